What follows belongs to an exercise in optimizing a design on an open flow for small area, a short achievable clock period and few clock cycles; a production flow would make more cautious choices.
Function was checked by simulation only, so behaviour that the tests miss may differ from the original.
Order is by start time. A run may have started before the one above it ended, and the first run may already hold edits.
Not every run is shown, and edits may drop behaviour that the tests do not exercise.
Power is estimated from default activity; no workload was simulated.

**flow/design.v**
```verilog
module frame_rx (
  input  wire       clk,
  input  wire       rst,           
  input  wire       in_valid,
  input  wire [7:0] in_byte,
  output wire       in_ready,
  output reg        res_valid,
  output reg  [1:0] res_status,    
  output reg  [7:0] res_ack,
  output reg  [7:0] res_seq,
  output reg  [7:0] res_len,
  input  wire [7:0] rd_addr,
  output wire [7:0] rd_data
);
  localparam [7:0] SYNC0 = 8'h0A;
  localparam [7:0] SYNC1 = 8'h3C;
  localparam [1:0] ST_INCOMPLETE = 2'd0;
  localparam [1:0] ST_PARSED     = 2'd1;
  localparam [1:0] ST_HDR_ERR    = 2'd2;
  localparam [1:0] ST_DATA_ERR   = 2'd3;
  localparam HIST_N = 264;         
  localparam S_IDLE   = 1'b0;
  localparam S_RESYNC = 1'b1;
  reg        state;
  reg [7:0]  hist [0:HIST_N-1];
  reg [8:0]  base;                 
  reg [8:0]  hlen;                 
  reg [8:0]  pos;
  reg [7:0]  ha, hb, da, db;
  reg [7:0]  p_ack, p_seq, p_len;
  reg [7:0]  data [0:255];
  reg [8:0]  k;                    
  reg [8:0]  n;                    
  reg [1:0]  err_status;
  reg [7:0]  err_ack, err_seq, err_len;
  function [8:0] wrap;
    input [9:0] x;
    begin
      if (x >= HIST_N) wrap = x - HIST_N;
      else             wrap = x[8:0];
    end
  endfunction
  wire [8:0] trial_idx = wrap({1'b0, base} + {1'b0, k} + {1'b0, pos});
  wire [7:0] hist_rd   = hist[trial_idx];
  wire [7:0] s_b       = (state == S_IDLE) ? in_byte : hist_rd;
  reg  [1:0] s_st;
  reg  [8:0] s_pos;
  reg  [7:0] s_ha, s_hb, s_da, s_db, s_ack, s_seq, s_len;
  reg        s_wr;                 
  wire [8:0] pay_end = 9'd7 + {1'b0, p_len};
  always @* begin
    s_st  = ST_INCOMPLETE;
    s_pos = pos + 9'd1;
    s_ha  = ha;   s_hb  = hb;
    s_da  = da;   s_db  = db;
    s_ack = p_ack; s_seq = p_seq; s_len = p_len;
    s_wr  = 1'b0;
    if (pos <= 9'd4) begin
      if ((pos == 9'd0 && s_b != SYNC0) || (pos == 9'd1 && s_b != SYNC1)) begin
        s_st = ST_HDR_ERR;
      end else begin
        s_ha = ha + s_b;
        s_hb = hb + ha + s_b;
        if (pos == 9'd2) s_ack = s_b;
        if (pos == 9'd3) s_seq = s_b;
        if (pos == 9'd4) s_len = s_b;
      end
    end else if (pos == 9'd5) begin
      if (s_b != ha) s_st = ST_HDR_ERR;
    end else if (pos == 9'd6) begin
      if (s_b != hb) s_st = ST_HDR_ERR;
    end else if (pos < pay_end) begin
      s_wr = 1'b1;
      s_da = da + s_b;
      s_db = db + da + s_b;
    end else if (pos == pay_end) begin
      if (s_b != da) s_st = ST_DATA_ERR;
    end else begin
      if (s_b != db) s_st = ST_DATA_ERR;
      else           s_st = ST_PARSED;
    end
  end
  wire s_err = s_st[1];
  assign in_ready = (state == S_IDLE) && !rst;
  wire   accept   = in_valid && in_ready;
  wire [8:0] last_idx   = k + pos;           
  wire       trial_last = (last_idx == n - 9'd1);
  task clear_parser;
    begin
      pos <= 9'd0;
      ha <= 8'd0; hb <= 8'd0; da <= 8'd0; db <= 8'd0;
      p_ack <= 8'd0; p_seq <= 8'd0; p_len <= 8'd0;
    end
  endtask
  task take_step;
    begin
      pos <= s_pos;
      ha <= s_ha; hb <= s_hb; da <= s_da; db <= s_db;
      p_ack <= s_ack; p_seq <= s_seq; p_len <= s_len;
    end
  endtask
  always @(posedge clk) begin
    res_valid <= 1'b0;
    if (rst) begin
      state <= S_IDLE;
      base  <= 9'd0;
      hlen  <= 9'd0;
      k     <= 9'd0;
      n     <= 9'd0;
      err_status <= ST_INCOMPLETE;
      err_ack <= 8'd0; err_seq <= 8'd0; err_len <= 8'd0;
      res_status <= ST_INCOMPLETE;
      res_ack <= 8'd0; res_seq <= 8'd0; res_len <= 8'd0;
      clear_parser;
    end else if (state == S_IDLE) begin
      if (accept) begin
        hist[wrap({1'b0, base} + {1'b0, hlen})] <= in_byte;
        if (s_wr) data[pos - 9'd7] <= in_byte;
        res_valid <= !s_err || hlen == 9'd0;
        res_status <= s_st;
        res_ack <= s_ack; res_seq <= s_seq; res_len <= s_len;
        case (s_st)
          ST_INCOMPLETE: begin
            take_step;
            hlen <= hlen + 9'd1;
          end
          ST_PARSED: begin
            clear_parser;
            base <= 9'd0;
            hlen <= 9'd0;
          end
          default: begin
            if (hlen == 9'd0) begin
              clear_parser;
            end else begin
              err_status <= s_st;
              err_ack <= p_ack; err_seq <= p_seq; err_len <= p_len;
              n <= hlen + 9'd1;
              k <= 9'd1;
              clear_parser;
              state <= S_RESYNC;
            end
          end
        endcase
      end
    end else begin
      if (s_wr) data[pos - 9'd7] <= hist_rd;
      if (s_err || (s_st == ST_PARSED && !trial_last)) begin
        clear_parser;
        if (k + 9'd1 == n) begin
          res_valid  <= 1'b1;
          res_status <= err_status;
          res_ack <= err_ack; res_seq <= err_seq; res_len <= err_len;
          base  <= 9'd0;
          hlen  <= 9'd0;
          state <= S_IDLE;
        end else begin
          k <= k + 9'd1;
        end
      end else if (trial_last) begin
        res_valid  <= 1'b1;
        res_status <= s_st;
        res_ack <= s_ack; res_seq <= s_seq; res_len <= s_len;
        state <= S_IDLE;
        if (s_st == ST_PARSED) begin
          clear_parser;
          base <= 9'd0;
          hlen <= 9'd0;
        end else begin
          take_step;
          base <= wrap({1'b0, base} + {1'b0, k});
          hlen <= n - k;
        end
      end else begin
        take_step;
      end
    end
  end
  assign rd_data = data[rd_addr];
endmodule
```
**flow/config.mk**
```make
export PLATFORM = sky130hd
export DESIGN_NAME = frame_rx
export DESIGN_NICKNAME = frame_rx
export VERILOG_FILES = /design/flow/design.v
export SDC_FILE = /design/flow/constraint.sdc
export NUM_CORES = 4
export LEC_CHECK = 0
export CAP_MARGIN = 20
export CORE_MARGIN = 2
export CORE_UTILIZATION = 40
export SLEW_MARGIN = 20
```
**flow/run.sh**
```bash
#!/bin/bash
# synth_recipe.tcl (not shown) runs the flow's synth.tcl, then flattens the netlist and writes it again
# the make line also repeats each setting of config.mk as NAME=value (left out here)
make -C /OpenROAD-flow-scripts/flow DESIGN_CONFIG=/design/flow/config.mk WORK_HOME=/design/flow/orfs CLKGATE_MAP_FILE= SYNTH_SCRIPT=/design/flow/synth_recipe.tcl finish
```
**flow/constraint.sdc**
```tcl
create_clock -name core_clock -period 12.0 [get_ports {clk}]
set_input_delay 2.4000 -clock core_clock [delete_from_list [all_inputs] [get_ports {clk}]]
set_output_delay 2.4000 -clock core_clock [all_outputs]
set_load 0.01 [all_outputs]
```
==> results.ini, run 1 <==
[grt]
grtUsageTotal_pct = 20.8
grt_first_pass_wirelength_um = 669000
antenna_found_initial = 15
grt_remaining_overflow = 0
grt_max_degree = 216
grt_pass1_vias = 89000

[setup_path]
crit_fanout = 22
critPathSlowestCell = o2111ai_1
end_kind = flip-flop
cp_num_buf_inv = 3
worst_setup_path_start_kind = flip-flop
r2r_end = res_len[2]$_SDFFE_PP0P_
cpLargestDelayFamily = compound AO/OA/AOI/OAI gates
slowest_delay_ps = 880
reg2reg_from = k[0]$_SDFFE_PP0P_
cpMostUsedCell = ha_1
required_ps = 12850
reg2reg_slack_ps = 660
reg2regPathDepth = 31
critical_path_class = flip-flop to flip-flop
arrival_ps = 12190

[floorplan]
std_cell_rows = 243
io_pins = 55
initial_core_util_pct = 40.1
fp.dieW_um = 666
dieHeight_um = 666
core_area_mm2 = 0.437
die-area_mm2 = 0.443

[pwr]
p_per_area_mw_per_mm2 = 165
finalPower_mw = 32.5
irDropWorstVdd_mv = 0.126
cellLeakagePower_nw = 61.7

[clocking]
cts-hold-fix-buffers = 0
path_clk_slew_ps = 70
cts_setup_buffers = 0
cts.sinks = 4315
cts_resized = 0
clkLatencyLatePin_ps = 1010
cts_root_buffer = clkbuf_16
cts_tree = built
cts_made_buffers = 434
clk_path_buf_depth = 4
cts_max_level = 5

[synthesis]
synth_top_cells_by_count = edfxtp_1, mux4_2, nor2_1
ys_types = 101
syn_nets = 9004
netlist_instances = 8871
ys_seq_area_share_pct = 73.1
async_flop_share_pct = 0
synth_edf_count = 4160
yosysMostFrequentCell = edfxtp_1
synth_flop_cell = edfxtp_1
netlist_top_cells_area = edfxtp_1, mux4_2, dfxtp_1
synth_seq_cells = 4315
synth_area_mm2 = 0.175
yosys.area.top_type = edfxtp_1
syn-mean-instance-area_um2 = 19.8
yosysWarnings = 1
synth_top_area_share_pct = 71.3

[routing]
avgViaCountPerCell = 5.87
wl_met1_um = 192000
ant_nets = 0
vias = 88700
avgRoutedWirePerCell_um = 31.0
wl_met3_um = 40000
first_iter_violations = 10500
dr_wl_met2_um = 223000
drc = 0
wirelength_um = 469000
dr.pass1.iters = 6
top_layer_used = met5

[hold_path]
hold_depth = 2
hold_start = p_ack[3]$_SDFFE_PP0N_
hp-class = flip-flop to flip-flop
worstHoldEndpoint = p_ack[3]$_SDFFE_PP0N_

[outcome]
status = complete, no violations

[layout]
drive_above_1_share_pct = 23.2
fin_nets = 9146
area_growth_pct = 12.2

[placed_design]
hpwlAfterDp_um = 293000
gp_congestion = 0.948
io_buffer_count = 54

[timing]
worstMarginPinSlew_ps = 1210
final_max_slew_viol_count = 0
report.final.hold_viol_count = 0
rsz0062_at_grt = no
whs_ps = 472
setup_tns_ps = 0
fmax_mhz = 88.2
clock_skew_ps = 128
fin_crit_ps = 11340
setup_violations = 0
finalCritPeriodShare_pct = 94.5
max_slew_margin_pct = 19.0

[job]
maxCapViolCount = 0

## through the flow
| stage | cell area [µm²] | worst slack, ps | std cells | util [%] |
|---|---|---|---|---|
| finish | 197000 | 656 | 15100 | 45.0 |
| global route | 197000 | 208 | 15100 | 45.0 |
| CTS | 196000 | 1040 | 15100 | 44.9 |
| detailed placement | 183000 | 1110 | 14300 | 41.8 |
| global placement | 183000 | 1260 | 14300 | 41.8 |
| floorplan | 175000 | 1140 | 8871 | - |
## cell type report
| type | instances | area, µm² |
|---|---|---|
| repair buffers | 236 | 2520 |
| fillers | 36600 | 241000 |
| multi-input cells | 3930 | 45000 |
| clock buffers | 541 | 11400 |
| diodes | 9 | 22.5 |
| inverters | 96 | 362 |
| flip-flops and latches | 4315 | 128000 |
| clock inverters | 239 | 2130 |
| well taps | 5757 | 7200 |
## per-layer routing
layer	vias to the layer above	track usage, %
li1	36600	-
met1	47600	29.2
met2	3780	33.1
met3	749	4.43
met4	8	5.81
met5	-	0
## registers in the layout, indices dropped and copies added, names as in the netlist, 9 cells and up
register	flops
base	9
k	9
data	2048
n	9
hist	2112
pos	9
hlen	9
## power breakdown
part / leakage, nW / total, mW / switching (mW) / internal (mW)
logic: 16.5 / 3.03 / 1.79 / 1.23
clock network: 6.55 / 12.9 / 5.75 / 7.20
registers: 38.6 / 16.5 / 0.0251 / 16.5
## cells by family after synthesis
| logic type | Yosys count | share of synthesized area (%) |
|---|---|---|
| xor gates and xnor gates | 151 | 0.763 |
| muxes | 1501 | 17.5 |
| and+or+nand+nor | 1570 | 3.78 |
| buffers and inverters | 626 | 1.48 |
| DFF | 4315 | 73.1 |
| AOI/OAI and AO/OA | 594 | 2.48 |
| adders and majority gates | 114 | 0.912 |
## layout by cell type, fill, tap and decap left out, drive strengths merged, types with 82 or more instances in the layout
master,count
nand3,135
nor2,754
xnor2,93
inv,108
ha,91
clkinv,192
nand2,465
mux4,1252
o21ai,82
mux2i,217
edfxtp,4160
dfxtp,155
clkbuf,541
a21oi,131
buf,197
## worst min-delay path, stage by stage, from the launching register on
cell,delay [ps]
dfxtp_1,320
nand2_1,60
a21oi_1,50
## worst max-delay path by stage
stage                            startpoint                 endpoint  depth (start not counted)
after floorplan           k[0]$_SDFFE_PP0P_     data[0][1]$_DFFE_PP_                         25
after global placement    k[0]$_SDFFE_PP0P_  res_seq[3]$_SDFFE_PP0P_                         31
after detailed placement  k[0]$_SDFFE_PP0P_  res_len[0]$_SDFFE_PP0P_                         31
after CTS                 k[0]$_SDFFE_PP0P_  res_len[7]$_SDFFE_PP0P_                         31
after global routing      k[0]$_SDFFE_PP0P_  res_seq[5]$_SDFFE_PP0P_                         31
final                     k[0]$_SDFFE_PP0P_  res_len[2]$_SDFFE_PP0P_                         31
Testbench counts, summed over its fixed seeds: cycles 224,998.
==> inputs of run 2 (changes only) <==
==> flow/design.v (replaced) <==
module frame_rx (
  input  wire       clk,
  input  wire       rst,           
  input  wire       in_valid,
  input  wire [7:0] in_byte,
  output wire       in_ready,
  output reg        res_valid,
  output reg  [1:0] res_status,    
  output reg  [7:0] res_ack,
  output reg  [7:0] res_seq,
  output reg  [7:0] res_len,
  input  wire [7:0] rd_addr,
  output wire [7:0] rd_data
);
  localparam [7:0] SYNC0 = 8'h0A;
  localparam [7:0] SYNC1 = 8'h3C;
  localparam [1:0] ST_INCOMPLETE = 2'd0;
  localparam [1:0] ST_PARSED     = 2'd1;
  localparam [1:0] ST_HDR_ERR    = 2'd2;
  localparam [1:0] ST_DATA_ERR   = 2'd3;
  localparam C = 4;                
  reg [7:0]  ring [0:255];
  reg [7:0]  wptr;                 
  reg [7:0]  base;                 
  reg        rpl;                  
  reg [8:0]  rcnt;                 
  reg [8:0]  roff;                 
  reg [7:0]  bsave;                
  reg        drop;                 
  reg [8:0]  dpos;                 
  reg [C-1:0] alive;
  reg [8:0]  pos  [0:C-1];
  reg [7:0]  ra   [0:C-1];         
  reg [7:0]  rb   [0:C-1];         
  reg [7:0]  rack [0:C-1];
  reg [7:0]  rseq [0:C-1];
  reg [7:0]  rlen [0:C-1];
  wire [7:0] rd_idx = base + (rd_addr & {8{~rpl}});
  wire [7:0] rd_q   = ring[rd_idx];
  assign rd_data = rd_q;
  wire [7:0] h_ha = 8'h46 + res_ack + res_seq + res_len;
  wire [7:0] h_hb = 8'h22 + {res_ack[6:0], 1'b0} + res_ack + {res_seq[6:0], 1'b0} + res_len;
  reg  [7:0] hdr_b;
  always @* begin
    case (roff[2:0])
      3'd2:    hdr_b = res_ack;
      3'd3:    hdr_b = res_seq;
      3'd4:    hdr_b = res_len;
      3'd5:    hdr_b = h_ha;
      default: hdr_b = h_hb;
    endcase
  end
  assign in_ready = !rpl && !rst;
  wire   accept   = in_valid && in_ready;
  wire   go       = rpl || accept;
  wire   last     = !rpl || rcnt == 9'd0;
  wire [7:0] x = !rpl              ? in_byte :
                 (rcnt == 9'd0)    ? bsave   :
                 (roff < 9'd7)     ? hdr_b   : rd_q;
  wire [C-1:0] okv, parv, derrv;
  wire [8:0] npos [0:C-1];
  wire [7:0] na [0:C-1], nb [0:C-1], nack [0:C-1], nseq [0:C-1], nlen [0:C-1];
  genvar g;
  generate
    for (g = 0; g < C; g = g + 1) begin : sl
      wire [8:0] p    = pos[g];
      wire [8:0] pend = 9'd7 + {1'b0, rlen[g]};
      wire       hdr  = p <= 9'd4;
      wire       at_end  = p == pend;
      wire       at_end1 = p == pend + 9'd1;
      wire       acc  = hdr || (p >= 9'd7 && p < pend);
      wire       eq_a = x == ra[g];
      wire       eq_b = x == rb[g];
      assign okv[g]   = (p == 9'd1) ? (x == SYNC1) :
                        (p == 9'd5) ? eq_a :
                        (p == 9'd6) ? eq_b :
                        at_end      ? eq_a :
                        at_end1     ? eq_b : 1'b1;
      assign parv[g]  = at_end1 && eq_b;
      assign derrv[g] = (at_end && !eq_a) || (at_end1 && !eq_b);
      assign npos[g]  = p + 9'd1;
      assign na[g]    = (p == 9'd6) ? 8'd0 : acc ? ra[g] + x : ra[g];
      assign nb[g]    = (p == 9'd6) ? 8'd0 : acc ? rb[g] + ra[g] + x : rb[g];
      assign nack[g]  = (p == 9'd2) ? x : rack[g];
      assign nseq[g]  = (p == 9'd3) ? x : rseq[g];
      assign nlen[g]  = (p == 9'd4) ? x : rlen[g];
    end
  endgenerate
  wire [C-1:0] succ = alive & okv;
  reg  [C-1:0] win, mainv, olddrop;
  integer i, k;
  always @* begin
    for (i = 0; i < C; i = i + 1) begin
      win[i]   = succ[i];
      mainv[i] = alive[i];
      for (k = 0; k < C; k = k + 1) begin
        if (k != i && pos[k] > pos[i]) begin
          if (succ[k])  win[i]   = 1'b0;
          if (alive[k]) mainv[i] = 1'b0;
        end
      end
      olddrop[i] = pos[i] > dpos;
    end
  end
  wire sp       = x == SYNC0;
  wire any_succ = |succ;
  wire wpar     = |(win & parv);
  wire need_rpl = last && drop && !(|(succ & olddrop));
  wire fin      = wpar || (!any_succ && !sp);       
  wire clr      = last && (need_rpl || fin);
  wire [C-1:0] keep = succ & ~parv & {C{~clr}};
  wire [C-1:0] freev = ~keep;
  wire [C-1:0] spsel = (sp && !clr) ? (freev & (~freev + 1'b1)) : {C{1'b0}};
  wire spdrop = sp && !clr && !(|freev);
  reg [7:0] w_ack, w_seq, w_len, w_pos, m_ack, m_seq, m_len;
  reg [8:0] m_pos;
  reg       m_derr;
  always @* begin
    w_ack = 8'd0; w_seq = 8'd0; w_len = 8'd0; w_pos = 8'd0;
    m_ack = 8'd0; m_seq = 8'd0; m_len = 8'd0; m_pos = 9'd0; m_derr = 1'b0;
    for (i = 0; i < C; i = i + 1) begin
      if (win[i]) begin
        w_ack = w_ack | nack[i]; w_seq = w_seq | nseq[i]; w_len = w_len | nlen[i];
        w_pos = w_pos | pos[i][7:0];
      end
      if (mainv[i]) begin
        m_ack = m_ack | rack[i]; m_seq = m_seq | rseq[i]; m_len = m_len | rlen[i];
        m_pos = m_pos | pos[i];
        m_derr = m_derr | derrv[i];
      end
    end
  end
  always @(posedge clk) begin
    if (go) begin
      for (i = 0; i < C; i = i + 1) begin
        if (spsel[i]) begin
          pos[i]  <= 9'd1;
          ra[i]   <= SYNC0;
          rb[i]   <= SYNC0;
          rack[i] <= 8'd0;
          rseq[i] <= 8'd0;
          rlen[i] <= 8'd0;
        end else begin
          pos[i]  <= npos[i];
          ra[i]   <= na[i];
          rb[i]   <= nb[i];
          rack[i] <= nack[i];
          rseq[i] <= nseq[i];
          rlen[i] <= nlen[i];
        end
      end
    end
  end
  always @(posedge clk) begin
    if (go && last && !need_rpl && !wpar)
      ring[wptr] <= x;
  end
  always @(posedge clk) begin
    res_valid <= 1'b0;
    if (rst) begin
      alive <= {C{1'b0}};
      rpl   <= 1'b0;
      drop  <= 1'b0;
    end else if (go) begin
      alive <= keep | spsel;
      if (clr)
        drop <= 1'b0;
      else if (spdrop && !drop) begin
        drop <= 1'b1;
        dpos <= 9'd1;
      end else
        dpos <= dpos + 9'd1;
      if (!last) begin
        base <= base + 8'd1;
        rcnt <= rcnt - 9'd1;
        roff <= roff + 9'd1;
      end else if (need_rpl) begin
        rpl  <= 1'b1;
        base <= wptr - dpos[7:0];
        rcnt <= dpos;
        roff <= (rpl ? roff : m_pos) - dpos;
        if (!rpl) begin
          bsave      <= x;
          res_status <= {1'b1, m_derr};
          res_ack <= m_ack; res_seq <= m_seq; res_len <= m_len;
        end
      end else begin
        rpl       <= 1'b0;
        res_valid <= 1'b1;
        wptr      <= wptr + 8'd1;
        if (any_succ) begin
          res_status <= wpar ? ST_PARSED : ST_INCOMPLETE;
          res_ack <= w_ack; res_seq <= w_seq; res_len <= w_len;
          if (wpar) base <= wptr + 8'd7 - w_pos;
        end else if (sp) begin
          res_status <= ST_INCOMPLETE;
          res_ack <= 8'd0; res_seq <= 8'd0; res_len <= 8'd0;
        end else if (!rpl) begin
          res_status <= {1'b1, m_derr};
          res_ack <= m_ack; res_seq <= m_seq; res_len <= m_len;
        end
      end
    end
  end
endmodule
==> results.ini, run 2 <==
[clocking]
clkLatencyLatePin_ps = 950
cts_made_buffers = 244
cts_setup_buffers = 0
clk_path_buf_depth = 4
cts.sinks = 2328
cts_max_level = 4
cts_root_buffer = clkbuf_16
cts_resized = 0
cts-hold-fix-buffers = 0
cts_tree = built
path_clk_slew_ps = 60

[grt]
top_usage_layer = met2
grt_remaining_overflow = 0
use_met3_pct = 5.35
grt_first_pass_wirelength_um = 483000
grt_max_degree = 185
grt_pass1_vias = 67400
grt_use_met2_pct = 36.4
use_met1_pct = 35.1
antenna_found_initial = 12
grtUsageTotal_pct = 24.2

[floorplan]
dieHeight_um = 522
io_pins = 55
fp.dieW_um = 522
std_cell_rows = 190
core_area_mm2 = 0.268
die-area_mm2 = 0.273
initial_core_util_pct = 40.2

[timing]
rsz0062_at_grt = no
worstMarginPinSlew_ps = 1250
clock_skew_ps = 130
max_slew_margin_pct = 16.5
report.final.hold_viol_count = 0
fin_crit_ps = 11650
fmax_mhz = 85.8
final_max_slew_viol_count = 0
setup_tns_ps = 0
setup_violations = 0
finalCritPeriodShare_pct = 97.1

[pwr]
combPwrFrac_pct = 10.7
power_frac_clock_pct = 40.2
cellLeakagePower_nw = 43.3
internal_power_mw = 14.1
p_seq_share_pct = 49.1
finalPower_mw = 18.6
power_switching_mw = 4.48
p_per_area_mw_per_mm2 = 146
p_sw_share_pct = 24.0
irDropWorstVdd_mv = 0.127

[job]
maxCapViolCount = 0

[layout]
area_growth_pct = 18.9
multi_input_area_mm2 = 0.0363
fin_nets = 7955
drive_above_1_share_pct = 27.5
largest_reg_flops = 2048
stdcell_area_mm2 = 0.128
layout.cells.non_filler = 11400
seq_area_mm2 = 0.0698
layout_commonest_cell = edfxtp_1
top_regs = ring (2048), pos (36)
regMostFlops = ring
fillers = 22700
mostFrequentLayoutCells = edfxtp_1, buf_4, mux4_2

[placed_design]
hpwlAfterDp_um = 224000
gp_congestion = 0.944
io_buffer_count = 54
placed_cell_area_mm2 = 0.120
dp_cells = 10900

[synthesis]
synth_seq_cells = 2328
netlist_top_cells_area = edfxtp_1, mux4_2, ha_1
yosysMostFrequentCell = edfxtp_1
yosys.area.top_type = edfxtp_1
netlist_instances = 6801
synth_top_area_share_pct = 64.8
ys_types = 106
synth_edf_count = 2321
synth_comb_area_leader = multiplexers
synth-xor-area-share_pct = 1.98
synth_area_mm2 = 0.108
syn-mean-instance-area_um2 = 15.8
synth_fa_ha_area_share_pct = 4.26
ys_seq_area_share_pct = 65.0
yosys-mux-area-fraction_pct = 12.1
synth_flop_cell = edfxtp_1
yosysWarnings = 7
synth_top_cells_by_count = edfxtp_1, mux4_2, nor3_1
yosys.area_share.simple_pct = 7.12
async_flop_share_pct = 0
synth_compound_area_share_pct = 6.84
syn_nets = 7150

[outcome]
status = complete, no violations

[hold_path]
hold_depth = 2
hp-class = flip-flop to flip-flop
hold_start = dpos[5]$_SDFFCE_PP0P_

[setup_path]
cpMostUsedCell = buf_4
critPathSlowestCell = fa_4
arrival_ps = 12270
crit_fanout = 26
reg2reg_slack_ps = 1960
crit_start = rd_addr[0]
reg2reg_from = res_ack[2]$_DFFE_PP_
reg2regPathDepth = 35
worst_setup_path_start_kind = primary input
endpoint = base[7]$_DFFE_PP_
required_ps = 12620
end_kind = flip-flop
slowest_delay_ps = 840
critical_path_class = primary input to flip-flop
r2r_end = base[7]$_DFFE_PP_

[routing]
vias = 68500
avgRoutedWirePerCell_um = 29.5
drc = 0
wirelength_um = 335000
ant_nets = 0
dr.pass1.iters = 9
first_iter_violations = 8761
avgViaCountPerCell = 6.03

## run 2: area by class of cell
class                      count  area share, %
antenna                        7         0.0137
clock buffer                 298           4.97
clock inverter               144           1.12
inverter                     180          0.543
multi-input combinational   3863           28.4
sequential                  2328           54.6
tap                         3552           3.48
timing repair buffer         989           6.84
## run 2: per-layer routing
| layer | vias to the layer above | share of wire (%) |
|---|---|---|
| met5 | - | 0.043 |
| met4 | 4 | 2.9 |
| met3 | 569 | 10 |
| met2 | 3690 | 45 |
| met1 | 35300 | 42 |
| li1 | 28900 | - |
## run 2: stage by stage
step	hold slack, ps	utilization [%]	setup WS [ps]
floorplan	512	-	-1120
global placement	531	44.8	-458
detailed placement	554	44.8	-351
CTS	571	47.7	546
global route	610	47.8	82.2
finish	572	47.8	348
## run 2: how the worst min path moves through the flow
stage / end
3_3_place_gp: rcnt[5]$_DFFE_PP_
4_1_cts: rcnt[5]$_DFFE_PP_
3_5_place_dp: rcnt[5]$_DFFE_PP_
5_1_grt: drop$_SDFFE_PP0P_
6_report: rcnt[5]$_DFFE_PP_
2_1_floorplan: drop$_SDFFE_PP0P_
## run 2: power groups by stage
stage	Sequential, mW	Clock (mW)	Combinational [mW]
after floorplan	9.31	0	1.10
final	9.14	7.49	1.99
after global routing	9.14	7.90	2.10
after detailed placement	9.31	0	1.96
after CTS	9.14	7.59	1.97
after global placement	9.31	0	1.93
## run 2: kinds of logic after synthesis
kind of cell | after synthesis
buffers and inverters | 610
muxes | 650
adders and majority gates | 330
and+or+nand+nor | 1531
xor gates and xnor gates | 241
DFF | 2328
AOI/OAI and AO/OA | 1111
## run 2: critical path, delay by kind of cell
family	cells	cell delay, ps
AO/OA/AOI/OAI	9	2270
XOR/XNOR	1	100
buffers and inverters	10	2200
adder cells (fa/ha/maj)	5	1820
multiplexers	2	560
AND/OR/NAND/NOR	12	2820
Testbench counts for the RTL of run 2, summed over its fixed seeds: cycles 155,838.
==> inputs of run 3 (changes only) <==
--- a/flow/design.v
+++ b/flow/design.v
@@ -18,14 +18,18 @@
   localparam [1:0] ST_PARSED     = 2'd1;
   localparam [1:0] ST_HDR_ERR    = 2'd2;
   localparam [1:0] ST_DATA_ERR   = 2'd3;
-  localparam C = 4;                
-  reg [7:0]  ring [0:255];
-  reg [7:0]  wptr;                 
+  localparam C = 3;                
+  reg [7:0]  hist [0:255];
   reg [7:0]  base;                 
+  reg        ib_v;                 
+  reg [7:0]  ib;
   reg        rpl;                  
+  reg        prime;                
   reg [8:0]  rcnt;                 
   reg [8:0]  roff;                 
   reg [7:0]  bsave;                
+  reg [7:0]  rbyte;                
+  reg        rlastf;               
   reg        drop;                 
   reg [8:0]  dpos;                 
   reg [C-1:0] alive;
@@ -35,8 +39,29 @@
   reg [7:0]  rack [0:C-1];
   reg [7:0]  rseq [0:C-1];
   reg [7:0]  rlen [0:C-1];
-  wire [7:0] rd_idx = base + (rd_addr & {8{~rpl}});
-  wire [7:0] rd_q   = ring[rd_idx];
+  reg  [15:0] sel_lo, sel_h0, sel_hi;
+  reg  [3:0]  k_lo, k_hi;
+  reg         rd_b;
+  reg  [7:0]  rd_q, rd_grp;
+  integer gi, gj;
+  always @* begin
+    for (gj = 0; gj < 16; gj = gj + 1) begin
+      k_lo = base[3:0] - gj;
+      k_hi = base[7:4] - gj;
+      sel_lo[gj] = rpl ? (k_lo == 4'd0) : (rd_addr[3:0] == k_lo);
+      sel_h0[gj] = rpl ? (k_hi == 4'd0) : (rd_addr[7:4] == k_hi);
+    end
+    rd_b = !rpl && (rd_addr[3:0] > base[3:0]);
+    for (gj = 0; gj < 16; gj = gj + 1)
+      sel_hi[gj] = rd_b ? sel_h0[(gj + 1) & 15] : sel_h0[gj];
+    rd_q = 8'd0;
+    for (gi = 0; gi < 16; gi = gi + 1) begin
+      rd_grp = 8'd0;
+      for (gj = 0; gj < 16; gj = gj + 1)
+        rd_grp = rd_grp | (hist[gi*16 + gj] & {8{sel_lo[gj]}});
+      rd_q = rd_q | (rd_grp & {8{sel_hi[gi]}});
+    end
+  end
   assign rd_data = rd_q;
   wire [7:0] h_ha = 8'h46 + res_ack + res_seq + res_len;
   wire [7:0] h_hb = 8'h22 + {res_ack[6:0], 1'b0} + res_ack + {res_seq[6:0], 1'b0} + res_len;
@@ -50,13 +75,11 @@
       default: hdr_b = h_hb;
     endcase
   end
-  assign in_ready = !rpl && !rst;
+  assign in_ready = !rst && !(ib_v && rpl);
   wire   accept   = in_valid && in_ready;
-  wire   go       = rpl || accept;
-  wire   last     = !rpl || rcnt == 9'd0;
-  wire [7:0] x = !rpl              ? in_byte :
-                 (rcnt == 9'd0)    ? bsave   :
-                 (roff < 9'd7)     ? hdr_b   : rd_q;
+  wire   go       = rpl ? !prime : ib_v;
+  wire   last     = !rpl || rlastf;
+  wire [7:0] x = rpl ? rbyte : ib;
   wire [C-1:0] okv, parv, derrv;
   wire [8:0] npos [0:C-1];
   wire [7:0] na [0:C-1], nb [0:C-1], nack [0:C-1], nseq [0:C-1], nlen [0:C-1];
@@ -112,16 +135,15 @@
   wire [C-1:0] freev = ~keep;
   wire [C-1:0] spsel = (sp && !clr) ? (freev & (~freev + 1'b1)) : {C{1'b0}};
   wire spdrop = sp && !clr && !(|freev);
-  reg [7:0] w_ack, w_seq, w_len, w_pos, m_ack, m_seq, m_len;
+  reg [7:0] w_ack, w_seq, w_len, m_ack, m_seq, m_len;
   reg [8:0] m_pos;
   reg       m_derr;
   always @* begin
-    w_ack = 8'd0; w_seq = 8'd0; w_len = 8'd0; w_pos = 8'd0;
+    w_ack = 8'd0; w_seq = 8'd0; w_len = 8'd0;
     m_ack = 8'd0; m_seq = 8'd0; m_len = 8'd0; m_pos = 9'd0; m_derr = 1'b0;
     for (i = 0; i < C; i = i + 1) begin
       if (win[i]) begin
         w_ack = w_ack | nack[i]; w_seq = w_seq | nseq[i]; w_len = w_len | nlen[i];
-        w_pos = w_pos | pos[i][7:0];
       end
       if (mainv[i]) begin
         m_ack = m_ack | rack[i]; m_seq = m_seq | rseq[i]; m_len = m_len | rlen[i];
@@ -151,17 +173,47 @@
       end
     end
   end
+  reg        pw_v;
+  reg [7:0]  pw_d;
+  integer hi_k;
   always @(posedge clk) begin
-    if (go && last && !need_rpl && !wpar)
-      ring[wptr] <= x;
+    if (rst)
+      pw_v <= 1'b0;
+    else
+      pw_v <= go && last && !need_rpl;
+    pw_d <= x;
+    if (pw_v) begin
+      hist[0] <= pw_d;
+      for (hi_k = 1; hi_k < 256; hi_k = hi_k + 1)
+        hist[hi_k] <= hist[hi_k - 1];
+    end
   end
   always @(posedge clk) begin
     res_valid <= 1'b0;
     if (rst) begin
+      ib_v  <= 1'b0;
       alive <= {C{1'b0}};
       rpl   <= 1'b0;
       drop  <= 1'b0;
-    end else if (go) begin
+    end else begin
+     if (accept) begin
+       ib_v <= 1'b1;
+       ib   <= in_byte;
+     end else if (!rpl)
+       ib_v <= 1'b0;
+     if (rpl) begin
+      prime <= 1'b0;
+      if (rcnt != 9'd0) begin
+        rbyte <= (roff < 9'd7) ? hdr_b : rd_q;
+        base  <= base - 8'd1;
+        rcnt  <= rcnt - 9'd1;
+        roff  <= roff + 9'd1;
+      end else begin
+        rbyte  <= bsave;
+        rlastf <= 1'b1;
+      end
+     end
+     if (go) begin
       alive <= keep | spsel;
       if (clr)
         drop <= 1'b0;
@@ -171,14 +223,13 @@
       end else
         dpos <= dpos + 9'd1;
       if (!last) begin
-        base <= base + 8'd1;
-        rcnt <= rcnt - 9'd1;
-        roff <= roff + 9'd1;
       end else if (need_rpl) begin
-        rpl  <= 1'b1;
-        base <= wptr - dpos[7:0];
-        rcnt <= dpos;
-        roff <= (rpl ? roff : m_pos) - dpos;
+        rpl    <= 1'b1;
+        prime  <= 1'b1;
+        rlastf <= 1'b0;
+        base   <= dpos[7:0] - 8'd1;
+        rcnt   <= dpos;
+        roff   <= (rpl ? roff : m_pos) - dpos;
         if (!rpl) begin
           bsave      <= x;
           res_status <= {1'b1, m_derr};
@@ -187,11 +238,10 @@
       end else begin
         rpl       <= 1'b0;
         res_valid <= 1'b1;
-        wptr      <= wptr + 8'd1;
         if (any_succ) begin
           res_status <= wpar ? ST_PARSED : ST_INCOMPLETE;
           res_ack <= w_ack; res_seq <= w_seq; res_len <= w_len;
-          if (wpar) base <= wptr + 8'd7 - w_pos;
+          if (wpar) base <= w_len;
         end else if (sp) begin
           res_status <= ST_INCOMPLETE;
           res_ack <= 8'd0; res_seq <= 8'd0; res_len <= 8'd0;
@@ -200,6 +250,7 @@
           res_ack <= m_ack; res_seq <= m_seq; res_len <= m_len;
         end
       end
+     end
     end
   end
 endmodule
--- a/flow/config.mk
+++ b/flow/config.mk
@@ -5,7 +5,11 @@
 export SDC_FILE = /design/flow/constraint.sdc
 export NUM_CORES = 4
 export LEC_CHECK = 0
+export ABC_AREA = 1
 export CAP_MARGIN = 20
 export CORE_MARGIN = 2
 export CORE_UTILIZATION = 40
+export CTS_BUF_LIST = sky130_fd_sc_hd__clkbuf_8
+export CTS_CLUSTER_SIZE = 30
+export SETUP_SLACK_MARGIN = 4.5
 export SLEW_MARGIN = 20
==> results.ini, run 3 <==
[hold_path]
hp-class = flip-flop to flip-flop

[floorplan]
dieHeight_um = 499
initial_core_util_pct = 40.3
io_pins = 55
core_area_mm2 = 0.243
die-area_mm2 = 0.249
fp.dieW_um = 499
std_cell_rows = 181

[layout]
layout.cells.non_filler = 11700
mostFrequentLayoutCells = edfxtp_1, nand2_1, inv_1
top_regs = hist (2048), pos (27)
drive_above_1_share_pct = 12.1
layout_commonest_cell = edfxtp_1
regMostFlops = hist
fin_nets = 8447
area_growth_pct = 16.6
largest_reg_flops = 2048

[pwr]
finalPower_mw = 18.0
cellLeakagePower_nw = 42.9
p_per_area_mw_per_mm2 = 157
p_sw_share_pct = 27.2
p_seq_share_pct = 51.1
irDropWorstVdd_mv = 0.109
combPwrFrac_pct = 13.2
internal_power_mw = 13.1
power_frac_clock_pct = 35.7
power_switching_mw = 4.90

[routing]
avgRoutedWirePerCell_um = 26.4
dr.pass1.iters = 6
vias = 67200
wirelength_um = 308000
avgViaCountPerCell = 5.77
first_iter_violations = 9341
drc = 0
ant_nets = 0

[grt]
grt_max_degree = 196
grt_remaining_overflow = 0
grt_first_pass_wirelength_um = 438000
antenna_found_initial = 28
grtUsageTotal_pct = 23.8
grt_pass1_vias = 64400

[clocking]
cts-hold-fix-buffers = 0
cts_made_buffers = 388
path_clk_slew_ps = 70
cts_max_level = 5
clkLatencyLatePin_ps = 1120
cts_tree = built
clk_path_buf_depth = 4
cts.sinks = 2298
cts_root_buffer = clkbuf_8

[synthesis]
ys_seq_area_share_pct = 70.2
async_flop_share_pct = 0
netlist_instances = 7716
yosysWarnings = 8
synth_top_area_share_pct = 69.9
synth_edf_count = 2282
synth_top_cells_by_count = edfxtp_1, nand2_1, inv_1
syn-mean-instance-area_um2 = 12.7
syn_nets = 7991
synth_flop_cell = edfxtp_1
ys_types = 68
netlist_top_cells_area = edfxtp_1, nand2_1, inv_1
synth_area_mm2 = 0.0980
yosys.area.top_type = edfxtp_1
synth_seq_cells = 2298
yosysMostFrequentCell = edfxtp_1

[timing]
max_slew_margin_pct = 18.4
fin_crit_ps = 7700
setup_violations = 0
worstMarginPinSlew_ps = 1220
rsz0062_at_grt = yes
report.final.hold_viol_count = 0
finalCritPeriodShare_pct = 64.2
fmax_mhz = 130
clock_skew_ps = 109
final_max_slew_viol_count = 0

[job]
maxCapViolCount = 0

[setup_path]
end_kind = output pin
critical_path_class = primary input to output pin
required_ps = 9600
worst_setup_path_start_kind = primary input
crit_fanout = 12
arrival_ps = 5300

[placed_design]
hpwlAfterDp_um = 151000
dp_cells = 10800
io_buffer_count = 54
gp_congestion = 0.890

[outcome]
status = complete, no violations

==> run 3: cell count changes after synthesis, sizes merged, moves of 99 or more <==
cell / change
buf: -145
a21oi: -140
nor3: -319
a22o: +154
mux2i: -109
xnor2: -140
o21ai: +207
mux4: -520
a221oi: +241
nand2: +891
nand4: +99
inv: +835
nor2: +302
==> run 3: final timing paths <==
kind	startpoint	to	slack, ps	cells past startpoint
setup / recovery	rd_addr[0]	rd_data[5]	4300	16
hold / removal	pw_d[7]$_DFF_P_	hist[0][7]$_DFFE_PP_	360	0
setup reg to reg	rpl$_SDFFE_PP0P_	rb[1][5]$_SDFFCE_PP0P_	4780	23
hold reg to reg	pw_d[7]$_DFF_P_	hist[0][7]$_DFFE_PP_	360	0
==> run 3: final cells by class <==
| class | instances | area [µm²] |
|---|---|---|
| fill | 21300 | 129000 |
| sequential | 2298 | 68900 |
| multi-input combinational | 4098 | 25400 |
| clock buffer | 396 | 5450 |
| timing repair buffer | 335 | 4750 |
| inverter | 1018 | 4090 |
| tap | 3202 | 4010 |
| clock inverter | 267 | 1290 |
| timing repair inverter | 33 | 452 |
| antenna | 13 | 32.5 |
==> run 3: timing repair <==
item | CTS | global route
gates resized for setup | 424 | 123
pin swaps | 79 | 70
gates cloned | 64 | 6
setup buffers | 117 | 26
endpoints found under the setup margin | 8 | 24
==> run 3: cells by family after synthesis <==
group / share of synthesized area [%]
fa+ha+maj: 3.63
compound gates: 9.84
buf+inv: 5.16
flops: 70.2
simple gates: 9.87
xor+xnor: 1.29
==> run 3: metrics by stage <==
stage               TNS (ps)  util (%)  hold WS [ps]  setup slack, ps  area, µm²
detailed placement         0      42.1           389             1850     103000
finish                     0      47.0           357             4300     114000
CTS                        0      46.6           340             4310     113000
global placement           0      42.1           386             1870     103000
floorplan           -5743330         -           386            -2800      98000
global route               0      46.9           363             4220     114000
==> run 3: layer usage <==
layer / vias to the layer above / GRT usage, % / wire length, µm
li1: 29000 / - / -
met1: 33500 / 34.0 / 124000
met2: 4164 / 35.1 / 134000
met3: 607 / 6.51 / 39500
met4: 10 / 7.97 / 9930
met5: - / 0 / 125
==> run 3: power groups by stage <==
stage	Clock [mW]	Combinational, mW	Sequential [mW]
final	6.42	2.38	9.20
after CTS	6.53	2.27	9.20
after global placement	0	1.82	9.35
after global routing	6.87	2.51	9.22
after floorplan	0	1.02	9.50
after detailed placement	0	1.84	9.36
==> run 3: critical path: stages <==
cell and delay, ps:
buf_8 90, inv_4 40, ha_4 250, nand2_4 90, nor3_4 70, a32oi_4 220
bufinv_16 240, bufbuf_16 340, a22o_1 190, a221oi_1 210, nand4_1 160, nand2_1 90
nand4_1 210, nor2_2 200, nand4_1 210, buf_6 210
Testbench counts for the RTL of run 3, summed over its fixed seeds: cycles 156,096.
==> inputs of run 4 (changes only) <==
--- a/flow/design.v
+++ b/flow/design.v
@@ -20,12 +20,11 @@
   localparam [1:0] ST_DATA_ERR   = 2'd3;
   localparam C = 3;                
   reg [7:0]  hist [0:255];
-  reg [7:0]  base;                 
+  reg [8:0]  base;                 
   reg        ib_v;                 
   reg [7:0]  ib;
   reg        rpl;                  
   reg        prime;                
-  reg [8:0]  rcnt;                 
   reg [8:0]  roff;                 
   reg [7:0]  bsave;                
   reg [7:0]  rbyte;                
@@ -33,6 +32,8 @@
   reg        drop;                 
   reg [8:0]  dpos;                 
   reg [C-1:0] alive;
+  reg [C*C-1:0] older;             
+  reg [C-1:0] od;                  
   reg [8:0]  pos  [0:C-1];
   reg [7:0]  ra   [0:C-1];         
   reg [7:0]  rb   [0:C-1];         
@@ -42,7 +43,7 @@
   reg  [15:0] sel_lo, sel_h0, sel_hi;
   reg  [3:0]  k_lo, k_hi;
   reg         rd_b;
-  reg  [7:0]  rd_q, rd_grp;
+  reg  [7:0]  rd_q;
   integer gi, gj;
   always @* begin
     for (gj = 0; gj < 16; gj = gj + 1) begin
@@ -54,13 +55,20 @@
     rd_b = !rpl && (rd_addr[3:0] > base[3:0]);
     for (gj = 0; gj < 16; gj = gj + 1)
       sel_hi[gj] = rd_b ? sel_h0[(gj + 1) & 15] : sel_h0[gj];
-    rd_q = 8'd0;
-    for (gi = 0; gi < 16; gi = gi + 1) begin
-      rd_grp = 8'd0;
-      for (gj = 0; gj < 16; gj = gj + 1)
-        rd_grp = rd_grp | (hist[gi*16 + gj] & {8{sel_lo[gj]}});
-      rd_q = rd_q | (rd_grp & {8{sel_hi[gi]}});
-    end
+  end
+  reg [2047:0] rd_t1;               
+  reg [127:0]  rd_t2;               
+  integer gb;
+  always @* begin
+    for (gi = 0; gi < 16; gi = gi + 1)
+      for (gb = 0; gb < 8; gb = gb + 1)
+        for (gj = 0; gj < 16; gj = gj + 1)
+          rd_t1[(gi*8 + gb)*16 + gj] = ~hist[gi*16 + gj][gb] & sel_lo[gj];
+    for (gb = 0; gb < 8; gb = gb + 1)
+      for (gi = 0; gi < 16; gi = gi + 1)
+        rd_t2[gb*16 + gi] = (|rd_t1[(gi*8 + gb)*16 +: 16]) & sel_hi[gi];
+    for (gb = 0; gb < 8; gb = gb + 1)
+      rd_q[gb] = |rd_t2[gb*16 +: 16];
   end
   assign rd_data = rd_q;
   wire [7:0] h_ha = 8'h46 + res_ack + res_seq + res_len;
@@ -117,12 +125,12 @@
       win[i]   = succ[i];
       mainv[i] = alive[i];
       for (k = 0; k < C; k = k + 1) begin
-        if (k != i && pos[k] > pos[i]) begin
+        if (k != i && older[k*C + i]) begin
           if (succ[k])  win[i]   = 1'b0;
           if (alive[k]) mainv[i] = 1'b0;
         end
       end
-      olddrop[i] = pos[i] > dpos;
+      olddrop[i] = od[i];
     end
   end
   wire sp       = x == SYNC0;
@@ -132,8 +140,15 @@
   wire fin      = wpar || (!any_succ && !sp);       
   wire clr      = last && (need_rpl || fin);
   wire [C-1:0] keep = succ & ~parv & {C{~clr}};
-  wire [C-1:0] freev = ~keep;
-  wire [C-1:0] spsel = (sp && !clr) ? (freev & (~freev + 1'b1)) : {C{1'b0}};
+  wire [C-1:0] freev;
+  genvar gf;
+  generate
+    for (gf = 0; gf < C; gf = gf + 1) begin : fr
+      assign freev[gf] = !alive[gf] || pos[gf] == 9'd1;
+    end
+  endgenerate
+  wire [C-1:0] ffree = freev & (~freev + 1'b1);
+  wire [C-1:0] spsel = (sp && !clr) ? ffree : {C{1'b0}};
   wire spdrop = sp && !clr && !(|freev);
   reg [7:0] w_ack, w_seq, w_len, m_ack, m_seq, m_len;
   reg [8:0] m_pos;
@@ -155,7 +170,7 @@
   always @(posedge clk) begin
     if (go) begin
       for (i = 0; i < C; i = i + 1) begin
-        if (spsel[i]) begin
+        if (!alive[i] || (sp && pos[i] == 9'd1)) begin
           pos[i]  <= 9'd1;
           ra[i]   <= SYNC0;
           rb[i]   <= SYNC0;
@@ -181,7 +196,7 @@
       pw_v <= 1'b0;
     else
       pw_v <= go && last && !need_rpl;
-    pw_d <= x;
+    pw_d <= ~x;                
     if (pw_v) begin
       hist[0] <= pw_d;
       for (hi_k = 1; hi_k < 256; hi_k = hi_k + 1)
@@ -203,10 +218,9 @@
        ib_v <= 1'b0;
      if (rpl) begin
       prime <= 1'b0;
-      if (rcnt != 9'd0) begin
+      if (base != 9'h1FF) begin
         rbyte <= (roff < 9'd7) ? hdr_b : rd_q;
-        base  <= base - 8'd1;
-        rcnt  <= rcnt - 9'd1;
+        base  <= base - 9'd1;
         roff  <= roff + 9'd1;
       end else begin
         rbyte  <= bsave;
@@ -215,6 +229,16 @@
      end
      if (go) begin
       alive <= keep | spsel;
+      for (i = 0; i < C; i = i + 1)
+        if (spsel[i])
+          for (k = 0; k < C; k = k + 1) begin
+            older[k*C + i] <= 1'b1;
+            older[i*C + k] <= 1'b0;
+          end
+      if (!clr && spdrop && !drop)
+        od <= keep;
+      else
+        od <= od & ~spsel;
       if (clr)
         drop <= 1'b0;
       else if (spdrop && !drop) begin
@@ -227,8 +251,7 @@
         rpl    <= 1'b1;
         prime  <= 1'b1;
         rlastf <= 1'b0;
-        base   <= dpos[7:0] - 8'd1;
-        rcnt   <= dpos;
+        base   <= dpos - 9'd1;
         roff   <= (rpl ? roff : m_pos) - dpos;
         if (!rpl) begin
           bsave      <= x;
@@ -241,7 +264,7 @@
         if (any_succ) begin
           res_status <= wpar ? ST_PARSED : ST_INCOMPLETE;
           res_ack <= w_ack; res_seq <= w_seq; res_len <= w_len;
-          if (wpar) base <= w_len;
+          if (wpar) base <= {1'b0, w_len};
         end else if (sp) begin
           res_status <= ST_INCOMPLETE;
           res_ack <= 8'd0; res_seq <= 8'd0; res_len <= 8'd0;
--- a/flow/config.mk
+++ b/flow/config.mk
@@ -8,8 +8,10 @@
 export ABC_AREA = 1
 export CAP_MARGIN = 20
 export CORE_MARGIN = 2
-export CORE_UTILIZATION = 40
-export CTS_BUF_LIST = sky130_fd_sc_hd__clkbuf_8
-export CTS_CLUSTER_SIZE = 30
+export CORE_UTILIZATION = 65
+export CTS_BUF_LIST = sky130_fd_sc_hd__clkbuf_16
+export CTS_CLUSTER_DIAMETER = 130
+export CTS_CLUSTER_SIZE = 20
 export SETUP_SLACK_MARGIN = 4.5
 export SLEW_MARGIN = 20
+export TNS_END_PERCENT = 5
==> results.ini, run 4 <==
[grt]
grt_first_pass_wirelength_um = 394000
antenna_found_initial = 9
grt_remaining_overflow = 0
grtUsageTotal_pct = 37.1
grt_pass1_vias = 58000
grt_max_degree = 225

[timing]
finalCritPeriodShare_pct = 66.1
setup_tns_ps = 0
fmax_mhz = 126
setup_violations = 0
fin_crit_ps = 7930
final_max_slew_viol_count = 0
report.final.hold_viol_count = 0
clock_skew_ps = 56.8
rsz0062_at_grt = yes
worstMarginPinSlew_ps = 1180
max_slew_margin_pct = 21.5

[synthesis]
synth_area_mm2 = 0.0926
yosys.area.top_type = edfxtp_1
syn_nets = 6804
synth_flop_cell = edfxtp_1
netlist_instances = 6580
yosysWarnings = 8
async_flop_share_pct = 0
ys_seq_area_share_pct = 74.4
synth_top_cells_by_count = edfxtp_1, o22ai_1, nand2_1
yosysMostFrequentCell = edfxtp_1
synth_edf_count = 2283
netlist_top_cells_area = edfxtp_1, o22ai_1, nand2_1
ys_types = 62
synth_top_area_share_pct = 74.0
synth_seq_cells = 2299
syn-mean-instance-area_um2 = 14.1

[layout]
top_regs = hist (2048), pos (27)
fin_nets = 7068
mostFrequentLayoutCells = edfxtp_1, o22ai_1, nand2_1
largest_reg_flops = 2048
final_util_pct = 74.3
layout_commonest_cell = edfxtp_1
drive_above_1_share_pct = 11.7
regMostFlops = hist
area_growth_pct = 13.6
fillers = 8807

[routing]
first_iter_violations = 9021
ant_nets = 0
vias = 61400
drc = 0
dr.pass1.iters = 6
avgViaCountPerCell = 7.00
wirelength_um = 273000
avgRoutedWirePerCell_um = 31.1

[floorplan]
fp.dieW_um = 382
io_pins = 55
die-area_mm2 = 0.146
std_cell_rows = 138
dieHeight_um = 382
initial_core_util_pct = 65.4
core_area_mm2 = 0.142

[clocking]
cts_tree = built
path_clk_slew_ps = 70
cts.sinks = 2299
clk_path_buf_depth = 3
cts_max_level = 4
cts_made_buffers = 133
clkLatencyLatePin_ps = 820
cts-hold-fix-buffers = 0
cts_root_buffer = clkbuf_16

[pwr]
cellLeakagePower_nw = 36.4
p_per_area_mw_per_mm2 = 155
irDropWorstVdd_mv = 0.150

[job]
maxCapViolCount = 0

[placed_design]
io_buffer_count = 54
gp_congestion = 0.932
hpwlAfterDp_um = 142000

[setup_path]
critical_path_class = primary input to output pin
required_ps = 9600
worst_setup_path_start_kind = primary input
arrival_ps = 5530
end_kind = output pin
crit_fanout = 12
reg2regPathDepth = 23

[outcome]
status = complete, no violations

[hold_path]
hp-class = flip-flop to flip-flop
hold_depth = 0

==> run 4: through the flow <==
| stage | cell area [µm²] | power (mW) | hold slack, ps | std cells | setup WS, ps |
|---|---|---|---|---|---|
| final | 105000 | 16.3 | 409 | 8772 | 4070 |
| after global routing | 105000 | 16.7 | 421 | 8769 | 4080 |
| after CTS | 105000 | 16.2 | 413 | 8737 | 4260 |
| after detailed placement | 96000 | 11.2 | 400 | 8358 | 1850 |
| after global placement | 95800 | 11.2 | 389 | 8351 | 1720 |
| after floorplan | 92600 | 10.5 | 386 | 6580 | -2800 |
==> run 4: what timing repair did <==
action                                  in CTS  in global routing
cloned                                      59                  2
endpoints found under the setup margin       8                  8
gates resized for setup                    421                 54
setup buffers                              150                 27
pin swaps                                  121                 48
==> run 4: kinds of logic (layout without fill, tap and decap cells) <==
group,count (synthesis),count (layout),synth area share [%]
compound gates,1492,1492,9.82
xor+xnor,126,126,1.20
fa+ha+maj,205,205,3.16
buf+inv,684,982,2.88
flops,2299,2299,74.4
other cells,0,3,0
simple gates,1774,1775,8.59
==> run 4: final cells by class <==
class | count | area, µm² | share of cell area [%]
Sequential cell | 2299 | 68900 | 65.4
Multi-Input combinational cell | 3598 | 22400 | 21.3
Timing Repair Buffer | 423 | 6370 | 6.06
Clock buffer | 134 | 3350 | 3.19
Tap cell | 1890 | 2360 | 2.25
Inverter | 383 | 1510 | 1.44
Clock inverter | 36 | 319 | 0.303
Timing Repair inverter | 6 | 52.6 | 0.0499
Antenna cell | 3 | 7.51 | 0.00713
==> run 4: worst paths after layout <==
path | from | endpoint | slack, ps
min | pw_d[5]$_DFF_P_ | hist[0][5]$_DFFE_PP_ | 410
max | rd_addr[0] | rd_data[0] | 4070
min reg2reg | pw_d[5]$_DFF_P_ | hist[0][5]$_DFFE_PP_ | 410
max reg2reg | rpl$_SDFFE_PP0P_ | dpos[8]$_SDFFCE_PP0P_ | 5000
==> run 4: per-layer routing <==
layer | routed length (µm) | global-route usage, % | part of all wire [%]
met2 | 120000 | 54.1 | 44
met1 | 103000 | 54.0 | 38
met4 | 13800 | 16.2 | 5.1
met5 | 72 | 0 | 0.026
met3 | 36800 | 9.15 | 13
==> run 4: power by group <==
group / total (mW) / switching, mW / internal, mW / leakage, nW
clock: 4.64 / 2.59 / 2.04 / 1.87
combinational: 2.44 / 1.56 / 0.883 / 13.4
sequential: 9.19 / 0.150 / 9.04 / 21.2
total: 16.3 / 4.30 / 12.0 / 36.4
==> run 4: critical path, stage by stage <==
cell	delay (ps)
buf_6	80
inv_4	30
ha_4	280
or2_4	170
nor3b_4	70
a21oi_4	190
buf_12	180
buf_16	200
buf_12	180
o22ai_1	90
nor4_1	340
nand2_1	110
nand2_1	110
nand4_1	160
nor3_4	570
nand2_4	190
buf_6	170
Testbench counts for the RTL of run 4, summed over its fixed seeds: cycles 156,119.
==> inputs of run 5 (changes only) <==
--- a/flow/config.mk
+++ b/flow/config.mk
@@ -12,6 +12,8 @@
 export CTS_BUF_LIST = sky130_fd_sc_hd__clkbuf_16
 export CTS_CLUSTER_DIAMETER = 130
 export CTS_CLUSTER_SIZE = 20
+export GPL_ROUTABILITY_DRIVEN = 0
+export PLACE_DENSITY = 0.8
 export SETUP_SLACK_MARGIN = 4.5
 export SLEW_MARGIN = 20
 export TNS_END_PERCENT = 5
==> results.ini, run 5 <==
[outcome]
status = complete, no violations

[floorplan]
core_area_mm2 = 0.142
die-area_mm2 = 0.146
dieHeight_um = 382
std_cell_rows = 138
fp.dieW_um = 382
io_pins = 55
initial_core_util_pct = 65.4

[synthesis]
netlist_top_cells_area = edfxtp_1, o22ai_1, nand2_1
synth_area_mm2 = 0.0926
yosysMostFrequentCell = edfxtp_1
synth_top_area_share_pct = 74.0
yosys.area.top_type = edfxtp_1
ys_seq_area_share_pct = 74.4
synth_edf_count = 2283
synth_flop_cell = edfxtp_1
synth_seq_cells = 2299
async_flop_share_pct = 0
ys_types = 62
syn-mean-instance-area_um2 = 14.1
yosysWarnings = 8
syn_nets = 6804
synth_top_cells_by_count = edfxtp_1, o22ai_1, nand2_1
netlist_instances = 6580

[pwr]
p_per_area_mw_per_mm2 = 158
internal_power_mw = 12.0
power_frac_clock_pct = 28.6
p_sw_share_pct = 28.3
combPwrFrac_pct = 16.6
finalPower_mw = 16.8
power_switching_mw = 4.76
irDropWorstVdd_mv = 0.119
cellLeakagePower_nw = 36.8
p_seq_share_pct = 54.9

[routing]
first_iter_violations = 14000
vias = 67500
avgRoutedWirePerCell_um = 36.5
drc = 0
avgViaCountPerCell = 7.65
dr.pass1.iters = 14
wirelength_um = 323000
ant_nets = 0

[grt]
grt_pass1_vias = 62700
antenna_found_initial = 38
use_met3_pct = 17.3
grtUsageTotal_pct = 40.6
grt_max_degree = 209
grt_use_met2_pct = 58.5
grt_first_pass_wirelength_um = 426000
top_usage_layer = met2
use_met1_pct = 49.3
grt_remaining_overflow = 0

[setup_path]
required_ps = 9600
cpMostUsedCell = nand2_1
cpLargestDelayFamily = simple AND/OR/NAND/NOR gates
critPathSlowestCell = nor4_4
worst_setup_path_start_kind = primary input
critical_path_class = primary input to output pin
crit_fanout = 7
cp_cell_sequence = buf_8 -> inv_4 -> ha_4 -> inv_8 -> nor2_4 -> nand3_2 -> inv_4 -> a32oi_4 -> buf_12 -> buf_6 -> buf_12 -> o22ai_1 -> nor4_4 -> nand2_1 -> nand2_1 -> nand2_1 -> nor3_4 -> nand2_4 -> buf_6
cp_num_buf_inv = 8
arrival_ps = 5630
slowest_delay_ps = 610
end_kind = output pin

[clocking]
cts_tree = built
path_clk_slew_ps = 90
cts_max_level = 4
clkLatencyLatePin_ps = 890
clk_path_buf_depth = 3
cts.sinks = 2299
cts_root_buffer = clkbuf_16
cts_made_buffers = 132

[timing]
fin_crit_ps = 8030
worstMarginPinSlew_ps = 1250
whs_ps = 410
max_slew_margin_pct = 16.6
report.final.hold_viol_count = 0
fmax_mhz = 125
setup_violations = 0
clock_skew_ps = 64.1
rsz0062_at_grt = yes
finalCritPeriodShare_pct = 66.9
final_max_slew_viol_count = 0

[layout]
mostFrequentLayoutCells = edfxtp_1, o22ai_1, nand2_1
regMostFlops = hist
layout_commonest_cell = edfxtp_1
drive_above_1_share_pct = 12.9
final_util_pct = 75.1
top_regs = hist (2048), pos (27)
fin_nets = 7083
area_growth_pct = 14.7
fillers = 7578
largest_reg_flops = 2048

[job]
maxCapViolCount = 0

[placed_design]
hpwlAfterDp_um = 133000
io_buffer_count = 54

[hold_path]
hp-class = flip-flop to flip-flop

## run 5: cell counts after synthesis
Identical to the previous run, type by type.
## run 5: through the flow
stage,instance area (µm²),cells,setup TNS [ps],setup slack (ps)
finish,106000,8833,0,3970
global placement,95600,8319,0,2440
detailed placement,95600,8319,0,2340
CTS,104000,8686,0,4430
floorplan,92600,6580,-5743330,-2800
global route,106000,8790,0,3980
## run 5: power groups by stage
stage	Combinational [mW]	Clock (mW)	Sequential, mW
floorplan	1.03	0	9.52
global placement	1.75	0	9.35
detailed placement	1.80	0	9.36
CTS	2.33	4.58	9.19
global route	2.79	4.95	9.23
finish	2.78	4.80	9.22
## run 5: what timing repair did
| item | 4_1_cts | 5_1_grt |
|---|---|---|
| setup buffers | 113 | 91 |
| gates cloned | 83 | 7 |
| resized for setup | 406 | 130 |
| pin swaps | 135 | 93 |
| hold endpoints to repair | 0 | 0 |
| hold buffers | 0 | 0 |
| endpoints found under the setup margin | 8 | 8 |
## run 5: worst register-to-register path, delay by kind of cell (launching register included)
| family | cells | cell delay, ps |
|---|---|---|
| compound gates | 2 | 1130 |
| fa+ha+maj | 1 | 360 |
| buf+inv | 5 | 1370 |
| simple gates | 14 | 2860 |
| flops | 1 | 810 |
## run 5: cell families (layout without fill, tap and decap cells)
logic type                 Yosys count  in the layout  synth area share, %
adders and majority gates          205            205                 3.16
buffers and inverters              684            999                 2.88
and+or+nand+nor                   1774           1775                 8.59
AOI/OAI and AO/OA                 1492           1492                 9.82
DFF                               2299           2299                 74.4
xor gates and xnor gates           126            126                 1.20
other                                0             47                    0
## run 5: path summary, 6_finish.rpt
path | start | to | slack (ps) | depth (start not counted)
hold / removal | pw_d[3]$_DFF_P_ | hist[0][3]$_DFFE_PP_ | 410 | 0
setup / recovery | rd_addr[0] | rd_data[0] | 3970 | 19
setup reg to reg | rpl$_SDFFE_PP0P_ | dpos[4]$_SDFFCE_PP0P_ | 5110 | 22
hold reg to reg | pw_d[3]$_DFF_P_ | hist[0][3]$_DFFE_PP_ | 410 | 0
## run 5: area by class of cell
cell class | count | area [µm²] | share of cell area [%]
Timing Repair inverter | 7 | 63.8 | 0.0600
Timing Repair Buffer | 438 | 6850 | 6.45
Antenna cell | 47 | 118 | 0.111
Clock inverter | 35 | 228 | 0.214
Tap cell | 1890 | 2360 | 2.23
Multi-Input combinational cell | 3598 | 22800 | 21.5
Inverter | 383 | 1520 | 1.43
Sequential cell | 2299 | 68900 | 64.8
Clock buffer | 136 | 3400 | 3.20
## run 5: metal layers
metal / share of wire, % / wire length, µm / vias up
met5: 0.18 / 592 / -
met4: 11 / 35000 / 42
met3: 19 / 59800 / 2427
met2: 41 / 133000 / 7679
met1: 29 / 93800 / 31500
li1: - / - / 25900
==> inputs of run 6 (changes only) <==
--- a/flow/design.v
+++ b/flow/design.v
@@ -40,35 +40,39 @@
   reg [7:0]  rack [0:C-1];
   reg [7:0]  rseq [0:C-1];
   reg [7:0]  rlen [0:C-1];
-  reg  [15:0] sel_lo, sel_h0, sel_hi;
-  reg  [3:0]  k_lo, k_hi;
+  reg  [31:0] sel_lo;
+  reg  [7:0]  sel_h0, sel_hi;
+  reg  [4:0]  k_lo;
+  reg  [2:0]  k_hi;
   reg         rd_b;
   reg  [7:0]  rd_q;
   integer gi, gj;
   always @* begin
-    for (gj = 0; gj < 16; gj = gj + 1) begin
-      k_lo = base[3:0] - gj;
-      k_hi = base[7:4] - gj;
-      sel_lo[gj] = rpl ? (k_lo == 4'd0) : (rd_addr[3:0] == k_lo);
-      sel_h0[gj] = rpl ? (k_hi == 4'd0) : (rd_addr[7:4] == k_hi);
-    end
-    rd_b = !rpl && (rd_addr[3:0] > base[3:0]);
-    for (gj = 0; gj < 16; gj = gj + 1)
-      sel_hi[gj] = rd_b ? sel_h0[(gj + 1) & 15] : sel_h0[gj];
+    for (gj = 0; gj < 32; gj = gj + 1) begin
+      k_lo = base[4:0] - gj;
+      sel_lo[gj] = rpl ? (k_lo == 5'd0) : (rd_addr[4:0] == k_lo);
+    end
+    for (gj = 0; gj < 8; gj = gj + 1) begin
+      k_hi = base[7:5] - gj;
+      sel_h0[gj] = rpl ? (k_hi == 3'd0) : (rd_addr[7:5] == k_hi);
+    end
+    rd_b = !rpl && (rd_addr[4:0] > base[4:0]);
+    for (gj = 0; gj < 8; gj = gj + 1)
+      sel_hi[gj] = rd_b ? sel_h0[(gj + 1) & 7] : sel_h0[gj];
   end
   reg [2047:0] rd_t1;               
-  reg [127:0]  rd_t2;               
+  reg [63:0]   rd_t2;               
   integer gb;
   always @* begin
-    for (gi = 0; gi < 16; gi = gi + 1)
+    for (gi = 0; gi < 8; gi = gi + 1)
       for (gb = 0; gb < 8; gb = gb + 1)
-        for (gj = 0; gj < 16; gj = gj + 1)
-          rd_t1[(gi*8 + gb)*16 + gj] = ~hist[gi*16 + gj][gb] & sel_lo[gj];
+        for (gj = 0; gj < 32; gj = gj + 1)
+          rd_t1[(gi*8 + gb)*32 + gj] = ~hist[gi*32 + gj][gb] & sel_lo[gj];
     for (gb = 0; gb < 8; gb = gb + 1)
-      for (gi = 0; gi < 16; gi = gi + 1)
-        rd_t2[gb*16 + gi] = (|rd_t1[(gi*8 + gb)*16 +: 16]) & sel_hi[gi];
+      for (gi = 0; gi < 8; gi = gi + 1)
+        rd_t2[gb*8 + gi] = (|rd_t1[(gi*8 + gb)*32 +: 32]) & sel_hi[gi];
     for (gb = 0; gb < 8; gb = gb + 1)
-      rd_q[gb] = |rd_t2[gb*16 +: 16];
+      rd_q[gb] = |rd_t2[gb*8 +: 8];
   end
   assign rd_data = rd_q;
   wire [7:0] h_ha = 8'h46 + res_ack + res_seq + res_len;
--- a/flow/config.mk
+++ b/flow/config.mk
@@ -12,7 +12,6 @@
 export CTS_BUF_LIST = sky130_fd_sc_hd__clkbuf_16
 export CTS_CLUSTER_DIAMETER = 130
 export CTS_CLUSTER_SIZE = 20
-export GPL_ROUTABILITY_DRIVEN = 0
 export PLACE_DENSITY = 0.8
 export SETUP_SLACK_MARGIN = 4.5
 export SLEW_MARGIN = 20
==> results.ini, run 6 <==
[synthesis]
netlist_top_cells_area = edfxtp_1, o22ai_1, nand2_1
ys_types = 70
synth_edf_count = 2283
synth_flop_cell = edfxtp_1
yosys.area.top_type = edfxtp_1
synth_top_area_share_pct = 73.3
yosysWarnings = 8
ys_seq_area_share_pct = 73.6
synth_top_cells_by_count = edfxtp_1, o22ai_1, nand2_1
yosysMostFrequentCell = edfxtp_1
syn-mean-instance-area_um2 = 13.8
synth_area_mm2 = 0.0936
syn_nets = 7008
async_flop_share_pct = 0
netlist_instances = 6785
synth_seq_cells = 2299

[pwr]
irDropWorstVdd_mv = 0.170
p_per_area_mw_per_mm2 = 151
cellLeakagePower_nw = 36.7
combPwrFrac_pct = 13.1
finalPower_mw = 16.2
p_seq_share_pct = 56.9
internal_power_mw = 11.8
p_sw_share_pct = 26.8
power_frac_clock_pct = 29.9
power_switching_mw = 4.34

[floorplan]
io_pins = 55
initial_core_util_pct = 65.3
dieHeight_um = 383
core_area_mm2 = 0.143
die-area_mm2 = 0.147
std_cell_rows = 139
fp.dieW_um = 383

[clocking]
clkLatencyLatePin_ps = 860
clk_path_buf_depth = 3
cts-hold-fix-buffers = 0
cts_max_level = 4
cts_tree = built
path_clk_slew_ps = 80
cts_made_buffers = 133
cts.sinks = 2299
cts_root_buffer = clkbuf_16

[timing]
worstMarginPinSlew_ps = 1530
fmax_mhz = 125
fin_ws_ps = 3980
rsz0062_at_grt = yes
setup_violations = 0
clock_skew_ps = 72.8
final_max_slew_viol_count = 3
max_slew_margin_pct = -3.15
fin_crit_ps = 8020
report.final.hold_viol_count = 0
finalCritPeriodShare_pct = 66.9

[layout]
fin_nets = 7341
largest_reg_flops = 2048
seq_area_mm2 = 0.0689
top_regs = hist (2048), pos (27)
area_growth_pct = 14.1
fillers = 7992
multi_input_area_mm2 = 0.0241
layout_commonest_cell = edfxtp_1
regMostFlops = hist
drive_above_1_share_pct = 14.5
mostFrequentLayoutCells = edfxtp_1, o22ai_1, nor2_1

[routing]
drc = 0
first_iter_violations = 12200
avgViaCountPerCell = 7.24
dr.pass1.iters = 9
avgRoutedWirePerCell_um = 33.6
wirelength_um = 305000
ant_nets = 0
vias = 65700

[setup_path]
critical_path_class = flip-flop to output pin
crit_fanout = 73
worst_setup_path_start_kind = flip-flop
required_ps = 9600
end_kind = output pin
arrival_ps = 5620

[grt]
grt_remaining_overflow = 0
grtUsageTotal_pct = 40.0
grt_pass1_vias = 63200
grt_first_pass_wirelength_um = 423000
antenna_found_initial = 17
grt_max_degree = 225

[placed_design]
io_buffer_count = 54
hpwlAfterDp_um = 157000
gp_congestion = 0.971
place_ws_ps = 2000

[outcome]
violations = max-capacitance violations
status = failed layout checks

[hold_path]
hp-class = flip-flop to flip-flop

[job]
maxCapViolCount = 1

==> run 6: repair_timing <==
action	4_1_cts	5_1_grt
setup buffers	204	34
pin swaps	180	59
cloned	46	0
setup endpoints to repair	8	8
gates resized for setup	570	74
==> run 6: worst paths after layout <==
kind              cells past startpoint  slack, ps        startpoint                    end
hold reg to reg                       0        410   pw_d[4]$_DFF_P_   hist[0][4]$_DFFE_PP_
setup / recovery                     13       3980  rpl$_SDFFE_PP0P_             rd_data[5]
setup reg to reg                     20       5410  rpl$_SDFFE_PP0P_  dpos[2]$_SDFFCE_PP0P_
hold / removal                        0        410   pw_d[4]$_DFF_P_   hist[0][4]$_DFFE_PP_
==> run 6: worst max-delay path: stages, from the launching register on <==
cell and delay [ps]:
dfxtp_2 810, clkinv_2 130, buf_4 490, nor4_1 1390, a22oi_2 320, buf_6 320
o22ai_1 180, nor2_1 60, nand4_1 150, o21ai_1 110, nand2_1 380, nor2_2 110
nand2_4 160, buf_6 130
==> run 6: kinds of logic (layout without fill, tap and decap cells) <==
group / count (synthesis) / in the layout / synth area share (%)
flops: 2299 / 2299 / 73.6
simple gates: 1946 / 1957 / 9.38
compound gates: 1538 / 1541 / 9.86
buf+inv: 668 / 1018 / 2.79
fa+ha+maj: 204 / 204 / 3.11
xor+xnor: 129 / 129 / 1.22
mux: 1 / 1 / 0.0107
other cells: 0 / 17 / 0
==> run 6: power groups by stage <==
| stage | Sequential, mW | Combinational [mW] | Clock [mW] |
|---|---|---|---|
| floorplan | 9.51 | 0.853 | 0 |
| global placement | 9.34 | 1.51 | 0 |
| detailed placement | 9.36 | 1.55 | 0 |
| CTS | 9.18 | 1.93 | 4.69 |
| global route | 9.21 | 2.18 | 5.03 |
| finish | 9.20 | 2.12 | 4.83 |
==> run 6: area by class of cell <==
cell class / count / area share [%]
flip-flops and latches: 2299 / 64.5
multi-input cells: 3832 / 22.6
repair buffers: 458 / 5.64
clock buffers: 134 / 3.14
well taps: 1903 / 2.23
inverters: 394 / 1.40
clock inverters: 32 / 0.439
diodes: 17 / 0.0398
==> run 6: per-layer routing <==
metal	global-route usage, %	wire length (µm)	vias up
met3	12.9	48000	1686
met2	60.4	134000	6267
met4	28.5	29000	24
met5	0	194	-
li1	-	-	26400
met1	49.2	93900	31200
==> run 6: per-stage QoR <==
stage               std cells  area [µm²]  setup TNS (ps)  hold WS (ps)  util [%]
detailed placement       8598       96900               0           389      67.6
CTS                      9014      106000               0           408      73.9
finish                   9069      107000               0           408      74.5
floorplan                6785       93600        -5743330           386         -
global placement         8597       96900               0           387      67.6
global route             9054      107000               0           418      74.5
Testbench counts for the RTL of run 6, summed over its fixed seeds: cycles 156,119.
==> inputs of run 7 (changes only) <==
--- a/flow/config.mk
+++ b/flow/config.mk
@@ -12,7 +12,6 @@
 export CTS_BUF_LIST = sky130_fd_sc_hd__clkbuf_16
 export CTS_CLUSTER_DIAMETER = 130
 export CTS_CLUSTER_SIZE = 20
-export PLACE_DENSITY = 0.8
 export SETUP_SLACK_MARGIN = 4.5
 export SLEW_MARGIN = 20
 export TNS_END_PERCENT = 5
==> results.ini, run 7 <==
[outcome]
status = complete, no violations

[synthesis]
synth_seq_cells = 2299
synth_flop_cell = edfxtp_1
synth_edf_count = 2283
async_flop_share_pct = 0
ys_seq_area_share_pct = 73.6
synth_comb_area_leader = compound AO/OA/AOI/OAI gates
netlist_instances = 6785
yosys.area.top_type = edfxtp_1
synth_top_area_share_pct = 73.3
yosysWarnings = 8
synth_area_mm2 = 0.0936
yosys-mux-area-fraction_pct = 0.0107
netlist_top_cells_area = edfxtp_1, o22ai_1, nand2_1
syn-mean-instance-area_um2 = 13.8
synth_top_cells_by_count = edfxtp_1, o22ai_1, nand2_1
syn_nets = 7008
synth_fa_ha_area_share_pct = 3.11
yosys.area_share.simple_pct = 9.38
ys_types = 70
synth_compound_area_share_pct = 9.86
yosysMostFrequentCell = edfxtp_1
synth-xor-area-share_pct = 1.22

[floorplan]
die-area_mm2 = 0.147
fp.dieW_um = 383
std_cell_rows = 139
core_area_mm2 = 0.143
initial_core_util_pct = 65.3
io_pins = 55
dieHeight_um = 383

[routing]
ant_nets = 0
first_iter_violations = 10400
vias = 63600
avgViaCountPerCell = 7.01
dr.pass1.iters = 8
drc = 0
wirelength_um = 292000
avgRoutedWirePerCell_um = 32.2

[setup_path]
crit_fanout = 20
reg2regPathDepth = 23
reg2reg_slack_ps = 5300
worst_setup_path_start_kind = primary input
arrival_ps = 5390
critical_path_class = primary input to output pin
required_ps = 9600
crit_start = rd_addr[1]
r2r_end = dpos[7]$_SDFFCE_PP0P_
reg2reg_from = rpl$_SDFFE_PP0P_
end_kind = output pin

[pwr]
p_per_area_mw_per_mm2 = 149
p_sw_share_pct = 26.0
combPwrFrac_pct = 13.2
power_switching_mw = 4.14
irDropWorstVdd_mv = 0.169
power_frac_clock_pct = 29.2
cellLeakagePower_nw = 36.8
internal_power_mw = 11.8
p_seq_share_pct = 57.6

[layout]
area_growth_pct = 14.0
multi_input_area_mm2 = 0.0239
final_util_pct = 74.5
largest_reg_flops = 2048
stdcell_area_mm2 = 0.107
seq_area_mm2 = 0.0689
mostFrequentLayoutCells = edfxtp_1, o22ai_1, nor2_1
fin_nets = 7340
regMostFlops = hist
layout_commonest_cell = edfxtp_1
top_regs = hist (2048), pos (27)
fillers = 8839
drive_above_1_share_pct = 13.9

[timing]
setup_violations = 0
fin_crit_ps = 7790
max_slew_margin_pct = 19.0
finalCritPeriodShare_pct = 64.9
fmax_mhz = 128
final_max_slew_viol_count = 0
worstMarginPinSlew_ps = 1210
rsz0062_at_grt = yes
report.final.hold_viol_count = 0
whs_ps = 404
clock_skew_ps = 47.0
setup_tns_ps = 0

[clocking]
cts-hold-fix-buffers = 0
clkLatencyLatePin_ps = 830
cts_max_level = 4
clk_path_buf_depth = 3
cts_root_buffer = clkbuf_16
path_clk_slew_ps = 80
cts_tree = built
cts.sinks = 2299
cts_made_buffers = 133

[grt]
grt_remaining_overflow = 0
grt_first_pass_wirelength_um = 411000
grt_pass1_vias = 59400
antenna_found_initial = 24
grt_max_degree = 200
grtUsageTotal_pct = 39.1

[hold_path]
hold_depth = 0
hold_start = pw_d[7]$_DFF_P_
hp-class = flip-flop to flip-flop
worstHoldEndpoint = hist[0][7]$_DFFE_PP_

[placed_design]
placed_cell_area_mm2 = 0.0969
io_buffer_count = 54
gp_congestion = 0.941
hpwlAfterDp_um = 149000

[job]
maxCapViolCount = 0

run 7: cell families after synthesis:
family | count (synthesis)
buffers and inverters | 668
adders and majority gates | 204
xor gates and xnor gates | 129
and+or+nand+nor | 1946
DFF | 2299
muxes | 1
AOI/OAI and AO/OA | 1538
run 7: worst max-delay path by stage:
| stage | to | slack, ps | depth (start not counted) |
|---|---|---|---|
| 3_5_place_dp | rd_data[2] | 1650 | 15 |
| 2_1_floorplan | hist[0][0]$_DFFE_PP_ | -2800 | 0 |
| 4_1_cts | rd_data[3] | 4430 | 22 |
| 5_1_grt | rd_data[2] | 4170 | 18 |
| 3_3_place_gp | rd_data[2] | 1680 | 15 |
| 6_report | rd_data[2] | 4210 | 18 |
run 7: what timing repair did:
| item | in CTS | in global routing |
|---|---|---|
| pin swaps | 137 | 99 |
| setup buffers | 197 | 35 |
| endpoints found under the setup margin | 8 | 8 |
| cloned | 49 | 6 |
| resized for setup | 512 | 87 |
run 7: stage by stage:
step | instances | power (mW) | worst slack (ps)
2_1_floorplan | 6785 | 10.4 | -2800
3_3_place_gp | 8597 | 10.9 | 1680
3_5_place_dp | 8597 | 10.9 | 1650
4_1_cts | 9012 | 15.8 | 4430
5_1_grt | 9055 | 16.3 | 4170
6_report | 9074 | 15.9 | 4210
run 7: cell type report:
type	instances	area share [%]
diodes	20	0.0469
clock inverters	35	0.308
well taps	1903	2.23
inverters	394	1.42
multi-input cells	3832	22.4
repair buffers	457	5.86
clock buffers	134	3.14
flip-flops and latches	2299	64.6
run 7: power groups by stage:
stage	logic, mW	clock network [mW]	registers [mW]
floorplan	0.853	0	9.51
global placement	1.56	0	9.35
detailed placement	1.58	0	9.35
CTS	1.96	4.67	9.17
global route	2.20	4.90	9.20
finish	2.11	4.64	9.18
run 7: layer usage:
metal | track usage [%] | wire (µm) | vias up
met4 | 20.8 | 19000 | 10
met1 | 55.6 | 105000 | 31200
met2 | 56.5 | 126000 | 4948
met5 | 0 | 79 | -
met3 | 9.58 | 42100 | 887
li1 | - | - | 26500
run 7: critical path, cell delays in order:
cell and delay, ps:
buf_4 150, xor2_4 260, nor2_4 70, inv_2 70
or2_4 190, buf_4 140, nor3_4 40, nor2_4 130
buf_12 150, buf_12 220, o22ai_1 130, nor4_1 350
nand2_1 150, o21ai_4 290, nand2_2 110, nor2_4 140
nand2_4 160, buf_6 170

-- separate check: timing with driven ports --
No port has a modelled driver above. Below, the same layouts with a new extraction and two added sets of constraints. Step 1 assumes that a clkbuf_16 drives the clock port and a buf_2 every other input. Step 2, shift: input delay + t, output delay - t, t = (earliest + latest rising clock arrival at the registers) / 2. This alone moves slack from input paths to output paths. Three values: ideal, step 1, step 2; two values: the first two.
run | t, ns | setup slack, ns | latest minus earliest clock arrival (ns) | worst register clock-pin slew, ns
run 1 | 1.056 | 0.656 / 0.656 / 0.656 | 0.128 / 0.128 | 0.07 / 0.07
run 2 | 0.978 | 0.348 / 0.418 / -0.560 | 0.130 / 0.130 | 0.07 / 0.07
run 3 | 1.138 | 4.301 / 4.153 / 4.153 | 0.135 / 0.136 | 0.07 / 0.07
run 4 | 0.876 | 4.070 / 3.983 / 3.983 | 0.057 / 0.056 | 0.10 / 0.10
run 5 | 0.929 | 3.974 / 3.839 / 3.839 | 0.078 / 0.079 | 0.11 / 0.11
run 6 | 0.913 | 3.978 / 3.884 / 3.907 | 0.084 / 0.084 | 0.10 / 0.10
run 7 | 0.891 | 4.211 / 3.979 / 3.979 | 0.052 / 0.052 | 0.10 / 0.10
With both steps, setup timing fails in run 2, where it was met with ideal ports. The setup slack of run 2, which loses most, moves by +0.070 ns with the drivers and by -0.908 ns with both steps.
